Source: an optimization exercise on an open RTL-to-GDS flow (aim: small area). Production flows keep margins and buffers that such runs may drop.
RTL that was checked went through simulation tests only; none was proved equivalent to the original.
The runs stand in the order in which they began. Some may have run side by side, so a run need not build on the results above it, and the first need not be the original design.
Not every run is shown, and edits may drop behaviour that the tests do not exercise.
For runs 6 to 8, only the layout was checked, not whether the RTL still works.

<file path="flow/run.sh">
#!/bin/bash
# synth_recipe.tcl (not shown) runs the flow's synth.tcl, then flattens the netlist and writes it again
# the make line also repeats each setting of config.mk as NAME=value (left out here)
make -C /OpenROAD-flow-scripts/flow DESIGN_CONFIG=/design/flow/config.mk WORK_HOME=/design/flow/orfs CLKGATE_MAP_FILE= SYNTH_SCRIPT=/design/flow/synth_recipe.tcl finish
</file>
<file path="flow/design.v">
module oac_core (
    input  wire        clk,
    input  wire        rst,           
    output wire        mem_req,
    output wire        mem_we,
    output wire [6:0]  mem_addr,
    output wire [31:0] mem_wdata,
    input  wire        mem_ack,
    input  wire [31:0] mem_rdata,
    output wire        halted,
    output wire        faulted,
    output reg  [1:0]  fault_kind,
    output reg  [31:0] fault_value,
    output wire [31:0] pc_out,
    output wire [31:0] x0_out,
    output wire [31:0] x1_out,
    output wire [31:0] x2_out,
    output wire [31:0] x3_out,
    output wire [1:0]  flags_out,
    output wire [31:0] stk_top_out
);
    localparam [31:0] MEM_SIZE       = 32'd128;
    localparam [31:0] STACK_TOP_INIT = 32'd112;
    localparam [31:0] STACK_BOTTOM   = 32'd96;
    localparam [31:0] ENTRY          = 32'd0;
    localparam [4:0] OP_ADD = 5'd0,  OP_SUB = 5'd1,  OP_JMP = 5'd2,  OP_JZ = 5'd3,
                     OP_JN = 5'd4,   OP_READ = 5'd5, OP_STORE = 5'd6, OP_LDI = 5'd7,
                     OP_INC = 5'd8,  OP_MOVRR = 5'd9, OP_CALL = 5'd10, OP_RET = 5'd11,
                     OP_ADDRR = 5'd12, OP_SUBRR = 5'd13, OP_JNZ = 5'd14, OP_INCMEM = 5'd15,
                     OP_ADDRM = 5'd16, OP_SUBRM = 5'd17, OP_CMP = 5'd18, OP_JE = 5'd19,
                     OP_JNE = 5'd20;
    localparam [1:0] F_OOB = 2'd0, F_BADREG = 2'd1, F_OVERFLOW = 2'd2, F_UNDERFLOW = 2'd3;
    localparam [3:0] S_FETCH  = 4'd0,    
                     S_DECODE = 4'd1,    
                     S_OP1    = 4'd2,    
                     S_OP2    = 4'd3,    
                     S_DATA   = 4'd4,    
                     S_EXEC   = 4'd5,    
                     S_MEM    = 4'd6,    
                     S_MEMW   = 4'd7,    
                     S_HALT   = 4'd8,
                     S_FAULT  = 4'd9;
    reg [3:0]  state;
    reg [3:0]  ret_state;       
    reg [31:0] pc;
    reg [31:0] x [0:3];
    reg        flag_z, flag_n;
    reg [31:0] stk_top;
    reg [4:0]  ir;              
    reg [31:0] op1, op2;        
    reg [31:0] mdata;           
    reg [31:0] rdata_q;         
    reg        req_we;
    reg [6:0]  req_addr;
    reg [31:0] req_wdata;
    assign mem_req   = (state == S_MEM);
    assign mem_we    = req_we;
    assign mem_addr  = req_addr;
    assign mem_wdata = req_wdata;
    assign halted      = (state == S_HALT);
    assign faulted     = (state == S_FAULT);
    assign pc_out      = pc;
    assign x0_out      = x[0];
    assign x1_out      = x[1];
    assign x2_out      = x[2];
    assign x3_out      = x[3];
    assign flags_out   = {flag_n, flag_z};
    assign stk_top_out = stk_top;
    wire [31:0] pc_p1 = pc + 32'd1;
    wire [31:0] pc_p2 = pc + 32'd2;
    wire [31:0] pc_p3 = pc + 32'd3;
    wire        pc_ok    = (pc < MEM_SIZE);
    wire        pc_p1_ok = (pc_p1 < MEM_SIZE);
    wire        pc_p2_ok = (pc_p2 < MEM_SIZE);
    wire        rd_addr_ok = (rdata_q < MEM_SIZE);
    wire        rd_reg_ok  = (rdata_q < 32'd4);
    wire is_rr = (ir == OP_MOVRR) || (ir == OP_ADDRR) || (ir == OP_SUBRR) || (ir == OP_CMP);
    wire is_rm = (ir == OP_ADDRM) || (ir == OP_SUBRM);
    wire [31:0] xa = x[op1[1:0]];
    wire [31:0] xb = x[op2[1:0]];
    reg  [31:0] alu_a, alu_b;
    reg         alu_sub;
    always @(*) begin
        alu_a   = x[0];
        alu_b   = mdata;
        alu_sub = 1'b0;
        case (ir)
            OP_ADD:    begin alu_a = x[0]; alu_b = mdata; alu_sub = 1'b0; end
            OP_SUB:    begin alu_a = x[0]; alu_b = mdata; alu_sub = 1'b1; end
            OP_INC:    begin alu_a = x[0]; alu_b = 32'd1; alu_sub = 1'b0; end
            OP_ADDRR:  begin alu_a = xa;   alu_b = xb;    alu_sub = 1'b0; end
            OP_SUBRR,
            OP_CMP:    begin alu_a = xa;   alu_b = xb;    alu_sub = 1'b1; end
            OP_ADDRM:  begin alu_a = xa;   alu_b = mdata; alu_sub = 1'b0; end
            OP_SUBRM:  begin alu_a = xa;   alu_b = mdata; alu_sub = 1'b1; end
            default:   begin alu_a = x[0]; alu_b = mdata; alu_sub = 1'b0; end
        endcase
    end
    wire [31:0] alu_r = alu_sub ? (alu_a - alu_b) : (alu_a + alu_b);
    integer i;
    always @(posedge clk) begin
        if (rst) begin
            state       <= S_FETCH;
            ret_state   <= S_FETCH;
            pc          <= ENTRY;
            for (i = 0; i < 4; i = i + 1)
                x[i] <= 32'd0;
            flag_z      <= 1'b0;
            flag_n      <= 1'b0;
            stk_top     <= STACK_TOP_INIT;
            ir          <= 5'd0;
            op1         <= 32'd0;
            op2         <= 32'd0;
            mdata       <= 32'd0;
            rdata_q     <= 32'd0;
            req_we      <= 1'b0;
            req_addr    <= 7'd0;
            req_wdata   <= 32'd0;
            fault_kind  <= 2'd0;
            fault_value <= 32'd0;
        end else begin
            case (state)
                S_FETCH: begin
                    if (!pc_ok) begin
                        state       <= S_FAULT;
                        fault_kind  <= F_OOB;
                        fault_value <= pc;
                    end else begin
                        req_we    <= 1'b0;
                        req_addr  <= pc[6:0];
                        ret_state <= S_DECODE;
                        state     <= S_MEM;
                    end
                end
                S_DECODE: begin
                    ir <= rdata_q[4:0];
                    if (rdata_q > 32'd20) begin
                        state <= S_HALT;
                    end else if (rdata_q[4:0] == OP_INC) begin
                        state <= S_EXEC;
                    end else if (rdata_q[4:0] == OP_RET) begin
                        if (stk_top == STACK_TOP_INIT) begin
                            state       <= S_FAULT;
                            fault_kind  <= F_UNDERFLOW;
                            fault_value <= stk_top;
                        end else begin
                            req_we    <= 1'b0;
                            req_addr  <= stk_top[6:0];
                            ret_state <= S_EXEC;
                            state     <= S_MEM;
                        end
                    end else if (!pc_p1_ok) begin
                        state       <= S_FAULT;
                        fault_kind  <= F_OOB;
                        fault_value <= pc_p1;
                    end else begin
                        req_we    <= 1'b0;
                        req_addr  <= pc_p1[6:0];
                        ret_state <= S_OP1;
                        state     <= S_MEM;
                    end
                end
                S_OP1: begin
                    op1 <= rdata_q;
                    if (is_rr || is_rm) begin
                        if (!rd_reg_ok) begin
                            state       <= S_FAULT;
                            fault_kind  <= F_BADREG;
                            fault_value <= rdata_q;
                        end else if (!pc_p2_ok) begin
                            state       <= S_FAULT;
                            fault_kind  <= F_OOB;
                            fault_value <= pc_p2;
                        end else begin
                            req_we    <= 1'b0;
                            req_addr  <= pc_p2[6:0];
                            ret_state <= S_OP2;
                            state     <= S_MEM;
                        end
                    end else begin
                        case (ir)
                            OP_ADD, OP_SUB, OP_READ, OP_INCMEM: begin
                                if (!rd_addr_ok) begin
                                    state       <= S_FAULT;
                                    fault_kind  <= F_OOB;
                                    fault_value <= rdata_q;
                                end else begin
                                    req_we    <= 1'b0;
                                    req_addr  <= rdata_q[6:0];
                                    ret_state <= S_DATA;
                                    state     <= S_MEM;
                                end
                            end
                            OP_STORE: begin
                                if (!rd_addr_ok) begin
                                    state       <= S_FAULT;
                                    fault_kind  <= F_OOB;
                                    fault_value <= rdata_q;
                                end else begin
                                    req_we    <= 1'b1;
                                    req_addr  <= rdata_q[6:0];
                                    req_wdata <= x[0];
                                    ret_state <= S_EXEC;
                                    state     <= S_MEM;
                                end
                            end
                            OP_CALL: begin
                                if (stk_top == STACK_BOTTOM) begin
                                    state       <= S_FAULT;
                                    fault_kind  <= F_OVERFLOW;
                                    fault_value <= stk_top;
                                end else begin
                                    req_we    <= 1'b1;
                                    req_addr  <= stk_top[6:0] - 7'd1;
                                    req_wdata <= pc_p2;
                                    ret_state <= S_EXEC;
                                    state     <= S_MEM;
                                end
                            end
                            default: begin
                                state <= S_EXEC;
                            end
                        endcase
                    end
                end
                S_OP2: begin
                    op2 <= rdata_q;
                    if (is_rr) begin
                        if (!rd_reg_ok) begin
                            state       <= S_FAULT;
                            fault_kind  <= F_BADREG;
                            fault_value <= rdata_q;
                        end else begin
                            state <= S_EXEC;
                        end
                    end else begin
                        if (!rd_addr_ok) begin
                            state       <= S_FAULT;
                            fault_kind  <= F_OOB;
                            fault_value <= rdata_q;
                        end else begin
                            req_we    <= 1'b0;
                            req_addr  <= rdata_q[6:0];
                            ret_state <= S_DATA;
                            state     <= S_MEM;
                        end
                    end
                end
                S_DATA: begin
                    mdata <= rdata_q;
                    if (ir == OP_INCMEM) begin
                        req_we    <= 1'b1;
                        req_addr  <= op1[6:0];
                        req_wdata <= rdata_q + 32'd1;
                        ret_state <= S_EXEC;
                        state     <= S_MEM;
                    end else begin
                        state <= S_EXEC;
                    end
                end
                S_EXEC: begin
                    state <= S_FETCH;
                    case (ir)
                        OP_ADD, OP_SUB: begin
                            x[0]   <= alu_r;
                            flag_z <= (alu_r == 32'd0);
                            flag_n <= alu_r[31];
                            pc     <= pc_p2;
                        end
                        OP_INC: begin
                            x[0]   <= alu_r;
                            flag_z <= (alu_r == 32'd0);
                            flag_n <= alu_r[31];
                            pc     <= pc_p1;
                        end
                        OP_JMP:            pc <= op1;
                        OP_JZ, OP_JE:      pc <= flag_z ? op1 : pc_p2;
                        OP_JNZ, OP_JNE:    pc <= flag_z ? pc_p2 : op1;
                        OP_JN:             pc <= flag_n ? op1 : pc_p2;
                        OP_READ: begin
                            x[0] <= mdata;
                            pc   <= pc_p2;
                        end
                        OP_STORE, OP_INCMEM: pc <= pc_p2;
                        OP_LDI: begin
                            x[0] <= op1;
                            pc   <= pc_p2;
                        end
                        OP_MOVRR: begin
                            x[op2[1:0]] <= xa;
                            pc          <= pc_p3;
                        end
                        OP_ADDRR, OP_SUBRR: begin
                            x[op2[1:0]] <= alu_r;
                            flag_z      <= (alu_r == 32'd0);
                            flag_n      <= alu_r[31];
                            pc          <= pc_p3;
                        end
                        OP_CMP: begin
                            flag_z <= (alu_r == 32'd0);
                            flag_n <= alu_r[31];
                            pc     <= pc_p3;
                        end
                        OP_ADDRM, OP_SUBRM: begin
                            x[op1[1:0]] <= alu_r;
                            pc          <= pc_p3;
                        end
                        OP_CALL: begin
                            stk_top <= stk_top - 32'd1;
                            pc      <= op1;
                        end
                        OP_RET: begin
                            stk_top <= stk_top + 32'd1;
                            pc      <= rdata_q;
                        end
                        default: ;
                    endcase
                end
                S_MEM: begin
                    state <= S_MEMW;
                end
                S_MEMW: begin
                    if (mem_ack) begin
                        rdata_q <= mem_rdata;
                        state   <= ret_state;
                    end
                end
                S_HALT:  state <= S_HALT;
                S_FAULT: state <= S_FAULT;
                default: state <= S_FAULT;
            endcase
        end
    end
endmodule
</file>
<file path="flow/constraint.sdc">
create_clock -name core_clock -period 10.0 [get_ports {clk}]
set_input_delay 2.0000 -clock core_clock [delete_from_list [all_inputs] [get_ports {clk}]]
set_output_delay 2.0000 -clock core_clock [all_outputs]
set_load 0.01 [all_outputs]
</file>
<file path="flow/config.mk">
export PLATFORM = sky130hd
export DESIGN_NAME = oac_core
export DESIGN_NICKNAME = oac_core
export VERILOG_FILES = /design/flow/design.v
export SDC_FILE = /design/flow/constraint.sdc
export NUM_CORES = 4
export LEC_CHECK = 0
export CAP_MARGIN = 20
export CORE_MARGIN = 2
export CORE_UTILIZATION = 40
export SLEW_MARGIN = 20
</file>
==> flow_summary.json, run 1 <==
{
  "cp.arrival_ns": 7.35,
  "status": "timing/DRC/antenna clean",
  "cp_num_buf_inv": 2,
  "nFillCells": 7052,
  "fp.dieH_um": 273,
  "synth-edff-count": 128,
  "drc": 0,
  "grt_pass1_wl_um": 194000,
  "track_usage_pct": 34.4,
  "fmax_mhz": 143,
  "ant_nets": 0,
  "grt.overflow.total": 0,
  "tightest_slew_ns": 1.14,
  "final_layout_size_suffix_gt1_share_pct": 8.91,
  "wl_met1_um": 54200,
  "finalNetCount": 3911,
  "rows": 98,
  "wl_met2_um": 57900,
  "synth_warnings": 1,
  "synth_xor_area_share_pct": 5.88,
  "slowest_stage": "nor4bb_2",
  "h-tree-depth": 2,
  "highest_layer": "met4",
  "io_buffer_count": 305,
  "synthCells": 3673,
  "postSynthAreaPerCell_um2": 7.87,
  "wl_met3_um": 13700,
  "report.final.hold_viol_count": 0,
  "critPathKind": "flop to flop",
  "worst_slack_ns": 2.99,
  "ys_seq_area_share_pct": 31.0,
  "synth.cell_area_mm2": 0.0289,
  "dp_hpwl_um": 96600,
  "core_area_mm2": 0.0715,
  "drtPass1Iterations": 7,
  "drv_slew": 0,
  "setup_viol": 0,
  "muxShareOfSynthArea_pct": 7.06,
  "antenna_found_initial": 4,
  "fin_worst_skew_ns": 0.0242,
  "synth_seq_cells": 383,
  "gp_congestion": 1.04,
  "die_w_um": 273,
  "synth-compound-area-share_pct": 24.4,
  "worst-path-max-fanout": 21,
  "place_ws_ns": 3.17,
  "cap_violations": 0,
  "min_period_over_period_pct": 70.1,
  "worstSetupEndpointType": "flop",
  "worstSkewPairLatency_ns": 0.62,
  "vias_per_cell": 6.43,
  "first_iter_violations": 4104,
  "start_util_pct": 40.4,
  "synth-adder-area-share_pct": 3.17,
  "synth-simple-area-share_pct": 23.3,
  "rsz0062_at_grt": "no",
  "root_buffer": "clkbuf_16",
  "num_vias": 30800,
  "reg2reg_slack_ns": 2.99,
  "cp_data_required_time_ns": 10.33,
  "regArea_mm2": 0.00895,
  "synth_comb_area_leader": "compound AO/OA/AOI/OAI gates",
  "dieArea_mm2": 0.0744,
  "clock-sinks": 383,
  "fin_crit_ns": 7.01,
  "hold_slack_ns": 0.459,
  "async_flop_share_pct": 0,
  "clk_pin_slew_ns": 0.06,
  "cts_buffers": 46,
  "final_design_area_no_fill_mm2": 0.0342,
  "cp_top_family": "compound AO/OA/AOI/OAI gates",
  "post_cts_buffers": 0,
  "num_io_pins": 306,
  "clk_path_buf_depth": 3,
  "area_growth_pct": 18.5,
  "yosysUniqueCellTypes": 99,
  "wl_um": 132000,
  "cts_resized": 0,
  "slew_headroom_pct": 23.8,
  "ys.flop_type": "dfxtp_1",
  "grt_max_degree": 82,
  "hp-class": "flop to flop",
  "avgRoutedWirePerCell_um": 27.6,
  "grt_pass1_vias": 28500,
  "tns_ns": 0,
  "dpl_cell_area_mm2": 0.0327,
  "cts_hold_buffers": 0,
  "tritoncts": "done",
  "max_stage_delay_ns": 0.92,
  "cp-start-kind": "flop",
  "multiInputGateArea_mm2": 0.0186
}
[per-layer routing]
metal,vias to the layer above,global-route usage (%)
li1,13800,-
met3,363,7.59
met2,1814,52.6
met5,-,0
met4,0,14.2
met1,14800,46.8
[state kept, by name, summed over array words and instances, names as in the netlist, 32 cells and up, named ones only]
register     cells
stk_top         32
pc              32
x              128
fault_value     32
op1             32
req_wdata       32
mdata           32
rdata_q         32
[placed cells by master (no fill, tap or decap), types with 25 or more instances in the layout]
| cell type | netlist | layout |
|---|---|---|
| clkbuf_16 | 0 | 48 |
| nand4_1 | 46 | 46 |
| a211oi_1 | 82 | 81 |
| or3_1 | 33 | 33 |
| a31oi_1 | 28 | 27 |
| nand3_1 | 69 | 68 |
| a221oi_1 | 66 | 66 |
| a221o_1 | 25 | 25 |
| nor3_1 | 91 | 87 |
| inv_1 | 65 | 65 |
| mux2i_1 | 25 | 25 |
| ha_1 | 70 | 70 |
| nor4_1 | 39 | 39 |
| dfxtp_1 | 255 | 253 |
| clkdlybuf4s50_1 | 0 | 304 |
| buf_4 | 7 | 93 |
| mux2_2 | 31 | 31 |
| a22oi_1 | 39 | 38 |
| a21oi_1 | 362 | 361 |
| edfxtp_1 | 128 | 128 |
| nand2_1 | 537 | 537 |
| mux4_2 | 64 | 64 |
| xor2_1 | 90 | 90 |
| and2_1 | 30 | 30 |
| o21ai_0 | 164 | 162 |
| o211ai_1 | 49 | 49 |
| o22ai_1 | 34 | 34 |
| nor2_1 | 432 | 429 |
| xnor2_1 | 104 | 104 |
[synth_stat cells, types with 22 or more instances]
library cell  instances  share of area [%]
and2_1               30               0.65
or3_1                33               0.71
nand4_1              46                1.0
nor2_1              432                5.6
mux2i_1              25               0.87
ha_1                 70                3.0
clkbuf_1            251                3.3
nor3_1               91                1.6
inv_1                65               0.84
a211oi_1             82                2.1
edfxtp_1            128                 13
dfxtp_1             255                 18
a221o_1              25               0.87
a221oi_1             66                2.0
xor2_1               90                2.7
a31oi_1              28               0.61
a22oi_1              39                1.0
nand2b_1             23               0.50
o21ai_0             164                2.8
nand2_1             537                7.0
o22ai_1              34               0.74
o211ai_1             49                1.3
a21oi_1             362                6.3
buf_1                26               0.34
xnor2_1             104                3.2
a311oi_1             22               0.67
nand3_1              69                1.2
mux2_2               31                1.2
nor4_1               39               0.84
buf_2                29               0.50
mux4_2               64                5.0
[per-stage QoR]
stage,std cells,utilization (%)
after floorplan,3673,-
after global placement,4706,45.8
after detailed placement,4706,45.8
after CTS,4790,47.9
after global routing,4790,47.9
final,4791,47.9
[worst min-delay path, stage by stage (launching register included)]
cell	delay (ns)
dfxtp_1	0.31
nand2_1	0.05
a21oi_1	0.05
[cell type report]
cell class,instances,area share [%]
clock inverter,23,0.592
multi-input combinational,2909,54.3
tap,950,3.47
antenna,1,0.00731
timing repair buffer,398,11.0
sequential,383,26.1
clock buffer,61,3.83
inverter,66,0.724
[kinds of logic (layout without fill, tap and decap cells)]
| kind of cell | after synthesis | after routing |
|---|---|---|
| buffers and inverters | 381 | 548 |
| adders and majority gates | 72 | 72 |
| DFF | 383 | 383 |
| AOI/OAI and AO/OA | 1073 | 1073 |
| and+or+nand+nor | 1450 | 1450 |
| xor gates and xnor gates | 194 | 194 |
| other | 0 | 1 |
| muxes | 120 | 120 |
[final timing paths]
path | start | to | cells past startpoint
worst max-delay path | ir[2]$_SDFFE_PP0P_ | x[2][31]$_SDFFCE_PN0P_ | 25
worst min-delay path | req_wdata[26]$_SDFFE_PP0P_ | req_wdata[26]$_SDFFE_PP0P_ | 2
worst max register to register | ir[2]$_SDFFE_PP0P_ | x[2][31]$_SDFFCE_PN0P_ | 25
worst min register to register | req_wdata[26]$_SDFFE_PP0P_ | req_wdata[26]$_SDFFE_PP0P_ | 2
Power of run 1 is not shown: the default activity estimate is doubtful for this run.
==> inputs of run 2 (changes only) <==
==> flow/design.v (replaced) <==
module oac_core (
    input  wire        clk,
    input  wire        rst,           
    output wire        mem_req,
    output wire        mem_we,
    output wire [6:0]  mem_addr,
    output wire [31:0] mem_wdata,
    input  wire        mem_ack,
    input  wire [31:0] mem_rdata,
    output wire        halted,
    output wire        faulted,
    output wire [1:0]  fault_kind,
    output wire [31:0] fault_value,
    output wire [31:0] pc_out,
    output wire [31:0] x0_out,
    output wire [31:0] x1_out,
    output wire [31:0] x2_out,
    output wire [31:0] x3_out,
    output wire [1:0]  flags_out,
    output wire [31:0] stk_top_out
);
    localparam [3:0] S_FETCH  = 4'd0,    
                     S_OP1    = 4'd1,    
                     S_OP2    = 4'd2,    
                     S_RETRD  = 4'd3,    
                     S_PASS   = 4'd4,    
                     S_WRITE  = 4'd5,    
                     S_CWRITE = 4'd6,    
                     S_FPM    = 4'd7,    
                     S_FPS    = 4'd8,    
                     S_FPC    = 4'd9,    
                     S_END    = 4'd10;
    localparam [4:0] E_OOB = 5'b00000, E_BADREG = 5'b00001, E_OVF = 5'b00010,
                     E_UNF = 5'b00011, E_FETCH = 5'b00100, E_CALLF = 5'b10100,
                     E_HALT = 5'b01000;
    reg [3:0]  st;
    reg [31:0] x0, x1, x2, x3, fv;
    reg [6:0]  pc;
    reg        pc7;             
    reg [6:0]  A;               
    reg [4:0]  sp;              
    reg [4:0]  ir;
    reg [1:0]  ra;              
    reg        fz, fn;
    reg        cy;
    reg        pend;            
    reg [4:0]  k;               
    wire [31:0] rd  = mem_rdata;
    wire        ack = mem_ack;
    wire z25    = ~|rd[31:7];
    wire rd_reg = z25 & ~|rd[6:2];
    wire rd_op  = z25 & ~|rd[6:5] & (rd[4:0] <= 5'd20);
    wire [7:0] inc8 = {1'b0, A} + 8'd1;
    wire k31    = &k;
    wire k0     = ~|k;
    wire is_rr   = (ir == 5'd9) | (ir == 5'd12) | (ir == 5'd13) | (ir == 5'd18);
    wire is_rm   = (ir == 5'd16) | (ir == 5'd17);
    wire is_data = (ir == 5'd0) | (ir == 5'd1) | (ir == 5'd5) | (ir == 5'd6) | (ir == 5'd15);
    wire is_ldi  = (ir == 5'd7);
    wire is_call = (ir == 5'd10);
    wire taken   = (ir == 5'd2) | (((ir == 5'd3) | (ir == 5'd19)) & fz) |
                   (((ir == 5'd14) | (ir == 5'd20)) & ~fz) | ((ir == 5'd4) & fn);
    wire p_mem   = (ir == 5'd0) | (ir == 5'd1) | (ir == 5'd5) | (ir == 5'd7) |
                   (ir == 5'd15) | is_rm;
    wire p_usea  = ~((ir == 5'd5) | (ir == 5'd7) | (ir == 5'd15));
    wire p_bx    = (ir == 5'd12) | (ir == 5'd13) | (ir == 5'd18);
    wire p_sub   = (ir == 5'd1) | (ir == 5'd13) | (ir == 5'd17) | (ir == 5'd18);
    wire p_cin   = (ir == 5'd8) | (ir == 5'd15);
    wire p_flags = (ir == 5'd0) | (ir == 5'd1) | (ir == 5'd8) | p_bx;
    wire p_fv    = (ir == 5'd6) | (ir == 5'd15);
    wire p_x     = ~(p_fv | (ir == 5'd18));
    wire [1:0] aidx = (is_rr | is_rm) ? ra : 2'd0;
    wire [1:0] didx = is_rm ? ra : (is_rr ? A[1:0] : 2'd0);
    wire in_pass = (st == S_PASS);
    wire in_fpm  = (st == S_FPM) | (st == S_FPS);
    wire in_fp   = in_fpm | (st == S_FPC);
    wire memsrc  = (in_pass & p_mem) | in_fpm;
    wire step    = (in_pass | in_fp) & (~memsrc | ack);
    wire last    = step & k31;
    wire mbit = rd[k];
    reg  xa, xb;
    always @(*) begin
        case (aidx)
            2'd0: xa = x0[0];
            2'd1: xa = x1[0];
            2'd2: xa = x2[0];
            default: xa = x3[0];
        endcase
        case (A[1:0])
            2'd0: xb = x0[0];
            2'd1: xb = x1[0];
            2'd2: xb = x2[0];
            default: xb = x3[0];
        endcase
    end
    wire cbit = (k == 5'd7 & ir[1:0] == 2'd0) | (((k == 5'd5) | (k == 5'd6)) & ir[1]) |
                (k == 5'd4 & ir[1:0] == 2'd3);
    wire abit = in_pass & p_usea & xa & ~pend;
    wire braw = memsrc ? mbit : (in_pass ? (p_bx & xb & ~pend) : cbit);
    wire bbit = braw ^ (in_pass & p_sub);
    wire c0   = k0 ? (in_pass & (p_sub | p_cin)) : cy;
    wire sum  = abit ^ bbit ^ c0;
    wire cout = (abit & bbit) | (abit & c0) | (bbit & c0);
    wire wx   = in_pass & p_x;
    wire h0   = (wx & didx == 2'd0) ? sum : (x0[0] & ~pend);
    wire h1   = (wx & didx == 2'd1) ? sum : (x1[0] & ~pend);
    wire h2   = (wx & didx == 2'd2) ? sum : (x2[0] & ~pend);
    wire h3   = (wx & didx == 2'd3) ? sum : (x3[0] & ~pend);
    wire hf   = (in_fp | (in_pass & p_fv)) ? sum : fv[0];
    wire single = (st == S_FETCH) | (st == S_OP1) | (st == S_OP2) | (st == S_RETRD) |
                  (st == S_WRITE) | (st == S_CWRITE);
    wire usesp  = (st == S_RETRD) | (st == S_FPS) | (st == S_CWRITE);
    wire g      = ((st == S_END) & ir[2]) | (st == S_WRITE);
    assign mem_req   = (single & ~ack) | (memsrc & ~(ack & k31));
    assign mem_we    = (st == S_WRITE) | (st == S_CWRITE);
    assign mem_addr  = usesp ? {2'b11, sp} : A;
    assign mem_wdata = {fv[31:8] & {24{g}}, (st == S_CWRITE) ? inc8 : fv[7:0]};
    assign halted      = (st == S_END) & ir[3];
    assign faulted     = (st == S_END) & ~ir[3];
    assign fault_kind  = ir[1:0];
    assign fault_value = fv;
    assign pc_out      = {fv[31:7] & {25{g}}, pc};
    assign x0_out      = x0;
    assign x1_out      = x1;
    assign x2_out      = x2;
    assign x3_out      = x3;
    assign flags_out   = {fn, fz};
    assign stk_top_out = {25'd0, 2'b11, sp};
    always @(posedge clk) begin
        if (step) begin
            x0 <= {h0, x0[31:1]};
            x1 <= {h1, x1[31:1]};
            x2 <= {h2, x2[31:1]};
            x3 <= {h3, x3[31:1]};
            fv <= {hf, fv[31:1]};
            cy <= cout;
        end
    end
    always @(posedge clk) begin
        if (rst) begin
            st   <= S_FETCH;
            pc   <= 7'd0;
            pc7  <= 1'b0;
            A    <= 7'd0;
            sp   <= 5'd16;
            fz   <= 1'b0;
            fn   <= 1'b0;
            pend <= 1'b1;
            k    <= 5'd0;
        end else begin
            if (step) begin
                k <= k + 5'd1;
                if (in_pass & p_flags) begin
                    fz <= ~sum & (k0 | fz);
                    fn <= sum;
                end
            end
            case (st)
                S_FETCH: if (ack) begin
                    ir <= rd[4:0];
                    if (pc7) begin
                        ir <= E_FETCH;
                        st <= S_FPC;
                    end else if (!rd_op) begin
                        ir <= E_HALT;
                        st <= S_FPC;
                    end else if (rd[4:0] == 5'd8) begin
                        pc  <= inc8[6:0];
                        pc7 <= inc8[7];
                        A   <= inc8[6:0];
                        st  <= S_PASS;
                    end else if (rd[4:0] == 5'd11) begin
                        if (sp == 5'd16) begin
                            ir <= E_UNF;
                            st <= S_FPC;
                        end else
                            st <= S_RETRD;
                    end else if (inc8[7]) begin
                        ir <= E_OOB;
                        st <= S_FPC;
                    end else begin
                        A  <= inc8[6:0];
                        st <= S_OP1;
                    end
                end
                S_OP1: if (ack) begin
                    if (is_rr | is_rm) begin
                        if (!rd_reg) begin
                            ir <= E_BADREG;
                            st <= S_FPM;
                        end else if (inc8[7]) begin
                            ir <= E_OOB;
                            st <= S_FPC;
                        end else begin
                            ra <= rd[1:0];
                            A  <= inc8[6:0];
                            st <= S_OP2;
                        end
                    end else if (is_data) begin
                        if (!z25) begin
                            ir <= E_OOB;
                            st <= S_FPM;
                        end else begin
                            pc  <= inc8[6:0];
                            pc7 <= inc8[7];
                            A   <= rd[6:0];
                            st  <= S_PASS;
                        end
                    end else if (is_ldi) begin
                        pc  <= inc8[6:0];
                        pc7 <= inc8[7];
                        st  <= S_PASS;
                    end else if (is_call) begin
                        if (sp == 5'd0) begin
                            ir <= E_OVF;
                            st <= S_FPC;
                        end else begin
                            sp  <= sp - 5'd1;
                            pc  <= rd[6:0];
                            pc7 <= 1'b0;
                            if (z25)
                                st <= S_CWRITE;
                            else begin
                                ir <= E_CALLF;
                                st <= S_FPM;
                            end
                        end
                    end else begin
                        if (!taken) begin
                            pc  <= inc8[6:0];
                            pc7 <= inc8[7];
                            A   <= inc8[6:0];
                            st  <= S_FETCH;
                        end else begin
                            pc  <= rd[6:0];
                            pc7 <= 1'b0;
                            if (z25) begin
                                A  <= rd[6:0];
                                st <= S_FETCH;
                            end else begin
                                ir <= E_FETCH;
                                st <= S_FPM;
                            end
                        end
                    end
                end
                S_OP2: if (ack) begin
                    if (is_rr ? !rd_reg : !z25) begin
                        ir <= is_rr ? E_BADREG : E_OOB;
                        st <= S_FPM;
                    end else begin
                        pc  <= inc8[6:0];
                        pc7 <= inc8[7];
                        A   <= rd[6:0];
                        st  <= S_PASS;
                    end
                end
                S_RETRD: if (ack) begin
                    pc  <= rd[6:0];
                    pc7 <= 1'b0;
                    if (z25) begin
                        sp <= sp + 5'd1;
                        A  <= rd[6:0];
                        st <= S_FETCH;
                    end else begin
                        ir <= E_FETCH;
                        st <= S_FPS;
                    end
                end
                S_PASS: if (last) begin
                    pend <= 1'b0;
                    if (p_fv)
                        st <= S_WRITE;
                    else begin
                        A  <= pc;
                        st <= S_FETCH;
                    end
                end
                S_WRITE: if (ack) begin
                    A  <= pc;
                    st <= S_FETCH;
                end
                S_CWRITE: if (ack) begin
                    A  <= pc;
                    st <= ir[1] ? S_FETCH : S_END;
                end
                S_FPM, S_FPS, S_FPC: if (last) begin
                    pend <= 1'b0;
                    if (st == S_FPS)
                        sp <= sp + 5'd1;
                    st <= ir[4] ? S_CWRITE : S_END;
                end
                default: ;
            endcase
        end
    end
endmodule
==> run 2 against run 1 <==
Net effect: worst hold slack got worse by 0.0099 ns; fmax increased by 24%; flip-flop and latch count decreased by 183; routed wire length decreased by 79%; core utilization increased by 6.5 points; cell area decreased by 62%; first-iteration DRC count decreased by 86%.
==> flow_summary.json, run 2 <==
{
  "critPathKind": "input port to primary output",
  "clk_pin_slew_ns": 0.08,
  "synth_xor_area_share_pct": 1.26,
  "drv_slew": 0,
  "cap_violations": 0,
  "synth-adder-area-share_pct": 1.95,
  "dp_hpwl_um": 21000,
  "slew_headroom_pct": 40.1,
  "yosysUniqueCellTypes": 87,
  "async_flop_share_pct": 0,
  "synth.area.top_cells": "edfxtp_1, dfxtp_1, buf_4, nor2_1, mux4_2",
  "status": "timing/DRC/antenna clean",
  "finalNetCount": 1099,
  "dieArea_mm2": 0.0256,
  "multiInputGateArea_mm2": 0.00350,
  "cts_hold_buffers": 0,
  "die_w_um": 160,
  "wl_um": 28300,
  "fin_worst_skew_ns": 0.0172,
  "start_util_pct": 40.4,
  "io_buffer_count": 278,
  "synth.cell_area_mm2": 0.00975,
  "synth-edff-count": 168,
  "antenna_found_initial": 1,
  "tightest_slew_ns": 0.899,
  "post_cts_buffers": 0,
  "nFillCells": 2168,
  "report.final.hold_viol_count": 0,
  "worstSkewPairLatency_ns": 0.45,
  "worstSetupEndpointType": "primary output",
  "synthDominantCellAreaShare_pct": 51.7,
  "fmax_mhz": 177,
  "num_io_pins": 306,
  "track_usage_pct": 21.6,
  "ys.flop_type": "edfxtp_1",
  "fp.dieH_um": 160,
  "ant_nets": 0,
  "final_common_cell": "clkdlybuf4s50_1",
  "root_buffer": "clkbuf_16",
  "cp_data_required_time_ns": 8.00,
  "vias_per_cell": 5.42,
  "drc": 0,
  "rows": 57,
  "synth_common_cells": "edfxtp_1, nor2_1, nand2_1, buf_4, a21oi_1",
  "synth_comb_area_leader": "simple AND/OR/NAND/NOR gates",
  "muxShareOfSynthArea_pct": 4.39,
  "yosysMostFrequentCell": "edfxtp_1",
  "tns_ns": 0,
  "setup_viol": 0,
  "rsz0062_at_grt": "no",
  "gp_congestion": 0.972,
  "drtPass1Iterations": 5,
  "cp.arrival_ns": 3.64,
  "clock-sinks": 200,
  "avgRoutedWirePerCell_um": 20.4,
  "postSynthAreaPerCell_um2": 11.9,
  "cp-start-kind": "input port",
  "synth_seq_cells": 200,
  "worst-path-max-fanout": 14,
  "ys_seq_area_share_pct": 58.3,
  "synthCells": 819,
  "grt_pass1_vias": 7149,
  "min_period_over_period_pct": 56.4,
  "num_vias": 7521,
  "fin_crit_ns": 5.64,
  "clk_path_buf_depth": 2,
  "hp-class": "flop to flop",
  "core_area_mm2": 0.0241,
  "synth_warnings": 1,
  "reg2reg_slack_ns": 6.10,
  "yosys.area.top_type": "edfxtp_1",
  "grt_pass1_wl_um": 42600,
  "first_iter_violations": 590,
  "regArea_mm2": 0.00569,
  "final_cell_mix": "clkdlybuf4s50_1, edfxtp_1, nor2_1",
  "area_growth_pct": 34.5,
  "cts_buffers": 17,
  "final_layout_size_suffix_gt1_share_pct": 6.97,
  "synth-simple-area-share_pct": 14.5,
  "h-tree-depth": 4,
  "grt.overflow.total": 0,
  "tritoncts": "done",
  "grt_max_degree": 152,
  "cts_resized": 0,
  "synth-compound-area-share_pct": 12.6
}
==> run 2: cell count changes in the layout (fill, tap and decap cells not counted), moves of 58 or more <==
| cell | change |
|---|---|
| nor3_1 | -76 |
| a221oi_1 | -64 |
| ha_1 | -58 |
| o21ai_0 | -124 |
| nor2_1 | -359 |
| a211oi_1 | -70 |
| nand2_1 | -479 |
| xor2_1 | -83 |
| buf_4 | -89 |
| xnor2_1 | -97 |
| dfxtp_1 | -221 |
| a21oi_1 | -317 |
==> run 2: worst paths after layout <==
path	cells past startpoint	start	endpoint
worst min-delay path	0	x0[7]$_DFFE_PP_	x0[6]$_DFFE_PP_
worst max-delay path	4	mem_ack	mem_req
worst max register to register	9	ir[3]$_DFFE_PP_	k[3]$_SDFFE_PP0P_
worst min register to register	0	x0[7]$_DFFE_PP_	x0[6]$_DFFE_PP_
==> run 2: layout make-up <==
type / instances / area share [%]
clock buffer: 17 / 3.24
tap: 324 / 3.09
multi-input combinational: 528 / 26.7
sequential: 200 / 43.4
antenna: 1 / 0.0191
inverter: 20 / 0.573
clock inverter: 14 / 1.39
timing repair buffer: 283 / 21.6
==> run 2: per-layer routing <==
| layer | up-vias | share of wire (%) | track usage (%) |
|---|---|---|---|
| met4 | 0 | 2.0 | 6.55 |
| met3 | 35 | 8.1 | 6.05 |
| met1 | 3693 | 43 | 28.2 |
| li1 | 3448 | - | - |
| met5 | - | 0 | 0 |
| met2 | 345 | 47 | 35.3 |
==> run 2: stage by stage <==
step	util, %	instances	hold slack, ns	worst slack [ns]	cell area [µm²]
6_report	54.4	1387	0.449	4.36	13100
5_1_grt	54.4	1386	0.462	4.27	13100
4_1_cts	54.3	1386	0.451	4.37	13100
3_5_place_dp	51.8	1355	0.433	4.37	12500
3_3_place_gp	51.8	1355	0.429	4.41	12500
2_1_floorplan	-	844	0.481	2.47	9840
==> run 2: logic make-up (layout without fill, tap and decap cells) <==
| family | count (synthesis) | after routing |
|---|---|---|
| and+or+nand+nor | 269 | 269 |
| DFF | 200 | 200 |
| AOI/OAI and AO/OA | 174 | 174 |
| buffers and inverters | 116 | 334 |
| muxes | 30 | 30 |
| adders and majority gates | 14 | 14 |
| xor gates and xnor gates | 14 | 14 |
| other | 2 | 28 |
==> run 2: worst max-delay path, stage by stage <==
cell and delay, ns:
clkdlybuf4s50_1 0.70, a21oi_1 0.25, o2bb2ai_1 0.13, clkdlybuf4s50_1 0.55
Power of run 2 is not shown: the default activity estimate is doubtful for this run.
==> inputs of run 3 (changes only) <==
==> flow/flow/run.sh (new file) <==
#!/bin/bash
set -euo pipefail
export BUFFER_PORTS_ARGS="-buffer_cell sky130_fd_sc_hd__buf_1"
export CTS_ARGS="-sink_clustering_enable -repair_clock_nets -buf_list {sky130_fd_sc_hd__clkbuf_8} -dont_use_dummy_load"
bash standard.sh finish > standard.log 2>&1
==> flow/standard.sh (new file) <==
#!/bin/bash
# synth_recipe.tcl (not shown) runs the flow's synth.tcl, then flattens the netlist and writes it again
# the make line also repeats each setting of config.mk as NAME=value (left out here)
make -C /OpenROAD-flow-scripts/flow DESIGN_CONFIG=/design/flow/config.mk WORK_HOME=/design/flow/orfs CLKGATE_MAP_FILE= SYNTH_SCRIPT=/design/flow/synth_recipe.tcl "${@:-finish}"
--- a/flow/config.mk
+++ b/flow/config.mk
@@ -7,5 +7,5 @@
 export LEC_CHECK = 0
 export CAP_MARGIN = 20
 export CORE_MARGIN = 2
-export CORE_UTILIZATION = 40
+export CORE_UTILIZATION = 65
 export SLEW_MARGIN = 20
removed: flow/run.sh
==> run 3 against run 2 <==
Net effect: sequential share of layout area grew 9.2 points; critical path depth grew 2; cell count shrank 11%; worst setup slack gained 0.60 ns; register-to-register slack gained 0.10 ns; critical path type is now flop to primary output; critical endpoint is now mem_wdata[28].
==> flow_summary.json, run 3 <==
{
  "wl_um": 25000,
  "slew_headroom_pct": 42.0,
  "slowest_stage": "dfxtp_1",
  "rr_startpoint": "k[0]$_SDFFE_PP0P_",
  "synth_comb_area_leader": "simple AND/OR/NAND/NOR gates",
  "grt_pass1_wl_um": 38300,
  "rsz0062_at_grt": "no",
  "yosysUniqueCellTypes": 87,
  "track_usage_pct": 31.0,
  "drtPass1Iterations": 5,
  "crit_start": "st[1]$_SDFFE_PP0P_",
  "setup_viol": 0,
  "num_io_pins": 306,
  "report.final.hold_viol_count": 0,
  "grt_max_degree": 169,
  "cts_buffers": 17,
  "grt.overflow.total": 0,
  "die_w_um": 126,
  "worstSetupEndpointType": "primary output",
  "place_ws_ns": 5.07,
  "avgRoutedWirePerCell_um": 20.3,
  "clk_path_buf_depth": 2,
  "root_buffer": "clkbuf_8",
  "clock-sinks": 200,
  "rows": 44,
  "synth_common_cells": "edfxtp_1, nor2_1, nand2_1, buf_4, a21oi_1",
  "cp_num_buf_inv": 1,
  "synth-compound-area-share_pct": 12.6,
  "tns_ns": 0,
  "worst_slack_ns": 4.96,
  "critPathKind": "flop to primary output",
  "async_flop_share_pct": 0,
  "cp_data_required_time_ns": 8.00,
  "area_growth_pct": 11.0,
  "antenna_cells": 0,
  "worst-path-max-fanout": 25,
  "synth-adder-area-share_pct": 1.95,
  "synth.cell_area_mm2": 0.00975,
  "fmax_mhz": 199,
  "vias_per_cell": 6.13,
  "synthDominantCellAreaShare_pct": 51.7,
  "drc": 0,
  "final_layout_size_suffix_gt1_share_pct": 5.73,
  "final_cell_mix": "buf_1, edfxtp_1, nor2_1",
  "ant_nets": 0,
  "finalNetCount": 1099,
  "dp_hpwl_um": 18400,
  "ys_seq_area_share_pct": 58.3,
  "yosysMostFrequentCell": "edfxtp_1",
  "hold_path_startpoint": "x3[7]$_DFFE_PP_",
  "clk_pin_slew_ns": 0.12,
  "postSynthAreaPerCell_um2": 11.9,
  "core_area_mm2": 0.0146,
  "tightest_slew_ns": 0.870,
  "fin_crit_ns": 5.04,
  "cp.arrival_ns": 3.04,
  "cap_violations": 0,
  "first_iter_violations": 780,
  "tritoncts": "done",
  "nFillCells": 1023,
  "worstSkewPairLatency_ns": 0.48,
  "synth-simple-area-share_pct": 14.5,
  "gp_congestion": 0.938,
  "synth_xor_area_share_pct": 1.26,
  "cts_resized": 0,
  "drv_slew": 0,
  "io_buffer_count": 278,
  "crit_chain": "nand2b_1 > nor2_1 > nand3_1 > o21ai_2 > and2_1 > buf_1",
  "grt_pass1_vias": 6749,
  "ys.flop_type": "edfxtp_1",
  "final_common_cell": "buf_1",
  "h-tree-depth": 4,
  "fp.dieH_um": 126,
  "min_period_over_period_pct": 50.4,
  "synth-edff-count": 168,
  "yosys.area.top_type": "edfxtp_1",
  "start_util_pct": 66.8,
  "dieArea_mm2": 0.0160,
  "hp-class": "flop to flop",
  "num_vias": 7557,
  "synth_seq_cells": 200,
  "cts_hold_buffers": 0,
  "cp-start-kind": "flop",
  "fin_worst_skew_ns": 0.0466,
  "post_cts_buffers": 0,
  "status": "timing/DRC/antenna clean",
  "synth.area.top_cells": "edfxtp_1, dfxtp_1, buf_4, nor2_1, mux4_2",
  "muxShareOfSynthArea_pct": 4.39,
  "cp_top_family": "simple AND/OR/NAND/NOR gates",
  "max_stage_delay_ns": 0.71,
  "synthCells": 819,
  "synth_warnings": 1,
  "antenna_found_initial": 0
}
run 3: metrics by stage:
step / hold slack, ns / utilization [%] / instances / area (µm²)
final: 0.437 / 74.2 / 1232 / 10800
after detailed placement: 0.431 / 72.5 / 1215 / 10600
after global placement: 0.429 / 72.5 / 1215 / 10600
after global routing: 0.444 / 74.2 / 1232 / 10800
after CTS: 0.438 / 74.1 / 1232 / 10800
after floorplan: 0.481 / - / 844 / 9840
run 3: layout make-up:
class                           instances  area [µm²]  area share [%]
Multi-Input combinational cell        528        3500            32.4
Sequential cell                       200        5690            52.5
Inverter                               20        75.1           0.694
Timing Repair Buffer                  283        1090            10.1
Clock buffer                           17         234            2.16
Tap cell                              184         230            2.13
run 3: worst paths after layout:
kind,endpoint,slack (ns),cells past startpoint
worst min register to register,x3[6]$_DFFE_PP_,0.44,0
worst max register to register,A[2]$_SDFFE_PP0P_,6.20,11
worst min-delay path,x3[6]$_DFFE_PP_,0.44,0
worst max-delay path,mem_wdata[28],4.96,6
run 3: layer usage:
metal  global-route usage [%]  vias to the layer above  share of wire (%)
met2                     47.7                      453                 47
met4                     10.6                        0                2.8
met1                     43.8                     3623                 40
li1                         -                     3430                  -
met5                        0                        -                  0
met3                     7.55                       51                 10
run 3: cells by family (layout without fill, tap and decap cells):
| logic type | after synthesis | count (layout) |
|---|---|---|
| buffers and inverters | 116 | 320 |
| flip-flops | 200 | 200 |
| AO/OA/AOI/OAI | 174 | 174 |
| AND/OR/NAND/NOR | 269 | 269 |
| other | 2 | 27 |
| multiplexers | 30 | 30 |
| adder cells (fa/ha/maj) | 14 | 14 |
| XOR/XNOR | 14 | 14 |
Power of run 3 is not shown: the default activity estimate is doubtful for this run.
==> inputs of run 4 (changes only) <==
==> flow/design.v (replaced) <==
module oac_core (
    input  wire        clk,
    input  wire        rst,           
    output wire        mem_req,
    output wire        mem_we,
    output wire [6:0]  mem_addr,
    output wire [31:0] mem_wdata,
    input  wire        mem_ack,
    input  wire [31:0] mem_rdata,
    output wire        halted,
    output wire        faulted,
    output wire [1:0]  fault_kind,
    output wire [31:0] fault_value,
    output wire [31:0] pc_out,
    output wire [31:0] x0_out,
    output wire [31:0] x1_out,
    output wire [31:0] x2_out,
    output wire [31:0] x3_out,
    output wire [1:0]  flags_out,
    output wire [31:0] stk_top_out
);
    localparam [3:0] S_FETCH  = 4'd0,    
                     S_OP1    = 4'd1,    
                     S_OP2    = 4'd2,    
                     S_RETRD  = 4'd3,    
                     S_PASS   = 4'd4,    
                     S_WRITE  = 4'd5,    
                     S_CWRITE = 4'd6,    
                     S_FPM    = 4'd7,    
                     S_FPS    = 4'd8,    
                     S_FPC    = 4'd9,    
                     S_END    = 4'd10;
    localparam [4:0] E_OOB = 5'b00000, E_BADREG = 5'b00001, E_OVF = 5'b00010,
                     E_UNF = 5'b00011, E_FETCH = 5'b00100, E_CALLF = 5'b10100,
                     E_HALT = 5'b01000;
    reg [3:0]  st;
    reg [31:0] x0, x1, x2, x3, fv;
    reg [6:0]  pc;
    reg        pc7;             
    reg [6:0]  A;               
    reg [4:0]  sp;              
    reg [4:0]  ir;
    reg [1:0]  ra;              
    reg        fz, fn;
    reg        cy;
    reg        pend;            
    reg [4:0]  k;               
    wire [31:0] rd  = mem_rdata;
    wire        ack = mem_ack;
    wire z25    = ~|rd[31:7];
    wire rd_reg = z25 & ~|rd[6:2];
    wire rd_op  = z25 & ~|rd[6:5] & (rd[4:0] <= 5'd20);
    wire [7:0] inc8 = {1'b0, A} + 8'd1;
    wire k31    = &k;
    wire k0     = ~|k;
    wire is_rr   = (ir == 5'd9) | (ir == 5'd12) | (ir == 5'd13) | (ir == 5'd18);
    wire is_rm   = (ir == 5'd16) | (ir == 5'd17);
    wire is_data = (ir == 5'd0) | (ir == 5'd1) | (ir == 5'd5) | (ir == 5'd6) | (ir == 5'd15);
    wire is_ldi  = (ir == 5'd7);
    wire is_call = (ir == 5'd10);
    wire taken   = (ir == 5'd2) | (((ir == 5'd3) | (ir == 5'd19)) & fz) |
                   (((ir == 5'd14) | (ir == 5'd20)) & ~fz) | ((ir == 5'd4) & fn);
    wire p_mem   = (ir == 5'd0) | (ir == 5'd1) | (ir == 5'd5) | (ir == 5'd7) |
                   (ir == 5'd15) | is_rm;
    wire p_usea  = ~((ir == 5'd5) | (ir == 5'd7) | (ir == 5'd15));
    wire p_bx    = (ir == 5'd12) | (ir == 5'd13) | (ir == 5'd18);
    wire p_sub   = (ir == 5'd1) | (ir == 5'd13) | (ir == 5'd17) | (ir == 5'd18);
    wire p_cin   = (ir == 5'd8) | (ir == 5'd15);
    wire p_flags = (ir == 5'd0) | (ir == 5'd1) | (ir == 5'd8) | p_bx;
    wire p_fv    = (ir == 5'd6) | (ir == 5'd15);
    wire p_x     = ~(p_fv | (ir == 5'd18));
    wire [1:0] aidx = (is_rr | is_rm) ? ra : 2'd0;
    wire [1:0] didx = is_rm ? ra : (is_rr ? A[1:0] : 2'd0);
    wire in_pass = (st == S_PASS);
    wire in_fpm  = (st == S_FPM) | (st == S_FPS);
    wire in_fp   = in_fpm | (st == S_FPC);
    wire memsrc  = (in_pass & p_mem) | in_fpm;
    wire step    = (in_pass | in_fp) & (~memsrc | ack);
    wire last    = step & k31;
    wire mbit = rd[k];
    reg  xa, xb;
    always @(*) begin
        case (aidx)
            2'd0: xa = x0[0];
            2'd1: xa = x1[0];
            2'd2: xa = x2[0];
            default: xa = x3[0];
        endcase
        case (A[1:0])
            2'd0: xb = x0[0];
            2'd1: xb = x1[0];
            2'd2: xb = x2[0];
            default: xb = x3[0];
        endcase
    end
    wire cbit = (k == 5'd7 & ir[1:0] == 2'd0) | (((k == 5'd5) | (k == 5'd6)) & ir[1]) |
                (k == 5'd4 & ir[1:0] == 2'd3);
    wire abit = in_pass & p_usea & xa & ~pend;
    wire braw = memsrc ? mbit : (in_pass ? (p_bx & xb & ~pend) : cbit);
    wire bbit = braw ^ (in_pass & p_sub);
    wire c0   = k0 ? (in_pass & (p_sub | p_cin)) : cy;
    wire sum  = abit ^ bbit ^ c0;
    wire cout = (abit & bbit) | (abit & c0) | (bbit & c0);
    wire wx   = in_pass & p_x;
    wire h0   = (wx & didx == 2'd0) ? sum : (x0[0] & ~pend);
    wire h1   = (wx & didx == 2'd1) ? sum : (x1[0] & ~pend);
    wire h2   = (wx & didx == 2'd2) ? sum : (x2[0] & ~pend);
    wire h3   = (wx & didx == 2'd3) ? sum : (x3[0] & ~pend);
    wire hf   = (in_fp | (in_pass & p_fv)) ? sum : fv[0];
    wire single = (st == S_FETCH) | (st == S_OP1) | (st == S_OP2) | (st == S_RETRD) |
                  (st == S_WRITE) | (st == S_CWRITE);
    wire usesp  = (st == S_RETRD) | (st == S_FPS) | (st == S_CWRITE);
    wire g      = ((st == S_END) & ir[2]) | (st == S_WRITE);
    assign mem_req   = (single & ~ack) | (memsrc & ~(ack & k31));
    assign mem_we    = (st == S_WRITE) | (st == S_CWRITE);
    assign mem_addr  = usesp ? {2'b11, sp} : A;
    assign mem_wdata = {fv[31:8] & {24{g}}, (st == S_CWRITE) ? inc8 : fv[7:0]};
    assign halted      = (st == S_END) & ir[3];
    assign faulted     = (st == S_END) & ~ir[3];
    assign fault_kind  = ir[1:0];
    assign fault_value = fv;
    assign pc_out      = {fv[31:7] & {25{g}}, pc};
    assign x0_out      = x0;
    assign x1_out      = x1;
    assign x2_out      = x2;
    assign x3_out      = x3;
    assign flags_out   = {fn, fz};
    assign stk_top_out = {25'd0, 2'b11, sp};
    wire e_f  = (st == S_FETCH)  & ack;
    wire e_1  = (st == S_OP1)    & ack;
    wire e_2  = (st == S_OP2)    & ack;
    wire e_r  = (st == S_RETRD)  & ack;
    wire e_w  = (st == S_WRITE)  & ack;
    wire e_cw = (st == S_CWRITE) & ack;
    wire e_p  = in_pass & last;
    wire e_fp = in_fp & last;
    wire f_inc  = (rd[4:0] == 5'd8);
    wire f_ret  = (rd[4:0] == 5'd11);
    wire sp_top = (sp == 5'd16);
    wire sp_bot = (sp == 5'd0);
    wire is_3w  = is_rr | is_rm;
    wire is_jmp = ~(is_3w | is_data | is_ldi | is_call);
    wire f_ok   = ~pc7 & rd_op;
    wire f_fpc  = ~f_ok | (f_ret ? sp_top : (~f_inc & inc8[7]));
    wire [4:0] f_code = pc7 ? E_FETCH : (~rd_op ? E_HALT : (f_ret ? E_UNF : E_OOB));
    wire o1_fpm = (is_3w & ~rd_reg) | (is_data & ~z25) | ((is_call & ~sp_bot | is_jmp & taken) & ~z25);
    wire o1_fpc = (is_3w & rd_reg & inc8[7]) | (is_call & sp_bot);
    wire [4:0] o1_code = is_3w ? (rd_reg ? E_OOB : E_BADREG) :
                         is_data ? E_OOB :
                         is_call ? (sp_bot ? E_OVF : E_CALLF) : E_FETCH;
    wire o1_pass = (is_data & z25) | is_ldi;
    wire o1_jnt  = is_jmp & ~taken;
    wire o1_tgt  = (is_call & ~sp_bot) | (is_jmp & taken);
    wire o2_ok   = is_rr ? rd_reg : z25;
    wire to_fault = (e_f & f_fpc) | (e_1 & (o1_fpm | o1_fpc)) | (e_2 & ~o2_ok) | (e_r & ~z25);
    wire [4:0] code = e_f ? f_code : (e_1 ? o1_code : ((e_2 & is_rr) ? E_BADREG :
                      (e_2 ? E_OOB : E_FETCH)));
    wire pc_rd  = (e_1 & o1_tgt) | e_r;
    wire pc_inc = (e_f & f_ok & f_inc) | (e_1 & (o1_pass | o1_jnt)) | (e_2 & o2_ok);
    wire a_inc  = e_f | (e_1 & ((is_3w & rd_reg) | o1_jnt));
    wire a_rd   = (e_1 & (is_data | is_jmp & taken) & z25) | (e_2 & o2_ok) | (e_r & z25);
    wire a_pc   = (e_p & ~p_fv) | e_w | e_cw;
    wire sp_dec = e_1 & is_call & ~sp_bot;
    wire sp_inc = (e_r & z25) | (e_fp & (st == S_FPS));
    reg [3:0] st_n;
    always @(*) begin
        st_n = st;
        if (e_f)
            st_n = f_fpc ? S_FPC : (f_inc ? S_PASS : (f_ret ? S_RETRD : S_OP1));
        if (e_1)
            st_n = o1_fpm ? S_FPM : (o1_fpc ? S_FPC : (is_3w ? S_OP2 :
                   (o1_pass ? S_PASS : (is_call ? S_CWRITE : S_FETCH))));
        if (e_2)
            st_n = o2_ok ? S_PASS : S_FPM;
        if (e_r)
            st_n = z25 ? S_FETCH : S_FPS;
        if (e_p)
            st_n = p_fv ? S_WRITE : S_FETCH;
        if (e_w)
            st_n = S_FETCH;
        if (e_cw)
            st_n = ir[1] ? S_FETCH : S_END;
        if (e_fp)
            st_n = ir[4] ? S_CWRITE : S_END;
    end
    always @(posedge clk) begin
        if (step) begin
            x0 <= {h0, x0[31:1]};
            x1 <= {h1, x1[31:1]};
            x2 <= {h2, x2[31:1]};
            x3 <= {h3, x3[31:1]};
            fv <= {hf, fv[31:1]};
            cy <= cout;
        end
        if (e_1)
            ra <= rd[1:0];
        if (e_f | to_fault)
            ir <= to_fault ? code : rd[4:0];
    end
    always @(posedge clk) begin
        if (rst) begin
            st   <= S_FETCH;
            pc   <= 7'd0;
            pc7  <= 1'b0;
            A    <= 7'd0;
            sp   <= 5'd16;
            fz   <= 1'b0;
            fn   <= 1'b0;
            pend <= 1'b1;
            k    <= 5'd0;
        end else begin
            st <= st_n;
            if (step) begin
                k <= k + 5'd1;
                if (in_pass & p_flags) begin
                    fz <= ~sum & (k0 | fz);
                    fn <= sum;
                end
            end
            if (e_p | e_fp)
                pend <= 1'b0;
            if (pc_rd | pc_inc)
                {pc7, pc} <= pc_rd ? {1'b0, rd[6:0]} : inc8;
            if (a_inc | a_rd | a_pc)
                A <= a_inc ? inc8[6:0] : (a_rd ? rd[6:0] : pc);
            if (sp_dec | sp_inc)
                sp <= sp_dec ? sp - 5'd1 : sp + 5'd1;
        end
    end
endmodule
==> flow/flow/run.sh (replaced) <==
#!/bin/bash
set -euo pipefail
export BUFFER_PORTS_ARGS="-buffer_cell sky130_fd_sc_hd__buf_1"
export CTS_ARGS="-sink_clustering_enable -repair_clock_nets -buf_list {sky130_fd_sc_hd__clkbuf_8} -sink_clustering_size 12 -dont_use_dummy_load"
bash standard.sh finish > standard.log 2>&1
==> run 4 against run 3 <==
Net effect: largest cell class unchanged; core utilization down 0.26 points; register-to-register slack better by 0.35 ns; area after synthesis hardly changed; clock skew increased by 0.0011 ns; fmax shrank 4.2%; still clean on timing, DRC and antenna; via count shrank 2.5%.
==> flow_summary.json, run 4 <==
{
  "dieArea_mm2": 0.0160,
  "io_buffer_count": 278,
  "yosysMostFrequentCell": "edfxtp_1",
  "ys_seq_area_share_pct": 58.3,
  "first_iter_violations": 891,
  "antenna_cells": 0,
  "ant_nets": 0,
  "tritoncts": "done",
  "post_layout_nonfiller_instances": 1198,
  "rows": 44,
  "clock-sinks": 200,
  "synth_seq_cells": 200,
  "wl_um": 25400,
  "yosys.area.top_type": "edfxtp_1",
  "antenna_found_initial": 0,
  "avgRoutedWirePerCell_um": 21.2,
  "core_area_mm2": 0.0146,
  "grt_use_met2_pct": 52.2,
  "cp.arrival_ns": 3.26,
  "finalNetCount": 1065,
  "slew_headroom_pct": 28.6,
  "tns_ns": 0,
  "die_w_um": 126,
  "dp_cells": 1180,
  "cts_hold_buffers": 0,
  "cts_resized": 0,
  "report.final.hold_viol_count": 0,
  "hold_slack_ns": 0.428,
  "root_buffer": "clkbuf_8",
  "drtPass1Iterations": 5,
  "synth.cell_area_mm2": 0.00975,
  "cts_buffers": 17,
  "critPathKind": "flop to primary output",
  "worstSkewPairLatency_ns": 0.47,
  "synth.area.top_cells": "edfxtp_1, dfxtp_1, buf_4, nand2_1, mux4_2",
  "hp-class": "flop to flop",
  "fmax_mhz": 190,
  "synthCells": 779,
  "grt_pass1_wl_um": 37300,
  "synthDominantCellAreaShare_pct": 51.7,
  "tightest_slew_ns": 1.07,
  "nFillCells": 1011,
  "vias_per_cell": 6.15,
  "postSynthAreaPerCell_um2": 12.5,
  "clk_path_buf_depth": 2,
  "drc": 0,
  "synth-edff-count": 168,
  "gp_congestion": 0.973,
  "synth_common_cells": "edfxtp_1, nand2_1, buf_4, nor2_1, dfxtp_1",
  "grt.met3_usage_pct": 6.58,
  "grtUsageMet1_pct": 39.1,
  "final_cell_mix": "buf_1, edfxtp_1, nand2_1",
  "grt_max_degree": 91,
  "drv_slew": 0,
  "dp_hpwl_um": 19000,
  "async_flop_share_pct": 0,
  "num_vias": 7365,
  "start_util_pct": 66.9,
  "cp_data_required_time_ns": 8.00,
  "min_period_over_period_pct": 52.6,
  "status": "timing/DRC/antenna clean",
  "ys.flop_type": "edfxtp_1",
  "yosysUniqueCellTypes": 103,
  "worstSetupEndpointType": "primary output",
  "busiest_layer": "met2",
  "worst-path-max-fanout": 16,
  "num_io_pins": 306,
  "h-tree-depth": 4,
  "final_layout_size_suffix_gt1_share_pct": 8.09,
  "synth_warnings": 1,
  "area_growth_pct": 10.6,
  "track_usage_pct": 30.5,
  "fin_crit_ns": 5.26,
  "fp.dieH_um": 126,
  "fin_worst_skew_ns": 0.0478,
  "setup_viol": 0,
  "final_common_cell": "buf_1",
  "grt.overflow.total": 0,
  "clk_pin_slew_ns": 0.12,
  "grt_pass1_vias": 6682,
  "post_cts_buffers": 0,
  "rsz0062_at_grt": "no",
  "cp-start-kind": "flop",
  "cap_violations": 0
}
run 4: changes by cell type after synthesis, sizes merged, moves of 8 or more:
cell / change
nor2b: +24
mux2: +11
nand2: +8
inv: +8
o211ai: +12
nor2: -29
o21ai: -11
and2: -19
o2111ai: +8
a21oi: -24
run 4: logic make-up (layout without fill, tap and decap cells):
family / count (synthesis) / in the layout / share of synthesized area (%)
simple gates: 242 / 242 / 13.2
flops: 200 / 200 / 58.3
xor+xnor: 16 / 16 / 1.44
buf+inv: 116 / 326 / 7.39
other cells: 2 / 27 / 0.0770
fa+ha+maj: 14 / 14 / 1.95
compound gates: 155 / 155 / 12.6
mux: 34 / 34 / 5.02
run 4: final timing paths:
| check | depth (start not counted) | start | slack (ns) | to |
|---|---|---|---|---|
| worst max-delay path | 6 | st[0]$_SDFFE_PP0P_ | 4.74 | mem_addr[3] |
| worst min-delay path | 0 | x2[28]$_DFFE_PP_ | 0.43 | x2[27]$_DFFE_PP_ |
| worst max register to register | 6 | st[1]$_SDFFE_PP0P_ | 6.55 | fv[0]$_DFFE_PP_ |
| worst min register to register | 0 | x2[28]$_DFFE_PP_ | 0.43 | x2[27]$_DFFE_PP_ |
run 4: metrics by stage:
step	setup WS, ns	area (µm²)	util [%]
2_1_floorplan	4.59	9850	-
3_3_place_gp	5.14	10500	72.2
3_5_place_dp	5.09	10500	72.2
4_1_cts	4.85	10800	73.8
5_1_grt	4.64	10800	73.9
6_report	4.74	10800	73.9
run 4: critical path: stages (launching register included):
cell and delay [ns]:
dfxtp_1 0.75, inv_1 0.33, nand2_1 0.20, nor3_1 0.12, a31oi_1 0.86, mux2_2 0.42
buf_1 0.14
run 4: cell type report:
class	instances	area (µm²)	area share (%)
sequential	200	5690	52.7
tap	184	230	2.14
inverter	28	110	1.02
multi-input combinational	488	3440	31.9
clock buffer	17	234	2.17
timing repair buffer	281	1080	10.0
run 4: metal layers:
layer  vias up  wire, µm  share of wire [%]
met1      3561      9680                 38
met2       454     12800                 51
met5         -         0                  0
met4         0       641                2.5
li1       3294         -                  -
met3        56      2210                8.7
Power of run 4 is not shown: the default activity estimate is doubtful for this run.
==> inputs of run 5 (changes only) <==
--- a/flow/config.mk
+++ b/flow/config.mk
@@ -7,5 +7,5 @@
 export LEC_CHECK = 0
 export CAP_MARGIN = 20
 export CORE_MARGIN = 2
-export CORE_UTILIZATION = 65
+export CORE_UTILIZATION = 80
 export SLEW_MARGIN = 20
==> run 5 against run 4 <==
Net effect: flip-flop and latch count unchanged; global-route usage increased by 15 points; sequential share of layout area increased by 0.31 points; routed wire length increased by 15%; critical path type unchanged; largest cell class unchanged; fmax decreased by 4.8%; via count increased by 9.9%.
==> flow_summary.json, run 5 <==
{
  "rsz0062_at_grt": "no",
  "rr_worst_depth": 8,
  "tritoncts": "done",
  "rr_startpoint": "st[0]$_SDFFE_PP0P_",
  "yosysMostFrequentCell": "edfxtp_1",
  "drtPass1Iterations": 7,
  "final_layout_size_suffix_gt1_share_pct": 8.00,
  "synth.cell_area_mm2": 0.00975,
  "worstSetupEndpointType": "primary output",
  "reg2reg_slack_ns": 6.39,
  "grt_pass1_vias": 7460,
  "yosys.area.top_type": "edfxtp_1",
  "min_period_over_period_pct": 55.2,
  "tns_ns": 0,
  "nFillCells": 501,
  "core_area_mm2": 0.0120,
  "status": "timing/DRC/antenna clean",
  "hold_path_startpoint": "x1[6]$_DFFE_PP_",
  "grt_max_degree": 95,
  "dp_hpwl_um": 20900,
  "start_util_pct": 81.5,
  "synth_common_cells": "edfxtp_1, nand2_1, buf_4, nor2_1, dfxtp_1",
  "tightest_slew_ns": 1.15,
  "cp.arrival_ns": 3.52,
  "rows": 40,
  "async_flop_share_pct": 0,
  "worst-path-max-fanout": 16,
  "dieArea_mm2": 0.0131,
  "fin_crit_ns": 5.52,
  "num_io_pins": 306,
  "ys_seq_area_share_pct": 58.3,
  "synthDominantCellAreaShare_pct": 51.7,
  "num_vias": 8097,
  "worstSkewPairLatency_ns": 0.49,
  "setup_viol": 0,
  "wl_um": 29300,
  "avgRoutedWirePerCell_um": 25.2,
  "vias_per_cell": 6.98,
  "die_w_um": 114,
  "critPathKind": "flop to primary output",
  "ant_nets": 0,
  "area_growth_pct": 9.92,
  "io_buffer_count": 278,
  "first_iter_violations": 1173,
  "fmax_mhz": 181,
  "grt_pass1_wl_um": 43300,
  "fp.dieH_um": 114,
  "regArea_mm2": 0.00569,
  "synth.area.top_cells": "edfxtp_1, dfxtp_1, buf_4, nand2_1, mux4_2",
  "cap_violations": 0,
  "final_cell_mix": "buf_1, edfxtp_1, nand2_1",
  "cp-start-kind": "flop",
  "cts_resized": 0,
  "grt.overflow.total": 0,
  "post_cts_buffers": 0,
  "yosysUniqueCellTypes": 103,
  "cts_buffers": 17,
  "antenna_found_initial": 0,
  "synth-edff-count": 168,
  "rr_endpoint": "x3[31]$_DFFE_PP_",
  "final_common_cell": "buf_1",
  "ys.flop_type": "edfxtp_1",
  "drc": 0,
  "postSynthAreaPerCell_um2": 12.5,
  "slew_headroom_pct": 23.2,
  "track_usage_pct": 45.2,
  "multiInputGateArea_mm2": 0.00344,
  "synth_warnings": 1,
  "clk_pin_slew_ns": 0.08,
  "gp_congestion": 1.02,
  "antenna_cells": 0,
  "hold_path_end": "x1[5]$_DFFE_PP_",
  "root_buffer": "clkbuf_8",
  "drv_slew": 0,
  "report.final.hold_viol_count": 0,
  "fin_worst_skew_ns": 0.0260,
  "finalNetCount": 1064,
  "clock-sinks": 200,
  "synthCells": 779,
  "clk_path_buf_depth": 2,
  "hp-class": "flop to flop",
  "cp_data_required_time_ns": 8.00,
  "synth_seq_cells": 200,
  "h-tree-depth": 4,
  "worstHoldPathCells": 0,
  "cts_hold_buffers": 0
}
-- run 5: final cells by class --
class / instances / area share [%]
well taps: 147 / 1.72
inverters: 28 / 1.03
multi-input cells: 488 / 32.1
flip-flops and latches: 200 / 53.0
repair buffers: 280 / 9.91
clock buffers: 17 / 2.18
-- run 5: worst max-delay path by stage --
stage,start,to,cells after the start
after detailed placement,mem_rdata[0],fv[31]$_DFFE_PP_,8
after global routing,st[1]$_SDFFE_PP0P_,mem_wdata[29],5
after global placement,mem_rdata[0],x3[31]$_DFFE_PP_,8
after floorplan,mem_ack,sp[4]$_SDFFE_PP1P_,7
final,st[0]$_SDFFE_PP0P_,mem_addr[2],6
after CTS,st[0]$_SDFFE_PP0P_,mem_addr[2],6
-- run 5: stage by stage --
step	utilization, %	instances	hold WS, ns	area, µm²	setup WS (ns)
2_1_floorplan	-	804	0.479	9850	4.59
3_3_place_gp	87.6	1143	0.432	10500	5.17
3_5_place_dp	87.6	1143	0.431	10500	5.10
4_1_cts	89.6	1160	0.451	10700	4.69
5_1_grt	89.6	1160	0.459	10700	4.35
6_report	89.6	1160	0.451	10700	4.48
-- run 5: critical path, cell delays in order, from the launching register on --
cell	delay (ns)
dfxtp_1	0.80
inv_1	0.34
nand2_1	0.24
nor3_1	0.18
a31oi_1	0.90
mux2_2	0.44
buf_1	0.13
-- run 5: logic make-up after synthesis --
kind of cell,share of synthesized area (%)
compound gates,12.6
xor+xnor,1.44
fa+ha+maj,1.95
buf+inv,7.39
flops,58.3
mux,5.02
other cells,0.0770
simple gates,13.2
-- run 5: per-layer routing --
| layer | vias to the layer above | GRT usage, % | share of wire, % |
|---|---|---|---|
| li1 | 3307 | - | - |
| met1 | 3755 | 53.4 | 32 |
| met2 | 842 | 74.4 | 50 |
| met3 | 193 | 13.7 | 12 |
| met4 | 0 | 24.8 | 6.4 |
| met5 | - | 0 | 0 |
Power of run 5 is not shown: the default activity estimate is doubtful for this run.
==> inputs of run 6 (changes only) <==
--- a/flow/design.v
+++ b/flow/design.v
@@ -51,8 +51,9 @@
     wire rd_reg = z25 & ~|rd[6:2];
     wire rd_op  = z25 & ~|rd[6:5] & (rd[4:0] <= 5'd20);
     wire [7:0] inc8 = {1'b0, A} + 8'd1;
-    wire k31    = &k;
-    wire k0     = ~|k;
+    wire [4:0] k_n = {k[3:0], k[4] ^ k[2] ^ ~|k[3:0]};
+    wire k31    = (k == 5'd16);
+    wire k0     = (k == 5'd0);
     wire is_rr   = (ir == 5'd9) | (ir == 5'd12) | (ir == 5'd13) | (ir == 5'd18);
     wire is_rm   = (ir == 5'd16) | (ir == 5'd17);
     wire is_data = (ir == 5'd0) | (ir == 5'd1) | (ir == 5'd5) | (ir == 5'd6) | (ir == 5'd15);
@@ -77,7 +78,8 @@
     wire memsrc  = (in_pass & p_mem) | in_fpm;
     wire step    = (in_pass | in_fp) & (~memsrc | ack);
     wire last    = step & k31;
-    wire mbit = rd[k];
+    wire [31:0] rdp = {rd[14], rd[15], rd[25], rd[16], rd[22], rd[26], rd[10], rd[17], rd[23], rd[8], rd[27], rd[29], rd[11], rd[5], rd[18], rd[31], rd[13], rd[24], rd[21], rd[9], rd[7], rd[28], rd[4], rd[30], rd[12], rd[20], rd[6], rd[3], rd[19], rd[2], rd[1], rd[0]};
+    wire mbit = rdp[k];
     reg  xa, xb;
     always @(*) begin
         case (aidx)
@@ -93,8 +95,8 @@
             default: xb = x3[0];
         endcase
     end
-    wire cbit = (k == 5'd7 & ir[1:0] == 2'd0) | (((k == 5'd5) | (k == 5'd6)) & ir[1]) |
-                (k == 5'd4 & ir[1:0] == 2'd3);
+    wire cbit = (k == 5'd11 & ir[1:0] == 2'd0) | (((k == 5'd18) | (k == 5'd5)) & ir[1]) |
+                (k == 5'd9 & ir[1:0] == 2'd3);
     wire abit = in_pass & p_usea & xa & ~pend;
     wire braw = memsrc ? mbit : (in_pass ? (p_bx & xb & ~pend) : cbit);
     wire bbit = braw ^ (in_pass & p_sub);
@@ -211,7 +213,7 @@
         end else begin
             st <= st_n;
             if (step) begin
-                k <= k + 5'd1;
+                k <= k_n;
                 if (in_pass & p_flags) begin
                     fz <= ~sum & (k0 | fz);
                     fn <= sum;
==> flow/flow/run.sh (replaced) <==
#!/bin/bash
set -euo pipefail
export BUFFER_PORTS_ARGS="-buffer_cell sky130_fd_sc_hd__buf_1"
export CTS_ARGS="-sink_clustering_enable -repair_clock_nets -buf_list {sky130_fd_sc_hd__clkbuf_8} -sink_clustering_size 12 -dont_use_dummy_load"
export RECOVER_POWER=100
bash standard.sh finish > standard.log 2>&1
--- a/flow/config.mk
+++ b/flow/config.mk
@@ -5,7 +5,8 @@
 export SDC_FILE = /design/flow/constraint.sdc
 export NUM_CORES = 4
 export LEC_CHECK = 0
+export ABC_AREA = 1
 export CAP_MARGIN = 20
 export CORE_MARGIN = 2
-export CORE_UTILIZATION = 80
+export CORE_UTILIZATION = 65
 export SLEW_MARGIN = 20
==> run 6 against run 5 <==
Net effect: the layout now fails its checks (capacitance limit, slew limit); non-clock buffer count up 2; cell area down 2.6%; largest cell class unchanged; routed wire length down 16%; cell count up 19%; clock skew up 0.013 ns; die area up 18%; highest routed layer unchanged; flip-flop and latch count unchanged.
==> flow_summary.json, run 6 <==
{
  "synthCells": 944,
  "num_io_pins": 306,
  "yosysMostFrequentCell": "nand2_1",
  "yosys.area.top_type": "edfxtp_1",
  "vias_per_cell": 5.55,
  "max_stage_delay_ns": 2.76,
  "report.final.hold_viol_count": 0,
  "fmax_mhz": 143,
  "synthDominantCellAreaShare_pct": 53.8,
  "rr_endpoint": "st[0]$_SDFFE_PP0P_",
  "cp_common_cell": "nand2_1",
  "slew_headroom_pct": -146,
  "cp-start-kind": "input port",
  "fin_crit_ns": 6.98,
  "tritoncts": "done",
  "drc": 0,
  "drv_slew": 89,
  "cp_data_required_time_ns": 10.30,
  "h-tree-depth": 4,
  "synth.area.top_cells": "edfxtp_1, dfxtp_1, nand2_1, nor2_1, inv_1",
  "clk_pin_slew_ns": 0.10,
  "first_iter_violations": 780,
  "hold_path_startpoint": "x1[26]$_DFFE_PP_",
  "worstSkewPairLatency_ns": 0.48,
  "final_layout_size_suffix_gt1_share_pct": 4.68,
  "synth.cell_area_mm2": 0.00937,
  "clk_path_buf_depth": 2,
  "slowest_stage": "clkinvlp_2",
  "cts_buffers": 17,
  "synth-edff-count": 168,
  "tns_ns": 0,
  "clock-sinks": 200,
  "so_faults": "capacitance limit, slew limit",
  "rr_startpoint": "ir[4]$_DFFE_PP_",
  "num_vias": 7644,
  "worst-path-max-fanout": 88,
  "min_period_over_period_pct": 69.8,
  "hp-class": "flop to flop",
  "start_util_pct": 67.0,
  "core_area_mm2": 0.0140,
  "final_common_cell": "buf_1",
  "final_cell_mix": "buf_1, nand2_1, edfxtp_1",
  "rsz0062_at_grt": "no",
  "crit_chain": "buf_1 > inv_1 > nand2_4 > nand2_1 > clkinvlp_2 > nand2_1 > nand2_1 > nand2_1 > nor2_1 > nand2_1 > a21oi_1",
  "fp.dieH_um": 124,
  "cp.arrival_ns": 7.28,
  "track_usage_pct": 31.3,
  "avgRoutedWirePerCell_um": 17.9,
  "area_growth_pct": 11.5,
  "grt_max_degree": 89,
  "dp_hpwl_um": 18800,
  "fin_worst_skew_ns": 0.0389,
  "worstHoldPathCells": 0,
  "synth_seq_cells": 200,
  "hold_path_end": "x1[25]$_DFFE_PP_",
  "ant_nets": 0,
  "cts_resized": 0,
  "dieArea_mm2": 0.0154,
  "yosysUniqueCellTypes": 46,
  "nFillCells": 1007,
  "finalNetCount": 1243,
  "synth_warnings": 1,
  "grt.overflow.total": 0,
  "setup_viol": 0,
  "io_buffer_count": 278,
  "rows": 43,
  "tightest_slew_ns": 3.66,
  "ys.flop_type": "edfxtp_1",
  "wl_um": 24600,
  "cp_top_family": "buffers and inverters",
  "antenna_cells": 0,
  "postSynthAreaPerCell_um2": 9.92,
  "post_cts_buffers": 0,
  "gp_congestion": 0.964,
  "reg2reg_slack_ns": 3.57,
  "cts_hold_buffers": 0,
  "root_buffer": "clkbuf_8",
  "drtPass1Iterations": 5,
  "synth_common_cells": "nand2_1, edfxtp_1, nor2_1, inv_1, o21ai_0",
  "die_w_um": 124,
  "cp_num_buf_inv": 3,
  "grt_pass1_vias": 6821,
  "antenna_found_initial": 0,
  "ys_seq_area_share_pct": 60.7,
  "grt_pass1_wl_um": 35600,
  "status": "complete, but fails checks",
  "critPathKind": "input port to flop",
  "cap_violations": 1,
  "worstSetupEndpointType": "flop",
  "rr_worst_depth": 14,
  "async_flop_share_pct": 0
}
-- run 6: cell count changes in the layout (fill, tap and decap cells not counted), moves of 10 or more --
cell and change:
a21oi_1 +13, nand2_1 +110, nor2_1 +79, nand3_1 +34, nor2b_1 -31, a211oi_1 -10
nand4_1 +10, mux2i_1 -11, o21ai_0 +43, inv_1 +95, mux4_2 -10, nand2b_1 -10
-- run 6: worst max path at each step --
| stage | start | end | slack (ns) | depth (start not counted) |
|---|---|---|---|---|
| floorplan | mem_ack | mem_req | 5.71 | 3 |
| global placement | mem_ack | sp[4]$_SDFFE_PP1P_ | 4.99 | 14 |
| detailed placement | mem_ack | sp[4]$_SDFFE_PP1P_ | 4.83 | 14 |
| CTS | mem_ack | sp[4]$_SDFFE_PP1P_ | 5.33 | 14 |
| global route | mem_ack | st[0]$_SDFFE_PP0P_ | 2.52 | 11 |
| finish | mem_ack | st[0]$_SDFFE_PP0P_ | 3.02 | 11 |
-- run 6: metrics by stage --
stage	hold slack (ns)	instance area, µm²	cells	utilization, %	setup slack, ns
after floorplan	0.459	9460	969	-	5.71
after global placement	0.427	10300	1360	73.4	4.99
after detailed placement	0.433	10300	1360	73.4	4.83
after CTS	0.442	10500	1377	75.0	5.33
after global routing	0.451	10400	1377	74.7	2.52
final	0.444	10400	1377	74.7	3.02
-- run 6: cells by family after synthesis --
kind of cell | synth area share [%]
AND/OR/NAND/NOR | 19.4
AO/OA/AOI/OAI | 7.21
adder cells (fa/ha/maj) | 1.36
XOR/XNOR | 0.935
flip-flops | 60.7
buffers and inverters | 10.3
other | 0.0802
-- run 6: cell type report --
cell class | instances | area (µm²) | share of cell area (%)
Multi-Input combinational cell | 575 | 2770 | 26.5
Sequential cell | 200 | 5690 | 54.4
Timing Repair Buffer | 282 | 1070 | 10.2
Inverter | 123 | 465 | 4.46
Tap cell | 180 | 225 | 2.16
Clock buffer | 17 | 234 | 2.24
-- run 6: per-layer routing --
metal	GRT usage (%)	routed length [µm]	share of wire, %
met3	8.88	2630	11
met2	52.8	12300	50
met4	9.27	476	1.9
met5	0	0	0
met1	39.4	9200	37
Power of run 6 is not shown: the default activity estimate is doubtful for this run.
==> inputs of run 7 (changes only) <==
==> flow/flow/run.sh (replaced) <==
#!/bin/bash
set -euo pipefail
export BUFFER_PORTS_ARGS="-buffer_cell sky130_fd_sc_hd__buf_1"
export CTS_ARGS="-sink_clustering_enable -repair_clock_nets -buf_list {sky130_fd_sc_hd__clkbuf_16} -sink_clustering_size 40 -sink_clustering_max_diameter 200 -dont_use_dummy_load"
export RECOVER_POWER=100
bash standard.sh finish > standard.log 2>&1
==> run 7 against run 6 <==
Net effect: still fails the layout checks on capacitance limit, slew limit; synthesized cell count unchanged; worst hold slack better by 0.0023 ns; register-to-register slack hardly changed; worst setup slack lost 0.026 ns; largest cell class unchanged.
==> flow_summary.json, run 7 <==
{
  "status": "complete, but fails checks",
  "so_faults": "capacitance limit, slew limit",
  "cts_resized": 0,
  "min_period_over_period_pct": 70.1,
  "num_vias": 7621,
  "rr_startpoint": "ir[4]$_DFFE_PP_",
  "fp.dieH_um": 124,
  "ys_seq_area_share_pct": 60.7,
  "grt_max_degree": 89,
  "crit_chain": "buf_1 > inv_1 > nand2_4 > nand2_1 > clkinvlp_2 > nand2_1 > nand2_1 > nand2_1 > nor2_1 > nand2_1 > a21oi_1",
  "cp-start-kind": "input port",
  "synth.area.top_cells": "edfxtp_1, dfxtp_1, nand2_1, nor2_1, inv_1",
  "antenna_found_initial": 0,
  "antenna_cells": 0,
  "io_buffer_count": 278,
  "final_common_cell": "buf_1",
  "report.final.hold_viol_count": 0,
  "synth_comb_area_leader": "simple AND/OR/NAND/NOR gates",
  "crit_start": "mem_ack",
  "tns_ns": 0,
  "dp_hpwl_um": 18800,
  "core_area_mm2": 0.0140,
  "grt_pass1_wl_um": 35700,
  "clock-sinks": 200,
  "synth_seq_cells": 200,
  "cap_violations": 1,
  "rsz0062_at_grt": "no",
  "final_layout_size_suffix_gt1_share_pct": 4.76,
  "fin_crit_ns": 7.01,
  "reg2reg_slack_ns": 3.57,
  "worstSetupEndpointType": "flop",
  "muxShareOfSynthArea_pct": 0,
  "cp_num_buf_inv": 3,
  "hold_slack_ns": 0.446,
  "area_growth_pct": 13.5,
  "num_io_pins": 306,
  "postSynthAreaPerCell_um2": 9.92,
  "track_usage_pct": 31.5,
  "synth-compound-area-share_pct": 7.21,
  "slew_headroom_pct": -146,
  "synth_xor_area_share_pct": 0.935,
  "fmax_mhz": 143,
  "critPathKind": "input port to flop",
  "start_util_pct": 67.0,
  "drv_slew": 89,
  "cp_data_required_time_ns": 10.26,
  "rr_endpoint": "st[0]$_SDFFE_PP0P_",
  "synthCells": 944,
  "async_flop_share_pct": 0,
  "cp.arrival_ns": 7.26,
  "drc": 0,
  "dieArea_mm2": 0.0154,
  "synth_warnings": 1,
  "first_iter_violations": 656,
  "fin_worst_skew_ns": 0.0263,
  "wl_um": 24800,
  "final_cell_mix": "buf_1, nand2_1, edfxtp_1",
  "vias_per_cell": 5.53,
  "clk_pin_slew_ns": 0.06,
  "slowest_stage": "clkinvlp_2",
  "synth-edff-count": 168,
  "clk_path_buf_depth": 2,
  "grt.overflow.total": 0,
  "die_w_um": 124,
  "tritoncts": "done",
  "yosysMostFrequentCell": "nand2_1",
  "ant_nets": 0,
  "grt_pass1_vias": 6794,
  "cts_buffers": 17,
  "ys.flop_type": "edfxtp_1",
  "yosys.area.top_type": "edfxtp_1",
  "rr_worst_depth": 14,
  "hp-class": "flop to flop",
  "cp_common_cell": "nand2_1",
  "avgRoutedWirePerCell_um": 18.0,
  "drtPass1Iterations": 5,
  "root_buffer": "clkbuf_16",
  "gp_congestion": 0.964,
  "worst-path-max-fanout": 88,
  "tightest_slew_ns": 3.67,
  "synth-adder-area-share_pct": 1.36,
  "cts_hold_buffers": 0,
  "rows": 43,
  "worstSkewPairLatency_ns": 0.43,
  "max_stage_delay_ns": 2.77,
  "crit_end": "st[0]$_SDFFE_PP0P_",
  "path_depth": 11,
  "yosysUniqueCellTypes": 46,
  "post_cts_buffers": 0,
  "finalNetCount": 1243,
  "cp_top_family": "buffers and inverters",
  "synth.cell_area_mm2": 0.00937,
  "synthDominantCellAreaShare_pct": 53.8,
  "h-tree-depth": 4,
  "synth-simple-area-share_pct": 19.4,
  "synth_common_cells": "nand2_1, edfxtp_1, nor2_1, inv_1, o21ai_0",
  "setup_viol": 0
}
[run 7: metal layers]
layer | share of wire, % | routed length, µm | GRT usage, %
met5 | 0 | 0 | 0
met1 | 38 | 9430 | 39.8
met3 | 9.9 | 2450 | 7.65
met4 | 2.0 | 487 | 10.5
met2 | 50 | 12500 | 53.4
[run 7: final cells by class]
| class | count | area, µm² |
|---|---|---|
| Sequential cell | 200 | 5690 |
| Fill cell | 980 | 3350 |
| Multi-Input combinational cell | 575 | 2770 |
| Timing Repair Buffer | 282 | 1070 |
| Inverter | 123 | 465 |
| Clock buffer | 17 | 425 |
| Tap cell | 180 | 225 |
[run 7: worst min path at each step]
stage | from | endpoint | slack, ns | cells after the start
2_1_floorplan | fn$_SDFFE_PP0P_ | fn$_SDFFE_PP0P_ | 0.46 | 2
5_1_grt | x3[30]$_DFFE_PP_ | x3[29]$_DFFE_PP_ | 0.45 | 0
3_5_place_dp | x2[17]$_DFFE_PP_ | x2[16]$_DFFE_PP_ | 0.43 | 0
6_report | x2[25]$_DFFE_PP_ | x2[24]$_DFFE_PP_ | 0.45 | 0
4_1_cts | x3[30]$_DFFE_PP_ | x3[29]$_DFFE_PP_ | 0.45 | 0
3_3_place_gp | x1[21]$_DFFE_PP_ | x1[20]$_DFFE_PP_ | 0.43 | 0
[run 7: cell families after synthesis]
family | count (synthesis)
flip-flops | 200
AO/OA/AOI/OAI | 124
AND/OR/NAND/NOR | 405
buffers and inverters | 194
XOR/XNOR | 10
adder cells (fa/ha/maj) | 9
other | 2
[run 7: metrics by stage]
| step | cell area, µm² | std cells | util (%) | worst slack, ns |
|---|---|---|---|---|
| floorplan | 9460 | 969 | - | 5.71 |
| global placement | 10300 | 1360 | 73.4 | 4.99 |
| detailed placement | 10300 | 1360 | 73.4 | 4.83 |
| CTS | 10700 | 1377 | 76.4 | 5.28 |
| global route | 10600 | 1377 | 76.0 | 2.50 |
| finish | 10600 | 1377 | 76.0 | 2.99 |
Power of run 7 is not shown: the default activity estimate is doubtful for this run.
==> inputs of run 8 (changes only) <==
==> flow/flow/run.sh (replaced) <==
#!/bin/bash
set -euo pipefail
here=$(pwd)
{
  echo "proc abc {args} { set i [lsearch \$args -script]; if {\$i >= 0} { lset args [expr {\$i+1}] $here/flow/area.abc }; yosys abc {*}\$args }"
  cat synth_recipe.tcl
} > flow/area_synth.tcl
export BUFFER_PORTS_ARGS="-buffer_cell sky130_fd_sc_hd__buf_1"
export CTS_ARGS="-sink_clustering_enable -repair_clock_nets -buf_list {sky130_fd_sc_hd__clkbuf_8} -sink_clustering_size 12 -dont_use_dummy_load"
bash standard.sh SYNTH_SCRIPT=$here/flow/area_synth.tcl finish > standard.log 2>&1
==> flow/flow/area.abc (new file) <==
strash
dch -f
amap
topo
==> flow/flow/area_synth.tcl (new file) <==
proc abc {args} { set i [lsearch $args -script]; if {$i >= 0} { lset args [expr {$i+1}] /design/flow/flow/area.abc }; yosys abc {*}$args }
proc synth {args} { yosys synth -nofsm -noshare {*}$args }
source $::env(SCRIPTS_DIR)/synth.tcl
# left out here: clear keep_hierarchy, flatten, clean up, hide names made inside functions, write 1_2_yosys.v
==> run 8 against run 7 <==
Net effect: the run now finishes clean; cell area is 6.6% lower; die area is 6.8% lower; worst setup slack better by 1.9 ns; worst hold slack got worse by 0.014 ns; critical path depth rose by 2; flip-flop and latch count is the same; routed wire length fell by 1.7%; non-clock buffer count is the same; core utilization down 0.70 points; critical path type unchanged; critical endpoint is now A[4]$_SDFFE_PP0P_.
==> flow_summary.json, run 8 <==
{
  "vias_per_cell": 6.18,
  "cp_common_cell": "nor2_1",
  "wl_um": 24400,
  "dpl_cell_area_mm2": 0.00970,
  "final_layout_size_suffix_gt1_share_pct": 2.37,
  "yosysUniqueCellTypes": 44,
  "core_area_mm2": 0.0132,
  "grt.overflow.total": 0,
  "grt_use_met2_pct": 55.7,
  "clk_pin_slew_ns": 0.09,
  "clock-sinks": 200,
  "async_flop_share_pct": 0,
  "max_stage_delay_ns": 0.78,
  "first_iter_violations": 934,
  "area_growth_pct": 14.0,
  "reg2reg_slack_ns": 5.17,
  "tritoncts": "done",
  "cp_data_required_time_ns": 10.37,
  "die_w_um": 120,
  "crit_chain": "buf_1 > nor4_1 > nand4_1 > nor3_1 > nand3_1 > or3_1 > nor2_1 > nor2_1 > o21ai_0 > clkinv_1 > o32ai_1 > a22oi_1 > nor2_1",
  "final_common_cell": "buf_1",
  "slew_headroom_pct": 29.8,
  "gp_congestion": 0.969,
  "cp_num_buf_inv": 2,
  "grtUsageMet1_pct": 44.1,
  "root_buffer": "clkbuf_8",
  "drc": 0,
  "fp.dieH_um": 120,
  "postSynthAreaPerCell_um2": 11.7,
  "min_period_over_period_pct": 51.1,
  "ys.flop_type": "edfxtp_1",
  "ant_nets": 0,
  "dp_hpwl_um": 18200,
  "drtPass1Iterations": 6,
  "report.final.hold_viol_count": 0,
  "synth_warnings": 1,
  "tightest_slew_ns": 1.05,
  "track_usage_pct": 33.3,
  "status": "timing/DRC/antenna clean",
  "ys_seq_area_share_pct": 65.2,
  "io_buffer_count": 278,
  "cp.arrival_ns": 5.48,
  "busiest_layer": "met2",
  "synthDominantCellAreaShare_pct": 57.9,
  "avgRoutedWirePerCell_um": 20.6,
  "worst-path-max-fanout": 9,
  "finalNetCount": 1057,
  "utilization_pct": 75.3,
  "nFillCells": 881,
  "synth_seq_cells": 200,
  "cp-start-kind": "input port",
  "final_design_area_no_fill_mm2": 0.00994,
  "synth.area.top_cells": "edfxtp_1, dfxtp_1, buf_4, nor2_1, clkinv_1",
  "synth.cell_area_mm2": 0.00872,
  "yosys.area.top_type": "edfxtp_1",
  "clk_path_buf_depth": 2,
  "grt_pass1_wl_um": 36600,
  "final_cell_mix": "buf_1, edfxtp_1, nor2_1",
  "cp_top_family": "simple AND/OR/NAND/NOR gates",
  "cts_resized": 0,
  "h-tree-depth": 4,
  "cts_buffers": 17,
  "dieArea_mm2": 0.0144,
  "slowest_stage": "o21ai_0",
  "post_cts_buffers": 0,
  "num_vias": 7334,
  "worstSkewPairLatency_ns": 0.47,
  "rows": 42,
  "fin_worst_skew_ns": 0.0353,
  "tns_ns": 0,
  "synthCells": 742,
  "rsz0062_at_grt": "no",
  "fmax_mhz": 196,
  "setup_viol": 0,
  "start_util_pct": 66.1,
  "grt.met3_usage_pct": 7.70,
  "drv_slew": 0,
  "cap_violations": 0,
  "worstSetupEndpointType": "flop",
  "fin_crit_ns": 5.11,
  "antenna_found_initial": 0,
  "yosysMostFrequentCell": "edfxtp_1",
  "synth-edff-count": 168,
  "grt_max_degree": 96,
  "hp-class": "flop to flop",
  "synth_common_cells": "edfxtp_1, nor2_1, clkinv_1, buf_4, nand2_1",
  "cts_hold_buffers": 0,
  "grt_pass1_vias": 6661,
  "num_io_pins": 306,
  "antenna_cells": 0,
  "critPathKind": "input port to flop"
}
[run 8: cell types whose count changed after synthesis, moves of 9 or more]
cell and delta:
o22ai_1 +17, nor2b_1 +26, nor3_1 +9, o21ai_0 -41
o32ai_1 +13, nor2_1 -14, nand2_1 -125, nand4_1 -11
nand2_2 -9, clkinv_1 +80, a22oi_1 +13, nand3_1 -40
inv_1 -113
[run 8: cell type report]
cell class              count  area (µm²)  area share [%]
well taps                 176         220            2.22
multi-input cells         432        2420            24.3
inverters                  80         305            3.07
clock buffers              17         234            2.35
repair buffers            282        1080            10.8
flip-flops and latches    200        5690            57.2
[run 8: path summary, 6_finish.rpt]
check	startpoint	to	cells past startpoint
worst min register to register	x1[30]$_DFFE_PP_	x1[29]$_DFFE_PP_	0
worst min-delay path	x1[30]$_DFFE_PP_	x1[29]$_DFFE_PP_	0
worst max-delay path	mem_rdata[17]	A[4]$_SDFFE_PP0P_	13
worst max register to register	ir[1]$_DFFE_PP_	A[4]$_SDFFE_PP0P_	14
[run 8: cells by family after synthesis]
logic type | synth area share (%)
AND/OR/NAND/NOR | 12.3
flip-flops | 65.2
AO/OA/AOI/OAI | 12.7
buffers and inverters | 8.18
adder cells (fa/ha/maj) | 1.46
other | 0.0862
XOR/XNOR | 0.101
[run 8: metal layers]
metal / share of wire, % / routed length (µm) / up-vias
met4: 2.7 / 648 / 0
met5: 0 / 0 / -
met3: 11 / 2670 / 76
met1: 37 / 9070 / 3460
li1: - / - / 3195
met2: 49 / 12000 / 603
[run 8: worst reg2reg max path, stage by stage (launching register included)]
cell and delay, ns:
edfxtp_1 0.52, clkinv_1 0.18, nand2_1 0.08, o41ai_1 0.60
nor4_1 0.15, o211ai_1 0.48, nand2_1 0.10, o21ai_1 0.41
nor2_1 0.19, clkinv_1 0.14, o31ai_1 0.17, nor3_1 0.90
clkinv_1 0.44, a22oi_1 0.28, nor2_1 0.07
[run 8: stage by stage]
step	hold WS, ns	worst slack (ns)	cells
5_1_grt	0.439	4.50	1187
3_5_place_dp	0.430	4.70	1170
6_report	0.432	4.89	1187
4_1_cts	0.432	5.03	1187
3_3_place_gp	0.431	4.77	1170
2_1_floorplan	0.466	2.89	767
Power of run 8 is not shown: the default activity estimate is doubtful for this run.
==> inputs of run 9 (changes only) <==
--- a/flow/design.v
+++ b/flow/design.v
@@ -164,6 +164,8 @@
     wire a_pc   = (e_p & ~p_fv) | e_w | e_cw;
     wire sp_dec = e_1 & is_call & ~sp_bot;
     wire sp_inc = (e_r & z25) | (e_fp & (st == S_FPS));
+    wire [4:0] sp_x = sp ^ {5{sp_dec}};
+    wire [4:0] sp_t = {5{sp_dec | sp_inc}} & {&sp_x[3:0], &sp_x[2:0], &sp_x[1:0], sp_x[0], 1'b1};
     reg [3:0] st_n;
     always @(*) begin
         st_n = st;
@@ -225,8 +227,7 @@
                 {pc7, pc} <= pc_rd ? {1'b0, rd[6:0]} : inc8;
             if (a_inc | a_rd | a_pc)
                 A <= a_inc ? inc8[6:0] : (a_rd ? rd[6:0] : pc);
-            if (sp_dec | sp_inc)
-                sp <= sp_dec ? sp - 5'd1 : sp + 5'd1;
+            sp <= sp ^ sp_t;
         end
     end
 endmodule
==> flow/flow/area.abc (replaced) <==
strash
dch -f
amap -m
topo
removed: flow/flow/area_synth.tcl
==> run 9 against run 8 <==
Net effect: still clean; global-route usage grew 1.1 points; fmax shrank 10%; non-clock buffer count grew 1; die area shrank 0.69%; flip-flop and latch count is the same; area after synthesis shrank 0.72%.
==> flow_summary.json, run 9 <==
{
  "cp_common_cell": "nor3_1",
  "drv_slew": 0,
  "tns_ns": 0,
  "postSynthAreaPerCell_um2": 11.6,
  "tightest_slew_ns": 1.10,
  "worst-path-max-fanout": 9,
  "ys.flop_type": "edfxtp_1",
  "grt_max_degree": 87,
  "antenna_cells": 0,
  "synth_common_cells": "edfxtp_1, nor2_1, clkinv_1, buf_4, nand2_1",
  "cp-start-kind": "input port",
  "wl_um": 24500,
  "die_w_um": 119,
  "synth-edff-count": 168,
  "min_period_over_period_pct": 57.0,
  "num_vias": 7249,
  "cap_violations": 0,
  "async_flop_share_pct": 0,
  "status": "timing/DRC/antenna clean",
  "cp_top_family": "simple AND/OR/NAND/NOR gates",
  "fmax_mhz": 175,
  "fin_crit_ns": 5.70,
  "rsz0062_at_grt": "no",
  "cts_hold_buffers": 0,
  "final_cell_mix": "buf_1, edfxtp_1, nor2_1",
  "synthDominantCellAreaShare_pct": 58.3,
  "synth.cell_area_mm2": 0.00865,
  "fp.dieH_um": 119,
  "cts_buffers": 17,
  "track_usage_pct": 34.4,
  "avgRoutedWirePerCell_um": 20.6,
  "post_cts_buffers": 0,
  "grt_pass1_wl_um": 37100,
  "crit_chain": "buf_1 > nor4_1 > nand4_1 > nor3_1 > nand3_1 > nor3_1 > a21oi_1 > o21ai_0 > clkinv_1 > o32ai_1 > a22oi_1 > nor2_1",
  "cp_data_required_time_ns": 10.38,
  "grt.overflow.total": 0,
  "report.final.hold_viol_count": 0,
  "max_stage_delay_ns": 0.88,
  "area_growth_pct": 14.1,
  "cp.arrival_ns": 6.08,
  "worstSetupEndpointType": "flop",
  "io_buffer_count": 278,
  "grt.met3_usage_pct": 7.76,
  "dieArea_mm2": 0.0143,
  "setup_viol": 0,
  "ys_seq_area_share_pct": 65.7,
  "hp-class": "flop to flop",
  "drc": 0,
  "antenna_found_initial": 0,
  "dp_hpwl_um": 18600,
  "clk_pin_slew_ns": 0.09,
  "fin_worst_skew_ns": 0.0310,
  "yosysUniqueCellTypes": 39,
  "yosysMostFrequentCell": "edfxtp_1",
  "clk_path_buf_depth": 2,
  "grtUsageMet1_pct": 45.4,
  "grt_pass1_vias": 6726,
  "clock-sinks": 200,
  "root_buffer": "clkbuf_8",
  "rows": 42,
  "yosys.area.top_type": "edfxtp_1",
  "finalNetCount": 1058,
  "slowest_stage": "o21ai_0",
  "final_common_cell": "buf_1",
  "synth.area.top_cells": "edfxtp_1, dfxtp_1, nor2_1, buf_4, clkinv_1",
  "synth_seq_cells": 200,
  "drtPass1Iterations": 8,
  "synthCells": 746,
  "start_util_pct": 65.9,
  "h-tree-depth": 4,
  "cts_resized": 0,
  "cp_num_buf_inv": 2,
  "core_area_mm2": 0.0131,
  "vias_per_cell": 6.08,
  "gp_congestion": 0.988,
  "tritoncts": "done",
  "synth_warnings": 1,
  "critPathKind": "input port to flop",
  "busiest_layer": "met2",
  "num_io_pins": 306,
  "worstSkewPairLatency_ns": 0.47,
  "final_layout_size_suffix_gt1_share_pct": 2.36,
  "grt_use_met2_pct": 56.9,
  "first_iter_violations": 800,
  "slew_headroom_pct": 25.6,
  "ant_nets": 0,
  "nFillCells": 864
}
run 9: changes by cell type after synthesis, moves of 4 or more:
cell,change
nand3_1,-4
o22ai_1,+6
a211oi_1,+4
a21oi_1,+4
nor2_1,+11
a31oi_1,-6
run 9: final cells by class:
| class | instances | area (µm²) | share of cell area (%) |
|---|---|---|---|
| Clock buffer | 17 | 234 | 2.37 |
| Tap cell | 176 | 220 | 2.23 |
| Inverter | 83 | 317 | 3.20 |
| Sequential cell | 200 | 5690 | 57.6 |
| Multi-Input combinational cell | 433 | 2340 | 23.7 |
| Timing Repair Buffer | 283 | 1080 | 10.9 |
run 9: worst reg2reg max path, cell delays in order, from the launching register on:
cell,delay [ns]
edfxtp_1,0.55
nand2_1,0.24
nor3_1,0.55
nor4_1,0.13
o211ai_1,0.39
clkinv_1,0.22
o22ai_1,0.78
nor2_1,0.27
clkinv_1,0.16
nor2_1,0.13
a21o_1,0.29
nor3_1,0.74
clkinv_1,0.43
a221oi_1,0.35
run 9: path summary, 6_finish.rpt:
check                                      start  depth (start not counted)  slack, ns                 to
worst max-delay path                mem_rdata[8]                         12       4.30  A[6]$_SDFFE_PP0P_
worst min-delay path            x1[27]$_DFFE_PP_                          0       0.44   x1[26]$_DFFE_PP_
worst max register to register   ir[1]$_DFFE_PP_                         13       4.66  A[1]$_SDFFE_PP0P_
worst min register to register  x1[27]$_DFFE_PP_                          0       0.44   x1[26]$_DFFE_PP_
run 9: logic make-up after synthesis:
family,after synthesis,share of synthesized area [%]
DFF,200,65.7
other,2,0.0868
adders and majority gates,5,0.810
buffers and inverters,138,8.37
xor gates and xnor gates,1,0.101
AOI/OAI and AO/OA,161,12.7
and+or+nand+nor,239,12.2
run 9: per-stage QoR:
stage / instance area, µm² / utilization [%] / hold WS [ns] / setup slack [ns] / instances
2_1_floorplan: 8750 / - / 0.481 / 2.86 / 771
3_3_place_gp: 9640 / 73.4 / 0.431 / 4.44 / 1175
3_5_place_dp: 9640 / 73.4 / 0.435 / 4.19 / 1175
4_1_cts: 9880 / 75.2 / 0.434 / 4.59 / 1192
5_1_grt: 9880 / 75.2 / 0.443 / 4.15 / 1192
6_report: 9880 / 75.2 / 0.436 / 4.30 / 1192
run 9: per-layer routing:
metal | share of wire [%] | vias up
met5 | 0 | -
met4 | 2.5 | 0
met3 | 9.5 | 60
met2 | 50 | 544
met1 | 38 | 3437
li1 | - | 3208
Power of run 9 is not shown: the default activity estimate is doubtful for this run.
==> inputs of run 10 (changes only) <==
==> flow/flow/area.abc (replaced) <==
strash
&get -n
&deepsyn -T 30
&put
dch -f
amap -m
topo
==> flow/flow/area_synth.tcl (new file) <==
proc abc {args} { set i [lsearch $args -script]; if {$i >= 0} { lset args [expr {$i+1}] /design/flow/flow/area.abc }; yosys abc {*}$args }
proc synth {args} { yosys synth -nofsm -noshare {*}$args }
source $::env(SCRIPTS_DIR)/synth.tcl
# left out here: clear keep_hierarchy, flatten, clean up, hide names made inside functions, write 1_2_yosys.v
==> run 10 against run 9 <==
Net effect: core utilization rose by 1.3 points; sequential share of layout area rose by 0.85 points; worst hold slack improved by 0.0014 ns; highest routed layer unchanged; worst setup slack got worse by 0.029 ns; still clean on timing, DRC and antenna; non-clock buffer count fell by 2; largest cell class unchanged; fmax fell by 0.51%.
==> flow_summary.json, run 10 <==
{
  "status": "timing/DRC/antenna clean",
  "grt_pass1_vias": 6545,
  "worst-path-max-fanout": 3,
  "cts_resized": 0,
  "dp_hpwl_um": 18300,
  "fmax_mhz": 175,
  "avgRoutedWirePerCell_um": 20.7,
  "track_usage_pct": 33.8,
  "cap_violations": 0,
  "tightest_slew_ns": 1.03,
  "num_io_pins": 306,
  "fp.dieH_um": 118,
  "synth_seq_cells": 200,
  "tns_ns": 0,
  "rsz0062_at_grt": "no",
  "gp_congestion": 0.972,
  "worstSetupEndpointType": "primary output",
  "core_area_mm2": 0.0127,
  "fin_crit_ns": 5.73,
  "antenna_found_initial": 0,
  "async_flop_share_pct": 0,
  "place_ws_ns": 4.37,
  "final_common_cell": "buf_1",
  "clock-sinks": 200,
  "cp_data_required_time_ns": 8.00,
  "hold_slack_ns": 0.438,
  "cp-start-kind": "input port",
  "critPathKind": "input port to primary output",
  "yosysMostFrequentCell": "edfxtp_1",
  "die_w_um": 118,
  "synthDominantCellAreaShare_pct": 59.2,
  "synth.area.top_cells": "edfxtp_1, dfxtp_1, buf_4, nor2_1, clkinv_1",
  "num_vias": 7007,
  "final_layout_size_suffix_gt1_share_pct": 2.33,
  "grtUsageMet1_pct": 39.7,
  "ys.flop_type": "edfxtp_1",
  "synth_common_cells": "edfxtp_1, nor2_1, clkinv_1, buf_4, nand2_1",
  "tritoncts": "done",
  "postSynthAreaPerCell_um2": 11.8,
  "cp.arrival_ns": 3.73,
  "hp-class": "flop to flop",
  "yosys.area.top_type": "edfxtp_1",
  "synth_warnings": 1,
  "clk_path_buf_depth": 2,
  "synthCells": 721,
  "final_cell_mix": "buf_1, edfxtp_1, nor2_1",
  "slew_headroom_pct": 31.3,
  "nFillCells": 869,
  "busiest_layer": "met2",
  "start_util_pct": 67.0,
  "grt.overflow.total": 0,
  "wl_um": 24000,
  "dp_cells": 1144,
  "synth-edff-count": 168,
  "h-tree-depth": 4,
  "first_iter_violations": 952,
  "drv_slew": 0,
  "vias_per_cell": 6.04,
  "grt_max_degree": 85,
  "rows": 41,
  "drtPass1Iterations": 6,
  "cts_hold_buffers": 0,
  "ys_seq_area_share_pct": 66.7,
  "worst_slack_ns": 4.27,
  "finalNetCount": 1031,
  "grt_use_met2_pct": 58.8,
  "setup_viol": 0,
  "dieArea_mm2": 0.0140,
  "post_layout_nonfiller_instances": 1161,
  "drc": 0,
  "grt_pass1_wl_um": 36100,
  "post_cts_buffers": 0,
  "fin_worst_skew_ns": 0.0363,
  "report.final.hold_viol_count": 0,
  "cts_buffers": 17,
  "io_buffer_count": 278,
  "clk_pin_slew_ns": 0.11,
  "ant_nets": 0,
  "area_growth_pct": 14.3,
  "min_period_over_period_pct": 57.3,
  "yosysUniqueCellTypes": 45,
  "synth.cell_area_mm2": 0.00852,
  "root_buffer": "clkbuf_8",
  "grt.met3_usage_pct": 8.20,
  "antenna_cells": 0,
  "worstSkewPairLatency_ns": 0.47
}
## run 10: cell count changes after synthesis, sizes merged, moves of 7 or more
cell	delta
a21oi	-9
a22oi	-14
a31oi	+8
nor2	-17
a221oi	-9
clkinv	+7
o32ai	-7
a211oi	+7
## run 10: logic make-up (layout without fill, tap and decap cells)
kind of cell,count (synthesis),count (layout),synth area share (%)
muxes,1,1,0.132
DFF,200,200,66.7
other,2,27,0.0882
buffers and inverters,145,388,8.81
AOI/OAI and AO/OA,154,154,12.1
adders and majority gates,5,5,0.823
and+or+nand+nor,214,214,11.3
## run 10: area by class of cell
class / instances / area, µm² / area share [%]
sequential: 200 / 5690 / 58.4
multi-input combinational: 401 / 2190 / 22.5
timing repair buffer: 281 / 1070 / 11.0
inverter: 90 / 338 / 3.47
clock buffer: 17 / 234 / 2.40
tap: 172 / 215 / 2.21
## run 10: metrics by stage
| step | util [%] | instance area, µm² |
|---|---|---|
| floorplan | - | 8620 |
| detailed placement | 74.6 | 9490 |
| CTS | 76.4 | 9730 |
| finish | 76.5 | 9730 |
| global placement | 74.6 | 9490 |
| global route | 76.5 | 9730 |
## run 10: layer usage
layer,vias to the layer above,share of wire (%)
met1,3326,35
met3,90,9.7
met2,506,51
li1,3085,-
met4,0,4.2
met5,-,0
## run 10: final timing paths
check	slack [ns]	endpoint	start	cells after the start
setup / recovery	4.27	mem_req	mem_ack	9
hold / removal	0.44	x3[27]$_DFFE_PP_	x3[28]$_DFFE_PP_	0
setup reg to reg	5.55	sp[3]$_SDFF_PP0_	st[3]$_SDFFE_PP0P_	19
hold reg to reg	0.44	x3[27]$_DFFE_PP_	x3[28]$_DFFE_PP_	0
## run 10: critical path, stage by stage
cell      delay, ns
buf_1          0.19
nor2_1         0.14
a21oi_4        0.16
clkinv_1       0.09
nor4_1         0.68
a211oi_1       0.15
clkinv_1       0.14
nor2_1         0.04
buf_1          0.14
Power of run 10 is not shown: the default activity estimate is doubtful for this run.
==> inputs of run 11 (changes only) <==
removed: flow/flow/area_synth.tcl
==> run 11 against run 10 <==
Net effect: critical endpoint unchanged; critical path depth is the same; area after synthesis unchanged; critical path type unchanged; die area unchanged; non-clock buffer count did not move; cell area unchanged; highest routed layer unchanged; still clean on timing, DRC and antenna; cell count unchanged.
==> flow_summary.json, run 11 <==
{
  "status": "timing/DRC/antenna clean",
  "cp-start-kind": "input port",
  "cts_hold_buffers": 0,
  "yosys.area.top_type": "edfxtp_1",
  "yosysUniqueCellTypes": 45,
  "dp_hpwl_um": 18300,
  "first_iter_violations": 952,
  "drv_slew": 0,
  "rr_startpoint": "st[3]$_SDFFE_PP0P_",
  "wl_um": 24000,
  "root_buffer": "clkbuf_8",
  "synth.area.top_cells": "edfxtp_1, dfxtp_1, buf_4, nor2_1, clkinv_1",
  "cp_num_buf_inv": 4,
  "worst-path-max-fanout": 3,
  "synth-adder-area-share_pct": 0.823,
  "antenna_cells": 0,
  "hold_path_end": "x3[27]$_DFFE_PP_",
  "cts_resized": 0,
  "grt_pass1_wl_um": 36100,
  "rr_endpoint": "sp[3]$_SDFF_PP0_",
  "final_common_cell": "buf_1",
  "hold_path_startpoint": "x3[28]$_DFFE_PP_",
  "h-tree-depth": 4,
  "tritoncts": "done",
  "grt.overflow.total": 0,
  "avgRoutedWirePerCell_um": 20.7,
  "synth-simple-area-share_pct": 11.3,
  "grt_max_degree": 85,
  "num_vias": 7007,
  "worstHoldPathCells": 0,
  "synth-edff-count": 168,
  "fp.dieH_um": 118,
  "synthCells": 721,
  "cp_data_required_time_ns": 8.00,
  "synthDominantCellAreaShare_pct": 59.2,
  "die_w_um": 118,
  "yosysMostFrequentCell": "edfxtp_1",
  "grt.met3_usage_pct": 8.20,
  "min_period_over_period_pct": 57.3,
  "gp_congestion": 0.972,
  "final_cell_mix": "buf_1, edfxtp_1, nor2_1",
  "synth-compound-area-share_pct": 12.1,
  "fin_crit_ns": 5.73,
  "fmax_mhz": 175,
  "tightest_slew_ns": 1.03,
  "synth_seq_cells": 200,
  "vias_per_cell": 6.04,
  "clk_path_buf_depth": 2,
  "area_growth_pct": 14.3,
  "dieArea_mm2": 0.0140,
  "max_stage_delay_ns": 0.68,
  "rsz0062_at_grt": "no",
  "ant_nets": 0,
  "crit_chain": "buf_1 > nor2_1 > a21oi_4 > clkinv_1 > nor4_1 > a211oi_1 > clkinv_1 > nor2_1 > buf_1",
  "utilization_pct": 76.5,
  "synth_common_cells": "edfxtp_1, nor2_1, clkinv_1, buf_4, nand2_1",
  "drc": 0,
  "cp_top_family": "simple AND/OR/NAND/NOR gates",
  "report.final.hold_viol_count": 0,
  "hp-class": "flop to flop",
  "postSynthAreaPerCell_um2": 11.8,
  "async_flop_share_pct": 0,
  "grtUsageMet1_pct": 39.7,
  "io_buffer_count": 278,
  "clock-sinks": 200,
  "rr_worst_depth": 19,
  "core_area_mm2": 0.0127,
  "num_io_pins": 306,
  "grt_pass1_vias": 6545,
  "cts_buffers": 17,
  "track_usage_pct": 33.8,
  "reg2reg_slack_ns": 5.55,
  "finalNetCount": 1031,
  "synth.cell_area_mm2": 0.00852,
  "critPathKind": "input port to primary output",
  "cap_violations": 0,
  "muxShareOfSynthArea_pct": 0.132,
  "fin_worst_skew_ns": 0.0363,
  "rows": 41,
  "dp_cells": 1144,
  "synth_comb_area_leader": "compound AO/OA/AOI/OAI gates",
  "start_util_pct": 67.0,
  "grt_use_met2_pct": 58.8,
  "slew_headroom_pct": 31.3,
  "worstSkewPairLatency_ns": 0.47,
  "worstSetupEndpointType": "primary output",
  "synth_xor_area_share_pct": 0,
  "post_layout_nonfiller_instances": 1161,
  "slowest_stage": "nor4_1",
  "ys.flop_type": "edfxtp_1",
  "busiest_layer": "met2",
  "path_depth": 9,
  "tns_ns": 0,
  "post_cts_buffers": 0,
  "clk_pin_slew_ns": 0.11,
  "final_layout_size_suffix_gt1_share_pct": 2.33,
  "synth_warnings": 1,
  "setup_viol": 0,
  "cp.arrival_ns": 3.73,
  "drtPass1Iterations": 6,
  "antenna_found_initial": 0,
  "ys_seq_area_share_pct": 66.7
}
-- run 11: cell counts in the layout (fill, tap and decap cells not counted) --
Identical to the previous run, type by type.
-- run 11: metrics by stage --
stage	area [µm²]	setup WS, ns	hold WS, ns
2_1_floorplan	8620	0.199	0.473
3_3_place_gp	9490	4.49	0.430
3_5_place_dp	9490	4.37	0.429
4_1_cts	9730	4.37	0.443
5_1_grt	9730	4.18	0.454
6_report	9730	4.27	0.438
-- run 11: routing by layer --
metal	vias to the layer above	share of wire [%]
li1	3085	-
met1	3326	35
met2	506	51
met3	90	9.7
met4	0	4.2
met5	-	0
-- run 11: cell type report --
type,instances,area (µm²)
fillers,869,2990
well taps,172,215
flip-flops and latches,200,5690
clock buffers,17,234
inverters,90,338
multi-input cells,401,2190
repair buffers,281,1070
-- run 11: worst max path at each step --
stage                       start               end  slack (ns)
6_report                  mem_ack           mem_req        4.27
5_1_grt        st[1]$_SDFFE_PP0P_           mem_req        4.18
4_1_cts                   mem_ack           mem_req        4.37
3_5_place_dp              mem_ack           mem_req        4.37
3_3_place_gp              mem_ack  sp[3]$_SDFF_PP0_        4.49
2_1_floorplan             mem_ack           mem_req        0.20
-- run 11: cell families (layout without fill, tap and decap cells) --
group	Yosys count	in the layout
AOI/OAI and AO/OA	154	154
muxes	1	1
DFF	200	200
adders and majority gates	5	5
buffers and inverters	145	388
other	2	27
and+or+nand+nor	214	214
Power of run 11 is not shown: the default activity estimate is doubtful for this run.
==> inputs of run 12 (changes only) <==
==> flow/flow/run.sh (replaced) <==
#!/bin/bash
set -euo pipefail
here=$(pwd)
{
  echo "proc abc {args} { set i [lsearch \$args -script]; if {\$i >= 0} { lset args [expr {\$i+1}] $here/flow/area.abc }; yosys abc {*}\$args }"
  cat synth_recipe.tcl
} > flow/area_synth.tcl
export BUFFER_PORTS_ARGS="-buffer_cell sky130_fd_sc_hd__buf_1"
export CTS_ARGS="-sink_clustering_enable -repair_clock_nets -buf_list {sky130_fd_sc_hd__clkbuf_4 sky130_fd_sc_hd__clkbuf_8} -dont_use_dummy_load"
bash standard.sh SYNTH_SCRIPT=$here/flow/area_synth.tcl finish > standard.log 2>&1
==> flow/flow/area_synth.tcl (new file) <==
proc abc {args} { set i [lsearch $args -script]; if {$i >= 0} { lset args [expr {$i+1}] /design/flow/flow/area.abc }; yosys abc {*}$args }
proc synth {args} { yosys synth -nofsm -noshare {*}$args }
source $::env(SCRIPTS_DIR)/synth.tcl
# left out here: clear keep_hierarchy, flatten, clean up, hide names made inside functions, write 1_2_yosys.v
==> run 12 against run 11 <==
Net effect: flip-flop and latch count did not move; count of clock-buffer cells in the layout unchanged; synthesized cell count unchanged; global-route usage unchanged; worst setup slack unchanged; die area unchanged; first-iteration DRC count unchanged; fmax stayed put; non-clock buffer count did not move; area after synthesis did not move; largest cell class unchanged; highest routed layer unchanged.
==> flow_summary.json, run 12 <==
{
  "ys_seq_area_share_pct": 66.7,
  "vias_per_cell": 6.04,
  "synth-compound-area-share_pct": 12.1,
  "area_growth_pct": 14.3,
  "dieArea_mm2": 0.0140,
  "cp-start-kind": "input port",
  "first_iter_violations": 952,
  "synthDominantCellAreaShare_pct": 59.2,
  "cts_hold_buffers": 0,
  "report.final.hold_viol_count": 0,
  "hp-class": "flop to flop",
  "status": "timing/DRC/antenna clean",
  "cts_resized": 0,
  "drtPass1Iterations": 6,
  "cp.arrival_ns": 3.73,
  "num_vias": 7007,
  "dp_hpwl_um": 18300,
  "final_layout_size_suffix_gt1_share_pct": 2.33,
  "ys.flop_type": "edfxtp_1",
  "synth.area.top_cells": "edfxtp_1, dfxtp_1, buf_4, nor2_1, clkinv_1",
  "tightest_slew_ns": 1.03,
  "fin_crit_ns": 5.73,
  "yosysUniqueCellTypes": 45,
  "nFillCells": 869,
  "tritoncts": "done",
  "rsz0062_at_grt": "no",
  "synth-simple-area-share_pct": 11.3,
  "worstHoldPathCells": 0,
  "clk_path_buf_depth": 2,
  "min_period_over_period_pct": 57.3,
  "rr_startpoint": "st[3]$_SDFFE_PP0P_",
  "utilization_pct": 76.5,
  "grt_pass1_wl_um": 36100,
  "synth-edff-count": 168,
  "synth_common_cells": "edfxtp_1, nor2_1, clkinv_1, buf_4, nand2_1",
  "grt_pass1_vias": 6545,
  "drv_slew": 0,
  "synth_xor_area_share_pct": 0,
  "final_cell_mix": "buf_1, edfxtp_1, nor2_1",
  "synth-adder-area-share_pct": 0.823,
  "tns_ns": 0,
  "grt.overflow.total": 0,
  "final_common_cell": "buf_1",
  "antenna_found_initial": 0,
  "yosysMostFrequentCell": "edfxtp_1",
  "synth.cell_area_mm2": 0.00852,
  "muxShareOfSynthArea_pct": 0.132,
  "hold_slack_ns": 0.438,
  "die_w_um": 118,
  "place_ws_ns": 4.37,
  "cts_buffers": 17,
  "num_io_pins": 306,
  "root_buffer": "clkbuf_8",
  "fmax_mhz": 175,
  "synthCells": 721,
  "fp.dieH_um": 118,
  "postSynthAreaPerCell_um2": 11.8,
  "finalNetCount": 1031,
  "ant_nets": 0,
  "post_cts_buffers": 0,
  "critPathKind": "input port to primary output",
  "rr_worst_depth": 19,
  "worstSkewPairLatency_ns": 0.47,
  "track_usage_pct": 33.8,
  "h-tree-depth": 4,
  "avgRoutedWirePerCell_um": 20.7,
  "reg2reg_slack_ns": 5.55,
  "wl_um": 24000,
  "synth_warnings": 1,
  "clock-sinks": 200,
  "grt_max_degree": 85,
  "slew_headroom_pct": 31.3,
  "yosys.area.top_type": "edfxtp_1",
  "fin_worst_skew_ns": 0.0363,
  "gp_congestion": 0.972,
  "cap_violations": 0,
  "clk_pin_slew_ns": 0.11,
  "rr_endpoint": "sp[3]$_SDFF_PP0_",
  "drc": 0,
  "worst_slack_ns": 4.27,
  "start_util_pct": 67.0,
  "setup_viol": 0,
  "rows": 41,
  "hold_path_end": "x3[27]$_DFFE_PP_",
  "synth_comb_area_leader": "compound AO/OA/AOI/OAI gates",
  "worstSetupEndpointType": "primary output",
  "cp_data_required_time_ns": 8.00,
  "antenna_cells": 0,
  "io_buffer_count": 278,
  "async_flop_share_pct": 0,
  "core_area_mm2": 0.0127,
  "synth_seq_cells": 200,
  "hold_path_startpoint": "x3[28]$_DFFE_PP_",
  "worst-path-max-fanout": 3
}
[run 12: cell counts in the layout (fill, tap and decap cells not counted)]
No cell type changed its count.
[run 12: metrics by stage]
step,instance area (µm²),instances
after floorplan,8620,746
after global placement,9490,1144
after detailed placement,9490,1144
after CTS,9730,1161
after global routing,9730,1161
final,9730,1161
[run 12: how the worst max path moves through the flow]
| stage | end | depth (start not counted) | start | slack, ns |
|---|---|---|---|---|
| CTS | mem_req | 9 | mem_ack | 4.37 |
| floorplan | mem_req | 7 | mem_ack | 0.20 |
| global route | mem_req | 14 | st[1]$_SDFFE_PP0P_ | 4.18 |
| finish | mem_req | 9 | mem_ack | 4.27 |
| global placement | sp[3]$_SDFF_PP0_ | 16 | mem_ack | 4.49 |
| detailed placement | mem_req | 9 | mem_ack | 4.37 |
[run 12: cell families after synthesis]
logic type	Yosys count
AOI/OAI and AO/OA	154
adders and majority gates	5
muxes	1
other	2
DFF	200
and+or+nand+nor	214
buffers and inverters	145
[run 12: critical path: stages]
cell      delay [ns]
buf_1           0.19
nor2_1          0.14
a21oi_4         0.16
clkinv_1        0.09
nor4_1          0.68
a211oi_1        0.15
clkinv_1        0.14
nor2_1          0.04
buf_1           0.14
[run 12: layout make-up]
class | instances | area [µm²] | share of cell area, %
Timing Repair Buffer | 281 | 1070 | 11.0
Inverter | 90 | 338 | 3.47
Tap cell | 172 | 215 | 2.21
Clock buffer | 17 | 234 | 2.40
Multi-Input combinational cell | 401 | 2190 | 22.5
Sequential cell | 200 | 5690 | 58.4
[run 12: metal layers]
layer,share of wire (%),GRT usage (%),up-vias
li1,-,-,3085
met1,35,39.7,3326
met2,51,58.8,506
met3,9.7,8.20,90
met4,4.2,15.8,0
met5,0,0,-
Power of run 12 is not shown: the default activity estimate is doubtful for this run.
==> inputs of run 13 (changes only) <==
==> flow/flow/run.sh (replaced) <==
#!/bin/bash
set -euo pipefail
here=$(pwd)
{
  echo "proc abc {args} { set i [lsearch \$args -script]; if {\$i >= 0} { lset args [expr {\$i+1}] $here/flow/area.abc }; yosys abc {*}\$args }"
  cat synth_recipe.tcl
} > flow/area_synth.tcl
export BUFFER_PORTS_ARGS="-buffer_cell sky130_fd_sc_hd__buf_1"
export CTS_ARGS="-sink_clustering_enable -repair_clock_nets -buf_list {sky130_fd_sc_hd__clkbuf_8} -sink_clustering_size 30 -sink_clustering_max_diameter 150 -sink_buffer_max_cap_derate 0.5 -dont_use_dummy_load"
bash standard.sh SYNTH_SCRIPT=$here/flow/area_synth.tcl finish > standard.log 2>&1
==> run 13 against run 12 <==
Net effect: still clean; count of clock-buffer cells in the layout did not move; critical path depth stayed put; flip-flop and latch count stayed put; fmax did not move; first-iteration DRC count is the same; worst setup slack is the same; worst hold slack unchanged; register-to-register slack is essentially flat; routed wire length is the same.
==> flow_summary.json, run 13 <==
{
  "status": "timing/DRC/antenna clean",
  "synth_xor_area_share_pct": 0,
  "io_buffer_count": 278,
  "rows": 41,
  "track_usage_pct": 33.8,
  "rr_startpoint": "st[3]$_SDFFE_PP0P_",
  "yosysMostFrequentCell": "edfxtp_1",
  "ys.flop_type": "edfxtp_1",
  "synth-compound-area-share_pct": 12.1,
  "root_buffer": "clkbuf_8",
  "worstSkewPairLatency_ns": 0.47,
  "grt_pass1_vias": 6545,
  "dp_hpwl_um": 18300,
  "fin_worst_skew_ns": 0.0363,
  "cp_data_required_time_ns": 8.00,
  "drc": 0,
  "synth_warnings": 1,
  "post_cts_buffers": 0,
  "critPathKind": "input port to primary output",
  "ys_seq_area_share_pct": 66.7,
  "worstSetupEndpointType": "primary output",
  "avgRoutedWirePerCell_um": 20.7,
  "regArea_mm2": 0.00569,
  "dp_cells": 1144,
  "finalNetCount": 1031,
  "cts_resized": 0,
  "synth_comb_area_leader": "compound AO/OA/AOI/OAI gates",
  "rr_worst_depth": 19,
  "drtPass1Iterations": 6,
  "start_util_pct": 67.0,
  "antenna_cells": 0,
  "final_cell_mix": "buf_1, edfxtp_1, nor2_1",
  "area_growth_pct": 14.3,
  "clk_path_buf_depth": 2,
  "synth-adder-area-share_pct": 0.823,
  "final_layout_size_suffix_gt1_share_pct": 2.33,
  "reg2reg_slack_ns": 5.55,
  "fmax_mhz": 175,
  "synth-edff-count": 168,
  "ant_nets": 0,
  "clk_pin_slew_ns": 0.11,
  "num_io_pins": 306,
  "min_period_over_period_pct": 57.3,
  "place_ws_ns": 4.37,
  "nFillCells": 869,
  "report.final.hold_viol_count": 0,
  "synthDominantCellAreaShare_pct": 59.2,
  "dpl_cell_area_mm2": 0.00949,
  "cp.arrival_ns": 3.73,
  "wl_um": 24000,
  "cts_buffers": 17,
  "synth.area.top_cells": "edfxtp_1, dfxtp_1, buf_4, nor2_1, clkinv_1",
  "fin_crit_ns": 5.73,
  "tritoncts": "done",
  "die_w_um": 118,
  "tns_ns": 0,
  "clock-sinks": 200,
  "dieArea_mm2": 0.0140,
  "synth_seq_cells": 200,
  "post_layout_nonfiller_instances": 1161,
  "hold_path_startpoint": "x3[28]$_DFFE_PP_",
  "cts_hold_buffers": 0,
  "grt.overflow.total": 0,
  "synth-simple-area-share_pct": 11.3,
  "yosysUniqueCellTypes": 45,
  "multiInputGateArea_mm2": 0.00219,
  "worst_slack_ns": 4.27,
  "synth.cell_area_mm2": 0.00852,
  "synth_common_cells": "edfxtp_1, nor2_1, clkinv_1, buf_4, nand2_1",
  "cap_violations": 0,
  "async_flop_share_pct": 0,
  "core_area_mm2": 0.0127,
  "rr_endpoint": "sp[3]$_SDFF_PP0_",
  "vias_per_cell": 6.04,
  "synthCells": 721,
  "final_common_cell": "buf_1",
  "rsz0062_at_grt": "no",
  "num_vias": 7007,
  "antenna_found_initial": 0,
  "drv_slew": 0,
  "fp.dieH_um": 118,
  "yosys.area.top_type": "edfxtp_1",
  "first_iter_violations": 952,
  "muxShareOfSynthArea_pct": 0.132,
  "slew_headroom_pct": 31.3,
  "grt_pass1_wl_um": 36100,
  "postSynthAreaPerCell_um2": 11.8,
  "gp_congestion": 0.972,
  "hold_path_end": "x3[27]$_DFFE_PP_",
  "tightest_slew_ns": 1.03,
  "hp-class": "flop to flop",
  "cp-start-kind": "input port",
  "worstHoldPathCells": 0,
  "setup_viol": 0,
  "worst-path-max-fanout": 3,
  "final_design_area_no_fill_mm2": 0.00973,
  "grt_max_degree": 85,
  "h-tree-depth": 4
}
[run 13: worst max path at each step]
stage	from	end	slack, ns	depth (start not counted)
global placement	mem_ack	sp[3]$_SDFF_PP0_	4.49	16
finish	mem_ack	mem_req	4.27	9
global route	st[1]$_SDFFE_PP0P_	mem_req	4.18	14
CTS	mem_ack	mem_req	4.37	9
floorplan	mem_ack	mem_req	0.20	7
detailed placement	mem_ack	mem_req	4.37	9
[run 13: per-layer routing]
metal,GRT usage [%],vias up,part of all wire (%)
met5,0,-,0
met4,15.8,0,4.2
met3,8.20,90,9.7
met2,58.8,506,51
met1,39.7,3326,35
li1,-,3085,-
[run 13: metrics by stage]
step | util [%] | hold slack, ns
final | 76.5 | 0.438
after global routing | 76.5 | 0.454
after detailed placement | 74.6 | 0.429
after floorplan | - | 0.473
after CTS | 76.4 | 0.443
after global placement | 74.6 | 0.430
[run 13: cell type report]
type | count | area share (%)
Multi-Input combinational cell | 401 | 22.5
Sequential cell | 200 | 58.4
Timing Repair Buffer | 281 | 11.0
Tap cell | 172 | 2.21
Inverter | 90 | 3.47
Clock buffer | 17 | 2.40
[run 13: kinds of logic after synthesis]
| group | Yosys count |
|---|---|
| AOI/OAI and AO/OA | 154 |
| adders and majority gates | 5 |
| buffers and inverters | 145 |
| DFF | 200 |
| muxes | 1 |
| other | 2 |
| and+or+nand+nor | 214 |
[run 13: worst max-delay path: stages]
cell	delay, ns
buf_1	0.19
nor2_1	0.14
a21oi_4	0.16
clkinv_1	0.09
nor4_1	0.68
a211oi_1	0.15
clkinv_1	0.14
nor2_1	0.04
buf_1	0.14
Power of run 13 is not shown: the default activity estimate is doubtful for this run.

## separate check: timing with driven ports
No port has a modelled driver above. Below, the same layouts with a new extraction and two added sets of constraints. Step 1 assumes that a clkbuf_16 drives the clock port and a buf_2 every other input. Step 2 moves the port delays by t, midway between the first and last clock arrival at a register: inputs arrive t later, outputs are due t later. That takes back most of the time a late clock gives input paths. Three values: ideal, step 1, step 2; two values: the first two.
run | shift t [ns] | setup slack, ns | worst setup path at the end | pins driven straight from the clock port
run 1 | 0.670 | 2.985 / 2.985 / 2.985 | register to register | 1
run 2 | 0.482 | 4.360 / 4.336 / 4.336 | input to output | 1
run 3 | 0.493 | 4.964 / 4.928 / 5.058 | input to register | 1
run 4 | 0.484 | 4.743 / 4.705 / 5.054 | input to register | 1
run 5 | 0.518 | 4.476 / 4.436 / 4.954 | register to output | 1
run 6 | 0.499 | 3.020 / 3.025 / 2.525 | input to register | 1
run 7 | 0.467 | 2.994 / 3.003 / 2.536 | input to register | 1
run 8 | 0.480 | 4.893 / 4.903 / 4.423 | input to register | 1
run 9 | 0.498 | 4.299 / 4.315 / 3.817 | input to register | 1
run 10 | 0.487 | 4.270 / 4.235 / 4.160 | input to register | 1
run 11 | 0.487 | 4.270 / 4.235 / 4.160 | input to register | 1
run 12 | 0.487 | 4.270 / 4.235 / 4.160 | input to register | 1
run 13 | 0.487 | 4.270 / 4.235 / 4.160 | input to register | 1
The setup slack of run 6, which loses most, moves by +0.005 ns with the drivers and by -0.495 ns with both steps.
